Context: an optimization exercise on an open-source flow, tuned for small area and few clock cycles. The choices shown serve that exercise and are no tape-out recipe.
In this exercise RTL edits were held to simulation tests only and were not proved equivalent to the original.
Order is by start time. A run may have started before the one above it ended, and the first run may already hold edits.
The series may have gaps, and a smaller design here may also do less where the tests do not look.
No driver is modelled on the clock port, so clocking that relies on it looks cheaper here than on a real chip.
No activity file was given, so power comes from the tool's default toggle rates.

--- run.sh ---
#!/bin/bash
# synth_recipe.tcl (not shown) runs the flow's synth.tcl, then flattens the netlist and writes it again
# the make line also repeats each setting of config.mk as NAME=value (left out here)
make -C /OpenROAD-flow-scripts/flow DESIGN_CONFIG=/design/flow/config.mk WORK_HOME=/design/flow/orfs CLKGATE_MAP_FILE= SYNTH_SCRIPT=/design/flow/synth_recipe.tcl finish
--- config.mk ---
export PLATFORM = sky130hd
export DESIGN_NAME = spe_cqm
export DESIGN_NICKNAME = spe_cqm
export VERILOG_FILES = /design/flow/design.v
export SDC_FILE = /design/flow/constraint.sdc
export NUM_CORES = 4
export LEC_CHECK = 0
export CAP_MARGIN = 20
export CORE_MARGIN = 2
export CORE_UTILIZATION = 30
export PLACE_DENSITY = 0.5
export SLEW_MARGIN = 20
--- constraint.sdc ---
create_clock -name core_clock -period 6.0 [get_ports {clk}]
set_input_delay 1.2000 -clock core_clock [delete_from_list [all_inputs] [get_ports {clk}]]
set_output_delay 1.2000 -clock core_clock [all_outputs]
set_load 0.01 [all_outputs]
--- design.v ---
module spe_cqm (
    input  wire       clk,
    input  wire       rst,
    input  wire       op_valid,
    output reg        op_ready,
    input  wire [2:0] op_code,
    input  wire [7:0] op_tag,
    input  wire [2:0] op_target,
    input  wire [2:0] op_lun,
    input  wire [2:0] op_outcome,
    output reg        resp_valid,
    output reg  [2:0] resp_code,
    output reg  [7:0] resp_tag,
    output reg  [2:0] resp_target,
    output reg  [2:0] resp_lun,
    output reg        resp_cb,
    output reg  [7:0] resp_cb_tag,
    output reg  [2:0] resp_cb_outcome,
    output wire [4:0] issue_count,
    output wire [4:0] disc_count,
    output wire       cur_valid,
    output wire [7:0] cur_tag,
    output wire [2:0] cur_target,
    output wire [2:0] cur_lun,
    output wire       done_valid,
    output wire [7:0] done_tag,
    output wire [2:0] done_outcome
);
    localparam IQ_DEPTH = 16;
    localparam DQ_DEPTH = 16;
    localparam OP_ENQUEUE    = 3'd0;
    localparam OP_TAKE_NEXT  = 3'd1;
    localparam OP_RESELECT   = 3'd2;
    localparam OP_REMOVE     = 3'd3;
    localparam OP_PARK       = 3'd4;
    localparam OP_FINISH     = 3'd5;
    localparam OP_PUSH_FRONT = 3'd6;
    localparam OP_DRAIN      = 3'd7;
    localparam R_OK       = 3'd0;
    localparam R_FULL     = 3'd1;
    localparam R_EMPTY    = 3'd2;
    localparam R_BUSY     = 3'd3;
    localparam R_NOTFOUND = 3'd4;
    localparam R_ISSUE    = 3'd5;
    localparam R_DISC     = 3'd6;
    reg [7:0] iq_tag [0:IQ_DEPTH-1];
    reg [2:0] iq_tgt [0:IQ_DEPTH-1];
    reg [2:0] iq_lun [0:IQ_DEPTH-1];
    reg [4:0] iq_cnt;
    reg [7:0] dq_tag [0:DQ_DEPTH-1];
    reg [2:0] dq_tgt [0:DQ_DEPTH-1];
    reg [2:0] dq_lun [0:DQ_DEPTH-1];
    reg [4:0] dq_cnt;
    reg       cur_v;
    reg [7:0] cur_t;
    reg [2:0] cur_tg;
    reg [2:0] cur_l;
    reg       done_v;
    reg [7:0] done_t;
    reg [2:0] done_o;
    assign issue_count  = iq_cnt;
    assign disc_count   = dq_cnt;
    assign cur_valid    = cur_v;
    assign cur_tag      = cur_t;
    assign cur_target   = cur_tg;
    assign cur_lun      = cur_l;
    assign done_valid   = done_v;
    assign done_tag     = done_t;
    assign done_outcome = done_o;
    wire fire = op_valid && op_ready;
    reg       iq_hit;
    reg [3:0] iq_idx;
    integer   a;
    always @(*) begin
        iq_hit = 1'b0;
        iq_idx = 4'd0;
        for (a = 0; a < IQ_DEPTH; a = a + 1) begin
            if (!iq_hit && (a < iq_cnt) && (iq_tag[a] == op_tag)) begin
                iq_hit = 1'b1;
                iq_idx = a[3:0];
            end
        end
    end
    reg       dq_hit;
    reg [3:0] dq_idx;
    integer   b;
    always @(*) begin
        dq_hit = 1'b0;
        dq_idx = 4'd0;
        for (b = 0; b < DQ_DEPTH; b = b + 1) begin
            if (!dq_hit && (b < dq_cnt)) begin
                if ((op_code == OP_REMOVE && dq_tag[b] == op_tag) ||
                    (op_code != OP_REMOVE && dq_tgt[b] == op_target && dq_lun[b] == op_lun)) begin
                    dq_hit = 1'b1;
                    dq_idx = b[3:0];
                end
            end
        end
    end
    always @(posedge clk) begin
        if (rst) begin
            op_ready   <= 1'b0;
            resp_valid <= 1'b0;
            resp_cb    <= 1'b0;
            iq_cnt     <= 5'd0;
            dq_cnt     <= 5'd0;
            cur_v      <= 1'b0;
            done_v     <= 1'b0;
        end else begin
            op_ready   <= 1'b1;
            resp_valid <= fire;
            resp_cb    <= 1'b0;
            if (fire) begin
                case (op_code)
                    OP_ENQUEUE: begin
                        if (iq_cnt != IQ_DEPTH) iq_cnt <= iq_cnt + 5'd1;
                    end
                    OP_TAKE_NEXT: begin
                        if (!cur_v && iq_cnt != 5'd0) begin
                            iq_cnt <= iq_cnt - 5'd1;
                            cur_v  <= 1'b1;
                        end
                    end
                    OP_RESELECT: begin
                        if (!cur_v && dq_hit) begin
                            dq_cnt <= dq_cnt - 5'd1;
                            cur_v  <= 1'b1;
                        end
                    end
                    OP_REMOVE: begin
                        if (iq_hit)      iq_cnt <= iq_cnt - 5'd1;
                        else if (dq_hit) dq_cnt <= dq_cnt - 5'd1;
                    end
                    OP_PARK: begin
                        if (cur_v && dq_cnt != DQ_DEPTH) begin
                            dq_cnt <= dq_cnt + 5'd1;
                            cur_v  <= 1'b0;
                        end
                    end
                    OP_FINISH: begin
                        if (cur_v) begin
                            resp_cb <= done_v;
                            cur_v   <= 1'b0;
                            done_v  <= 1'b1;
                        end
                    end
                    OP_PUSH_FRONT: begin
                        if (cur_v && iq_cnt != IQ_DEPTH) begin
                            iq_cnt <= iq_cnt + 5'd1;
                            cur_v  <= 1'b0;
                        end
                    end
                    OP_DRAIN: begin
                        if (done_v) begin
                            resp_cb <= 1'b1;
                            done_v  <= 1'b0;
                        end
                    end
                endcase
            end
        end
    end
    always @(posedge clk) begin
        if (fire) begin
            resp_code       <= R_OK;
            resp_tag        <= cur_t;
            resp_target     <= cur_tg;
            resp_lun        <= cur_l;
            resp_cb_tag     <= done_t;
            resp_cb_outcome <= done_o;
            case (op_code)
                OP_ENQUEUE: begin
                    resp_tag    <= op_tag;
                    resp_target <= op_target;
                    resp_lun    <= op_lun;
                    if (iq_cnt == IQ_DEPTH) resp_code <= R_FULL;
                end
                OP_TAKE_NEXT: begin
                    resp_tag    <= iq_tag[0];
                    resp_target <= iq_tgt[0];
                    resp_lun    <= iq_lun[0];
                    if (cur_v)                resp_code <= R_BUSY;
                    else if (iq_cnt == 5'd0)  resp_code <= R_EMPTY;
                end
                OP_RESELECT: begin
                    resp_tag    <= dq_tag[dq_idx];
                    resp_target <= dq_tgt[dq_idx];
                    resp_lun    <= dq_lun[dq_idx];
                    if (cur_v)        resp_code <= R_BUSY;
                    else if (!dq_hit) resp_code <= R_NOTFOUND;
                end
                OP_REMOVE: begin
                    if (iq_hit) begin
                        resp_code   <= R_ISSUE;
                        resp_tag    <= iq_tag[iq_idx];
                        resp_target <= iq_tgt[iq_idx];
                        resp_lun    <= iq_lun[iq_idx];
                    end else if (dq_hit) begin
                        resp_code   <= R_DISC;
                        resp_tag    <= dq_tag[dq_idx];
                        resp_target <= dq_tgt[dq_idx];
                        resp_lun    <= dq_lun[dq_idx];
                    end else begin
                        resp_code   <= R_NOTFOUND;
                    end
                end
                OP_PARK: begin
                    if (!cur_v)                 resp_code <= R_EMPTY;
                    else if (dq_cnt == DQ_DEPTH) resp_code <= R_FULL;
                end
                OP_FINISH: begin
                    if (!cur_v) resp_code <= R_EMPTY;
                end
                OP_PUSH_FRONT: begin
                    if (!cur_v)                  resp_code <= R_EMPTY;
                    else if (iq_cnt == IQ_DEPTH) resp_code <= R_FULL;
                end
                OP_DRAIN: begin
                    resp_tag <= done_t;
                    if (!done_v) resp_code <= R_EMPTY;
                end
            endcase
        end
    end
    always @(posedge clk) begin
        if (fire) begin
            case (op_code)
                OP_TAKE_NEXT: begin
                    if (!cur_v && iq_cnt != 5'd0) begin
                        cur_t  <= iq_tag[0];
                        cur_tg <= iq_tgt[0];
                        cur_l  <= iq_lun[0];
                    end
                end
                OP_RESELECT: begin
                    if (!cur_v && dq_hit) begin
                        cur_t  <= dq_tag[dq_idx];
                        cur_tg <= dq_tgt[dq_idx];
                        cur_l  <= dq_lun[dq_idx];
                    end
                end
                OP_FINISH: begin
                    if (cur_v) begin
                        done_t <= cur_t;
                        done_o <= op_outcome;
                    end
                end
                default: ;
            endcase
        end
    end
    integer i;
    always @(posedge clk) begin
        if (fire) begin
            case (op_code)
                OP_ENQUEUE: begin
                    if (iq_cnt != IQ_DEPTH) begin
                        iq_tag[iq_cnt[3:0]] <= op_tag;
                        iq_tgt[iq_cnt[3:0]] <= op_target;
                        iq_lun[iq_cnt[3:0]] <= op_lun;
                    end
                end
                OP_TAKE_NEXT: begin
                    if (!cur_v && iq_cnt != 5'd0) begin
                        for (i = 0; i < IQ_DEPTH - 1; i = i + 1) begin
                            iq_tag[i] <= iq_tag[i+1];
                            iq_tgt[i] <= iq_tgt[i+1];
                            iq_lun[i] <= iq_lun[i+1];
                        end
                    end
                end
                OP_REMOVE: begin
                    if (iq_hit) begin
                        for (i = 0; i < IQ_DEPTH - 1; i = i + 1) begin
                            if (i >= iq_idx) begin
                                iq_tag[i] <= iq_tag[i+1];
                                iq_tgt[i] <= iq_tgt[i+1];
                                iq_lun[i] <= iq_lun[i+1];
                            end
                        end
                    end
                end
                OP_PUSH_FRONT: begin
                    if (cur_v && iq_cnt != IQ_DEPTH) begin
                        for (i = 1; i < IQ_DEPTH; i = i + 1) begin
                            iq_tag[i] <= iq_tag[i-1];
                            iq_tgt[i] <= iq_tgt[i-1];
                            iq_lun[i] <= iq_lun[i-1];
                        end
                        iq_tag[0] <= cur_t;
                        iq_tgt[0] <= cur_tg;
                        iq_lun[0] <= cur_l;
                    end
                end
                default: ;
            endcase
        end
    end
    integer j;
    always @(posedge clk) begin
        if (fire) begin
            case (op_code)
                OP_PARK: begin
                    if (cur_v && dq_cnt != DQ_DEPTH) begin
                        dq_tag[dq_cnt[3:0]] <= cur_t;
                        dq_tgt[dq_cnt[3:0]] <= cur_tg;
                        dq_lun[dq_cnt[3:0]] <= cur_l;
                    end
                end
                OP_RESELECT, OP_REMOVE: begin
                    if (dq_hit && (op_code == OP_RESELECT ? !cur_v : !iq_hit)) begin
                        for (j = 0; j < DQ_DEPTH - 1; j = j + 1) begin
                            if (j >= dq_idx) begin
                                dq_tag[j] <= dq_tag[j+1];
                                dq_tgt[j] <= dq_tgt[j+1];
                                dq_lun[j] <= dq_lun[j+1];
                            end
                        end
                    end
                end
                default: ;
            endcase
        end
    end
endmodule
==> impl_metrics.yaml, run 1 <==
worst_hold_path:
  hold_end: "resp_cb_outcome[0]$_DFFE_PP_"
  hp-start: "done_o[0]$_DFFE_PP_"
  hp-class: "reg2reg"
  hold_depth: 0
logic_synthesis:
  synth_top_area_share_pct: 44.4
  synth.most_common_cell: "edfxtp_1"
  syn_area_um2: 33900
  synth_cells: 3350
  synthTopCellsByCount: "501 x edfxtp_1, 365 x nand2_1, 255 x o21ai_0"
  synth-async-reset-ratio_pct: 0
  synth-edff-count: 501
  yosysWarnings: 1
  synth_cell_types: 96
  synth_seq_area_share_pct: 45.3
  synth.area.top_cells: "edfxtp_1 44%, mux2i_1 6.8%, xnor2_1 5.5%"
  synth_fp_nets: 3383
  synth_seq_cells: 516
  yosysTopAreaCell: "edfxtp_1"
  synth.avg_cell_area_um2: 10.1
  yosys_most_used_dff: "edfxtp_1"
drt:
  vias_per_cell: 5.75
  drcViolationCount: 0
  dr.pass1.iters: 5
  num_vias: 28700
  wl_per_cell_um: 29.3
  drt-initial-drc-count: 3872
  routed_wl_um: 146000
  drtAntennaViolNets: 0
grt:
  grt_max_degree: 112
  antenna_found_initial: 8
  grt-ovfl-total: 0
  grt_pass1_vias: 27100
  gr-usage-all-layers_pct: 24.5
  grt_first_pass_wirelength_um: 207000
cts:
  cts_setup_buffers: 0
  cts.sinks: 516
  cts_hold_buffers: 0
  cts_buffers: 60
  cts_buffer_depth: 3
  clock_latency_ns: 0.68
  ctsResizeCount: 0
  clk_pin_slew_ns: 0.06
  htreeDepth: 2
  root_buffer: "clkbuf_16"
  cts_tree: "done"
placement:
  dp.cells: 4873
  place.gp.congestion: 0.964
  port_buffers: 90
  pre_cts_slack_ns: -0.0378
  dpl_cell_area_um2: 37100
  dp_hpwl_um: 107000
timing:
  hold_ws_ns: 0.447
  timing_hold_violations_final: 0
  drv_slew: 0
  skew_ns: 0.0463
  timing.final.ws_setup_ns: 0.478
  rsz0062_at_grt: "false"
  fmax_ghz: 0.181
  finalSetupViolations: 0
  tightest_slew_ns: 1.17
  max_slew_margin_pct: 21.9
  min_period_ns: 5.52
  period_share_pct: 92.0
setup_path:
  regToRegSetupSlack_ns: 0.70
  slowest_stage: "nor4_1"
  max_stage_delay_ns: 0.61
  path_cells: "clkdlybuf4s50_1, and3b_1, buf_12, nand3_1, nor4_1, buf_4, o21ai_2, and2_1, a31oi_1, o211ai_1, buf_12, nor2_2, buf_4, nand2_1, a311oi_1, buf_4, nor4_1, o21ai_0"
  cp-start-kind: "input pin"
  cpLargestDelayFamily: "simple AND/OR/NAND/NOR gates"
  rr_endpoint: "resp_lun[0]$_DFFE_PP_"
  critPathKind: "in2reg"
  reg2reg_depth: 16
  required_ns: 6.47
  critPathBufInv: 6
  crit_arrival_ns: 6.00
  worstPathMaxFanout: 18
  critPathCaptureType: "flip-flop"
  cp_common_cell: "buf_4"
  cp.depth: 18
  reg2reg_from: "iq_cnt[1]$_SDFFE_PP0P_"
power:
  irDropWorstVdd_uv: 212
  power_mw: 8.42
  power.density_nw_per_um2: 216
  p_leak_nw: 13.2
flow_run:
  maxCapViolCount: 0
layout:
  final_cells: 4983
  drive_gt1_share_pct: 16.1
  synthToLayoutAreaGrowth_pct: 15.0
  nNetsFinal: 3468
  final_area_um2: 39000
die:
  dieArea_um2: 116000
  initial_utilization_pct: 30.2
  core_um2: 112000
  die_h_um: 340
  die_width_um: 340
  top_level_ports: 91
  rows: 123
run_status:
  status: "complete, no violations"
## layout by cell type (no fill, tap or decap), types with 13 or more instances in the layout
| cell | n |
|---|---|
| a211oi_1 | 25 |
| a21o_1 | 20 |
| a21oi_1 | 177 |
| a31oi_1 | 14 |
| buf_12 | 24 |
| buf_2 | 15 |
| buf_4 | 204 |
| clkbuf_16 | 61 |
| clkdlybuf4s50_1 | 75 |
| clkinv_2 | 14 |
| dfxtp_1 | 15 |
| edfxtp_1 | 501 |
| inv_1 | 36 |
| mux2_2 | 156 |
| mux2i_1 | 230 |
| mux4_2 | 13 |
| nand2_1 | 365 |
| nand3_1 | 155 |
| nand4_1 | 55 |
| nor2_1 | 216 |
| nor3_1 | 31 |
| nor4_1 | 43 |
| o21ai_0 | 254 |
| o21ai_1 | 18 |
| o21bai_1 | 13 |
| o22ai_1 | 129 |
| xnor2_1 | 213 |
| xor2_1 | 147 |
## worst max path at each step
| stage | startpoint | endpoint | slack (ns) |
|---|---|---|---|
| 2_1_floorplan | op_tag[4] | iq_lun[10][0]$_DFFE_PP_ | 1.19 |
| 3_3_place_gp | op_tag[0] | resp_lun[0]$_DFFE_PP_ | -0.01 |
| 3_5_place_dp | op_code[0] | cur_t[6]$_DFFE_PP_ | -0.04 |
| 4_1_cts | op_code[0] | cur_t[6]$_DFFE_PP_ | 0.68 |
| 5_1_grt | op_code[0] | cur_t[6]$_DFFE_PP_ | 0.40 |
| 6_report | op_code[0] | cur_t[6]$_DFFE_PP_ | 0.48 |
## power by group
group          switching [mW]  internal (mW)  leakage, nW
sequential             0.0453           3.96         4.64
combinational           0.437          0.269         7.67
clock                    1.65           2.07        0.932
total                    2.13           6.29         13.2
## logic make-up after synthesis
family / synth area share, %
AND/OR/NAND/NOR: 13.2
adder cells (fa/ha/maj): 0.369
buffers and inverters: 5.07
XOR/XNOR: 9.30
flip-flops: 45.3
AO/OA/AOI/OAI: 13.6
multiplexers: 13.2
## metal layers
metal	part of all wire, %	wire [um]	up-vias	track usage, %
li1	-	-	12500	-
met1	44	64000	14300	35.5
met2	43	63400	1607	36.7
met3	9.0	13100	261	3.95
met4	3.8	5580	2	8.43
met5	0.014	20	-	0
## area by class of cell
type / instances / area, um2
Sequential cell: 516 / 15300
Clock buffer: 74 / 1620
Clock inverter: 34 / 277
Antenna cell: 2 / 5.00
Timing Repair Buffer: 318 / 2840
Inverter: 39 / 146
Multi-Input combinational cell: 2500 / 16900
Fill cell: 11400 / 73400
Tap cell: 1500 / 1880
## through the flow
| stage | util, % | setup TNS, ns |
|---|---|---|
| 3_3_place_gp | 33.0 | -0.0199 |
| 5_1_grt | 34.7 | 0 |
| 6_report | 34.7 | 0 |
| 3_5_place_dp | 33.0 | -0.0378 |
| 4_1_cts | 34.7 | 0 |
| 2_1_floorplan | - | 0 |
## sequential cells by signal, indices dropped and copies added (netlist names), 3 cells and up
signal	flops
iq_tgt	48
iq_cnt	5
done_t	8
resp_lun	3
resp_target	3
iq_lun	48
dq_lun	48
iq_tag	128
resp_cb_tag	8
dq_tag	128
cur_l	3
dq_tgt	48
dq_cnt	5
resp_tag	8
cur_t	8
resp_code	3
cur_tg	3
resp_cb_outcome	3
done_o	3
Testbench counts, summed over its fixed seeds: cycles 32,008.
==> run 2, diff against run 1 <==
==> design.v (replaced) <==
module spe_cqm (
    input  wire       clk,
    input  wire       rst,
    input  wire       op_valid,
    output reg        op_ready,
    input  wire [2:0] op_code,
    input  wire [7:0] op_tag,
    input  wire [2:0] op_target,
    input  wire [2:0] op_lun,
    input  wire [2:0] op_outcome,
    output reg        resp_valid,
    output reg  [2:0] resp_code,
    output reg  [7:0] resp_tag,
    output reg  [2:0] resp_target,
    output reg  [2:0] resp_lun,
    output reg        resp_cb,
    output reg  [7:0] resp_cb_tag,
    output reg  [2:0] resp_cb_outcome,
    output wire [4:0] issue_count,
    output wire [4:0] disc_count,
    output wire       cur_valid,
    output wire [7:0] cur_tag,
    output wire [2:0] cur_target,
    output wire [2:0] cur_lun,
    output wire       done_valid,
    output wire [7:0] done_tag,
    output wire [2:0] done_outcome
);
    localparam R_OK       = 3'd0;
    localparam R_FULL     = 3'd1;
    localparam R_EMPTY    = 3'd2;
    localparam R_BUSY     = 3'd3;
    localparam R_NOTFOUND = 3'd4;
    localparam R_ISSUE    = 3'd5;
    localparam R_DISC     = 3'd6;
    integer i;
    reg [13:0] iq [0:15];        
    reg [3:0]  iq_head;
    reg [4:0]  iq_cnt;
    reg [13:0] dq [0:15];
    reg [15:0] dq_v;
    reg [4:0]  dq_cnt;
    reg        cur_v;
    reg [13:0] cur_d;
    reg        done_v;
    reg [7:0]  done_t;
    reg [2:0]  done_o;
    assign issue_count  = iq_cnt;
    assign disc_count   = dq_cnt;
    assign cur_valid    = cur_v;
    assign cur_tag      = cur_d[13:6];
    assign cur_target   = cur_d[5:3];
    assign cur_lun      = cur_d[2:0];
    assign done_valid   = done_v;
    assign done_tag     = done_t;
    assign done_outcome = done_o;
    wire fire     = op_valid & op_ready;
    wire is_enq   = (op_code == 3'd0);
    wire is_take  = (op_code == 3'd1);
    wire is_resel = (op_code == 3'd2);
    wire is_rem   = (op_code == 3'd3);
    wire is_park  = (op_code == 3'd4);
    wire is_fin   = (op_code == 3'd5);
    wire is_pf    = (op_code == 3'd6);
    wire is_drain = (op_code == 3'd7);
    wire [13:0] op_d = {op_tag, op_target, op_lun};
    wire       iq_full  = iq_cnt[4];
    wire       iq_empty = (iq_cnt == 5'd0);
    wire [4:0] tail_sum = {1'b0, iq_head} + {1'b0, iq_cnt[3:0]};
    wire [3:0] iq_tail  = tail_sum[3:0];
    wire       iq_wrap  = tail_sum[4];
    reg [15:0] th, tt, hd, tl, iq_val;
    always @(*) begin
        for (i = 0; i < 16; i = i + 1) begin
            th[i] = (i >= iq_head);
            tt[i] = (i >= iq_tail);
            hd[i] = (i == iq_head);
            tl[i] = (i == iq_tail);
        end
        iq_val = iq_full ? 16'hffff :
                 iq_empty ? 16'h0000 :
                 iq_wrap ? (th | ~tt) : (th & ~tt);
    end
    reg [15:0] iq_hit;
    always @(*)
        for (i = 0; i < 16; i = i + 1)
            iq_hit[i] = iq_val[i] & (iq[i][13:6] == op_tag);
    wire iq_any = |iq_hit;
    reg [15:0] dq_tag_hit, dq_nx_hit;
    always @(*)
        for (i = 0; i < 16; i = i + 1) begin
            dq_tag_hit[i] = dq_v[i] & (dq[i][13:6] == op_tag);
            dq_nx_hit[i]  = dq_v[i] & (dq[i][5:0] == {op_target, op_lun});
        end
    wire dq_tag_any = |dq_tag_hit;
    wire dq_nx_any  = |dq_nx_hit;
    wire dq_full    = dq_cnt[4];
    reg [15:0] dq_free;
    reg        seen;
    always @(*) begin
        seen = 1'b0;
        for (i = 0; i < 16; i = i + 1) begin
            dq_free[i] = !dq_v[i] && !seen;
            seen = seen | !dq_v[i];
        end
    end
    wire enq_ok   = is_enq   & !iq_full;
    wire take_ok  = is_take  & !cur_v & !iq_empty;
    wire resel_ok = is_resel & !cur_v & dq_nx_any;
    wire rem_iq   = is_rem   & iq_any;
    wire rem_dq   = is_rem   & !iq_any & dq_tag_any;
    wire park_ok  = is_park  & cur_v & !dq_full;
    wire fin_ok   = is_fin   & cur_v;
    wire pf_ok    = is_pf    & cur_v & !iq_full;
    wire drain_ok = is_drain & done_v;
    reg [15:0] iq_sel, dq_sel;
    always @(*)
        for (i = 0; i < 16; i = i + 1) begin
            iq_sel[i] = (is_take & hd[i]) | (is_rem & iq_hit[i]);
            dq_sel[i] = (is_resel & dq_nx_hit[i]) | (is_rem & !iq_any & dq_tag_hit[i]);
        end
    reg [13:0] rd;
    always @(*) begin
        rd = 14'd0;
        for (i = 0; i < 16; i = i + 1)
            rd = rd | ({14{iq_sel[i]}} & iq[i]) | ({14{dq_sel[i]}} & dq[i]);
    end
    always @(posedge clk) begin
        if (rst) begin
            op_ready   <= 1'b0;
            resp_valid <= 1'b0;
            resp_cb    <= 1'b0;
            iq_head    <= 4'd0;
            iq_cnt     <= 5'd0;
            dq_v       <= 16'd0;
            dq_cnt     <= 5'd0;
            cur_v      <= 1'b0;
            done_v     <= 1'b0;
        end else begin
            op_ready   <= 1'b1;
            resp_valid <= fire;
            resp_cb    <= fire & ((is_fin & cur_v & done_v) | drain_ok);
            if (fire) begin
                if (take_ok)    iq_head <= iq_head + 4'd1;
                else if (pf_ok) iq_head <= iq_head - 4'd1;
                if (enq_ok | pf_ok)        iq_cnt <= iq_cnt + 5'd1;
                else if (take_ok | rem_iq) iq_cnt <= iq_cnt - 5'd1;
                if (park_ok)               dq_cnt <= dq_cnt + 5'd1;
                else if (resel_ok | rem_dq) dq_cnt <= dq_cnt - 5'd1;
                for (i = 0; i < 16; i = i + 1) begin
                    if (park_ok & dq_free[i]) dq_v[i] <= 1'b1;
                    if ((resel_ok | rem_dq) & dq_sel[i]) dq_v[i] <= 1'b0;
                end
                if (take_ok | resel_ok)         cur_v <= 1'b1;
                else if (park_ok | fin_ok | pf_ok) cur_v <= 1'b0;
                if (fin_ok)        done_v <= 1'b1;
                else if (drain_ok) done_v <= 1'b0;
            end
        end
    end
    always @(posedge clk) begin
        resp_cb_tag     <= done_t;
        resp_cb_outcome <= done_o;
        if (is_enq)
            {resp_tag, resp_target, resp_lun} <= op_d;
        else if (is_take | is_resel | is_rem)
            {resp_tag, resp_target, resp_lun} <= rd;
        else if (is_drain)
            resp_tag <= done_t;
        else
            {resp_tag, resp_target, resp_lun} <= cur_d;
        case (op_code)
            3'd0: resp_code <= iq_full ? R_FULL : R_OK;
            3'd1: resp_code <= cur_v ? R_BUSY : iq_empty ? R_EMPTY : R_OK;
            3'd2: resp_code <= cur_v ? R_BUSY : !dq_nx_any ? R_NOTFOUND : R_OK;
            3'd3: resp_code <= iq_any ? R_ISSUE : dq_tag_any ? R_DISC : R_NOTFOUND;
            3'd4: resp_code <= !cur_v ? R_EMPTY : dq_full ? R_FULL : R_OK;
            3'd5: resp_code <= !cur_v ? R_EMPTY : R_OK;
            3'd6: resp_code <= !cur_v ? R_EMPTY : iq_full ? R_FULL : R_OK;
            default: resp_code <= !done_v ? R_EMPTY : R_OK;
        endcase
    end
    always @(posedge clk) begin
        if (fire & (take_ok | resel_ok)) cur_d <= rd;
        if (fire & fin_ok) begin
            done_t <= cur_d[13:6];
            done_o <= op_outcome;
        end
    end
    reg [15:0] pre;
    reg        hit_ge_head;
    reg [15:0] sh, wr, hold;
    wire [13:0] bus = is_enq ? op_d : cur_d;
    always @(*) begin
        pre[0] = iq_hit[0];
        for (i = 1; i < 16; i = i + 1) pre[i] = pre[i-1] | iq_hit[i];
        hit_ge_head = |(iq_hit & th);
        for (i = 0; i < 16; i = i + 1) begin
            sh[i]   = fire & rem_iq & (th[i] ? (pre[i] & hit_ge_head) : (pre[i] | hit_ge_head));
            wr[i]   = fire & ((enq_ok & tl[i]) | (pf_ok & hd[(i + 1) % 16]));
            hold[i] = !sh[i] & !wr[i];
        end
    end
    always @(posedge clk)
        for (i = 0; i < 16; i = i + 1)
            iq[i] <= ({14{hold[i]}} & iq[i]) | ({14{sh[i]}} & iq[(i + 1) % 16]) |
                     ({14{wr[i]}} & bus);
    always @(posedge clk)
        for (i = 0; i < 16; i = i + 1)
            if (fire & park_ok & dq_free[i]) dq[i] <= cur_d;
endmodule
==> run 2 against run 1 <==
Power up 4.5%. Wire length up 26%. Utilization up 2.1 points. Largest power group is now the clock network. Final cell count down 3.3%. Still clean. Worst setup slack worse by 0.39 ns. Non-clock buffer count up 67. Die area down 9.6%.
==> impl_metrics.yaml, run 2 <==
die:
  die_h_um: 324
  rows: 117
  initial_utilization_pct: 30.2
  top_level_ports: 91
  dieArea_um2: 105000
  core_um2: 101000
  die_width_um: 324
grt:
  antenna_found_initial: 14
  grt_first_pass_wirelength_um: 250000
  grt-ovfl-total: 0
  grt_pass1_vias: 28900
  grt_max_degree: 33
  gr-usage-all-layers_pct: 34.4
timing:
  skew_ns: 0.0311
  drv_slew: 0
  tightest_slew_ns: 1.11
  fin_setup_tns_ns: 0
  timing_hold_violations_final: 0
  max_slew_margin_pct: 25.1
  fmax_ghz: 0.169
  period_share_pct: 98.5
  rsz0062_at_grt: "false"
  hold_ws_ns: 0.366
  min_period_ns: 5.91
  finalSetupViolations: 0
logic_synthesis:
  synthMuxAreaShare_pct: 0.723
  synth-edff-count: 255
  synthTopCellsByCount: "300 x nor2_1, 281 x dfxtp_1, 255 x edfxtp_1"
  yosysTopAreaCell: "edfxtp_1"
  synth_fp_nets: 3220
  yosysWarnings: 3
  synth_cell_types: 94
  synth.most_common_cell: "nor2_1"
  synthAdderAreaFrac_pct: 1.07
  synth-xor-area-share_pct: 10.5
  synth_cells: 3180
  synth_seq_area_share_pct: 43.4
  synth_top_area_share_pct: 25.0
  syn_area_um2: 30600
  synth_seq_cells: 536
  synth_compound_area_share_pct: 23.9
  yosys_most_used_dff: "dfxtp_1"
  synth-async-reset-ratio_pct: 0
  synth_comb_area_leader: "compound AO/OA/AOI/OAI gates"
  synth.area.top_cells: "edfxtp_1 25%, dfxtp_1 18%, xnor2_1 6.4%"
  synth.avg_cell_area_um2: 9.63
  yosys.area_share.simple_pct: 16.4
layout:
  nNetsFinal: 3436
  final_common_cell: "nor2_1"
  drive_gt1_share_pct: 14.5
  synthToLayoutAreaGrowth_pct: 21.9
  reg.largest.list: "dq: 224 flops, iq: 224 flops, dq_v: 16 flops"
  mostFrequentLayoutCells: "295 x nor2_1, 281 x dfxtp_1, 257 x buf_4"
drt:
  drtAntennaViolNets: 0
  vias_per_cell: 6.44
  drt-initial-drc-count: 4574
  num_vias: 31000
  drcViolationCount: 0
  dr.pass1.iters: 9
  wl_per_cell_um: 38.0
  routed_wl_um: 183000
setup_path:
  worstPathMaxFanout: 11
  cp-start-kind: "flip-flop"
  critPathKind: "reg2reg"
  required_ns: 6.40
  crit_arrival_ns: 6.31
  critPathCaptureType: "flip-flop"
placement:
  port_buffers: 90
  place.gp.congestion: 1.06
  dp_hpwl_um: 141000
power:
  clkPwrFrac_pct: 47.2
  irDropWorstVdd_uv: 197
  seqPwrFrac_pct: 45.5
  p_sw_share_pct: 26.0
  comb_power_share_pct: 7.2
  p_sw_mw: 2.28
  p_int_mw: 6.52
  p_leak_nw: 13.8
  power.density_nw_per_um2: 236
cts:
  clock_latency_ns: 0.68
  cts_setup_buffers: 0
  cts_buffer_depth: 3
  cts_buffers: 67
  root_buffer: "clkbuf_16"
  cts_tree: "done"
  htreeDepth: 3
  clk_pin_slew_ns: 0.06
  cts.sinks: 536
worst_hold_path:
  hp-class: "reg2reg"
run_status:
  status: "complete, no violations"
flow_run:
  maxCapViolCount: 0
[run 2: cells by family after synthesis]
logic type | count (synthesis)
compound gates | 928
xor+xnor | 366
fa+ha+maj | 26
buf+inv | 298
flops | 536
mux | 22
simple gates | 1004
[run 2: area by class of cell]
| class | instances | area, um2 |
|---|---|---|
| inverter | 60 | 225 |
| tap | 1368 | 1710 |
| fill | 10200 | 64100 |
| timing repair buffer | 385 | 3520 |
| clock inverter | 30 | 293 |
| antenna | 3 | 7.51 |
| multi-input combinational | 2346 | 16400 |
| clock buffer | 91 | 1910 |
| sequential | 536 | 13300 |
[run 2: power by group through the flow]
stage          logic (mW)  clock network (mW)  registers (mW)
2_1_floorplan       0.360                   0            3.99
3_3_place_gp        0.613                   0            4.08
3_5_place_dp        0.614                   0            4.07
4_1_cts             0.618                4.20            4.00
5_1_grt             0.663                4.33            4.00
6_report            0.635                4.16            4.01
[run 2: path summary, 6_finish.rpt]
path	from	end	slack (ns)	depth (start not counted)
worst min register to register	done_o[2]$_DFFE_PP_	resp_cb_outcome[2]$_DFF_P_	0.37	0
worst max-delay path	iq_head[0]$_SDFFE_PP0P_	cur_d[1]$_DFFE_PP_	0.09	14
worst min-delay path	done_o[2]$_DFFE_PP_	resp_cb_outcome[2]$_DFF_P_	0.37	0
worst max register to register	iq_head[0]$_SDFFE_PP0P_	cur_d[1]$_DFFE_PP_	0.09	14
[run 2: what timing repair did]
item	in CTS	in global routing
setup endpoints to repair	0	2
hold buffers	0	0
gates resized for setup	0	2
[run 2: through the flow]
step	total power, mW	instances	setup slack, ns	instance area (um2)	utilization, %
4_1_cts	8.82	4816	0.00577	37300	36.8
3_5_place_dp	4.69	4695	0.0465	35100	34.6
2_1_floorplan	4.35	3180	1.48	30600	-
3_3_place_gp	4.69	4692	0.0753	35100	34.6
6_report	8.80	4819	0.0929	37300	36.8
5_1_grt	8.99	4816	0.131	37300	36.8
[run 2: per-layer routing]
metal | up-vias | routed length [um] | global-route usage, %
li1 | 12700 | - | -
met1 | 15400 | 71500 | 44.1
met5 | - | 120 | 0
met2 | 2302 | 79700 | 52.8
met3 | 537 | 18400 | 7.84
met4 | 18 | 13600 | 20.8
[run 2: worst max-delay path: stages (launching register included)]
cell       delay [ns]
dfxtp_1          0.67
ha_1             0.35
fa_1             0.48
xor2_1           0.25
nor3_1           0.36
o221ai_1         0.37
a21oi_2          0.37
o21ai_0          0.16
buf_4            0.25
a222oi_1         0.96
o211ai_1         0.37
a2111oi_1        0.58
buf_4            0.23
o21a_1           0.14
nand3_1          0.07
Testbench counts for the RTL of run 2, summed over its fixed seeds: cycles 32,008.
==> run 3, diff against run 2 <==
--- a/design.v
+++ b/design.v
@@ -37,4 +37,5 @@
     reg [13:0] iq [0:15];        
     reg [3:0]  iq_head;
+    reg [3:0]  iq_tail;          
     reg [4:0]  iq_cnt;
     reg [13:0] dq [0:15];
@@ -67,7 +68,4 @@
     wire       iq_full  = iq_cnt[4];
     wire       iq_empty = (iq_cnt == 5'd0);
-    wire [4:0] tail_sum = {1'b0, iq_head} + {1'b0, iq_cnt[3:0]};
-    wire [3:0] iq_tail  = tail_sum[3:0];
-    wire       iq_wrap  = tail_sum[4];
     reg [15:0] th, tt, hd, tl, iq_val;
     always @(*) begin
@@ -80,5 +78,5 @@
         iq_val = iq_full ? 16'hffff :
                  iq_empty ? 16'h0000 :
-                 iq_wrap ? (th | ~tt) : (th & ~tt);
+                 (|(th & ~tt)) ? (th & ~tt) : (th | ~tt);
     end
     reg [15:0] iq_hit;
@@ -118,5 +116,5 @@
         for (i = 0; i < 16; i = i + 1) begin
             iq_sel[i] = (is_take & hd[i]) | (is_rem & iq_hit[i]);
-            dq_sel[i] = (is_resel & dq_nx_hit[i]) | (is_rem & !iq_any & dq_tag_hit[i]);
+            dq_sel[i] = (is_resel & dq_nx_hit[i]) | (is_rem & dq_tag_hit[i]);
         end
     reg [13:0] rd;
@@ -132,4 +130,5 @@
             resp_cb    <= 1'b0;
             iq_head    <= 4'd0;
+            iq_tail    <= 4'd0;
             iq_cnt     <= 5'd0;
             dq_v       <= 16'd0;
@@ -144,4 +143,6 @@
                 if (take_ok)    iq_head <= iq_head + 4'd1;
                 else if (pf_ok) iq_head <= iq_head - 4'd1;
+                if (enq_ok)      iq_tail <= iq_tail + 4'd1;
+                else if (rem_iq) iq_tail <= iq_tail - 4'd1;
                 if (enq_ok | pf_ok)        iq_cnt <= iq_cnt + 5'd1;
                 else if (take_ok | rem_iq) iq_cnt <= iq_cnt - 5'd1;
@@ -150,5 +151,5 @@
                 for (i = 0; i < 16; i = i + 1) begin
                     if (park_ok & dq_free[i]) dq_v[i] <= 1'b1;
-                    if ((resel_ok | rem_dq) & dq_sel[i]) dq_v[i] <= 1'b0;
+                    if ((resel_ok & dq_nx_hit[i]) | (rem_dq & dq_tag_hit[i])) dq_v[i] <= 1'b0;
                 end
                 if (take_ok | resel_ok)         cur_v <= 1'b1;
==> flow/run.sh (new file) <==
#!/bin/bash
set -euo pipefail
export CTS_ARGS="-sink_clustering_enable -repair_clock_nets -dont_use_dummy_load -buf_list sky130_fd_sc_hd__clkbuf_4 -sink_clustering_size 30 -sink_clustering_max_diameter 35"
export BUFFER_PORTS_ARGS="-buffer_cell sky130_fd_sc_hd__buf_1"
bash standard.sh > standard.log 2>&1
==> standard.sh (new file) <==
#!/bin/bash
# synth_recipe.tcl (not shown) runs the flow's synth.tcl, then flattens the netlist and writes it again
# the make line also repeats each setting of config.mk as NAME=value (left out here)
make -C /OpenROAD-flow-scripts/flow DESIGN_CONFIG=/design/flow/config.mk WORK_HOME=/design/flow/orfs CLKGATE_MAP_FILE= SYNTH_SCRIPT=/design/flow/synth_recipe.tcl "${@:-finish}"
removed: run.sh
==> run 3 against run 2 <==
Flip-flop and latch count grew 4. Critical path type unchanged. Synthesized cell count shrank 11%. Wire length shrank 28%. Maximum frequency grew 12%. Register-to-register slack gained 0.65 ns. Utilization shrank 2.5 points. Clock skew grew 0.089 ns. Cell area shrank 13%. Via count shrank 16%. Clock power shrank 51%. Sequential share of layout area grew 5.4 points. Worst hold slack gained 0.011 ns.
==> impl_metrics.yaml, run 3 <==
timing:
  tightest_slew_ns: 1.18
  finalSetupViolations: 0
  timing.final.ws_setup_ns: 0.746
  period_share_pct: 87.6
  max_slew_margin_pct: 20.9
  drv_slew: 0
  min_period_ns: 5.25
  timing_hold_violations_final: 0
  rsz0062_at_grt: "false"
  skew_ns: 0.120
  fmax_ghz: 0.190
  hold_ws_ns: 0.377
grt:
  grt_first_pass_wirelength_um: 188000
  grt_pass1_vias: 24400
  grt-ovfl-total: 0
  gr-usage-all-layers_pct: 26.2
  antenna_found_initial: 6
  grt_max_degree: 34
setup_path:
  critPathKind: "reg2reg"
  worstPathMaxFanout: 9
  reg2reg_from: "iq_tail[0]$_SDFFE_PP0P_"
  rr_endpoint: "resp_lun[2]$_DFFE_PP_"
  cp-start-kind: "flip-flop"
  crit_arrival_ns: 5.83
  required_ns: 6.58
  regToRegSetupSlack_ns: 0.75
  reg2reg_depth: 15
  critPathCaptureType: "flip-flop"
logic_synthesis:
  synth.most_common_cell: "nor2_1"
  synth_cells: 2839
  yosys_most_used_dff: "dfxtp_1"
  synth.avg_cell_area_um2: 10.1
  synth_seq_area_share_pct: 46.4
  yosysWarnings: 3
  yosysTopAreaCell: "edfxtp_1"
  synth_cell_types: 97
  synth-edff-count: 255
  synth-async-reset-ratio_pct: 0
  synthTopCellsByCount: "302 x nor2_1, 285 x dfxtp_1, 259 x xnor2_1"
  synth_top_area_share_pct: 26.6
  synth_fp_nets: 2882
  syn_area_um2: 28800
  synth_seq_cells: 540
  synth.area.top_cells: "edfxtp_1 27%, dfxtp_1 20%, xnor2_1 7.9%"
cts:
  cts_setup_buffers: 0
  cts.sinks: 540
  ctsResizeCount: 0
  root_buffer: "clkbuf_4"
  clk_pin_slew_ns: 0.10
  cts_buffers: 97
  cts_hold_buffers: 0
  clock_latency_ns: 0.95
  cts_tree: "done"
  cts_buffer_depth: 3
  htreeDepth: 3
drt:
  drt-initial-drc-count: 4028
  wl_per_cell_um: 30.5
  routed_wl_um: 132000
  drcViolationCount: 0
  drtAntennaViolNets: 0
  dr.pass1.iters: 10
  num_vias: 26200
  vias_per_cell: 6.04
placement:
  dp_hpwl_um: 102000
  pre_cts_slack_ns: 0.00759
  dpl_cell_area_um2: 31900
  place.gp.congestion: 1.01
  port_buffers: 90
die:
  die_width_um: 314
  rows: 113
  initial_utilization_pct: 30.3
  die_h_um: 314
  core_um2: 95000
  top_level_ports: 91
  dieArea_um2: 98400
layout:
  reg.largest.list: "dq: 224 flops, iq: 224 flops, dq_v: 16 flops"
  synthToLayoutAreaGrowth_pct: 13.4
  mostFrequentLayoutCells: "301 x nor2_1, 285 x dfxtp_1, 259 x xnor2_1"
  nNetsFinal: 3108
  final_area_um2: 32600
  fillers: 9710
  drive_gt1_share_pct: 14.9
  final_common_cell: "nor2_1"
power:
  p_leak_nw: 11.9
  power.density_nw_per_um2: 198
  irDropWorstVdd_uv: 92.7
  power_mw: 6.46
worst_hold_path:
  hold_end: "resp_cb_outcome[2]$_DFF_P_"
  hp-start: "done_o[2]$_DFFE_PP_"
  hp-class: "reg2reg"
  hold_depth: 0
run_status:
  status: "complete, no violations"
flow_run:
  maxCapViolCount: 0
## run 3: cell count changes in the layout (fill, tap and decap cells not counted), moves of 37 or more
cell             before  now
buf_1                 0   81
clkbuf_4              0   97
a22oi_1             139   81
clkdlybuf4s50_1      81    0
xor2_1              140  102
clkbuf_16            69    0
a211o_1              38    1
## run 3: through the flow
stage | instances | setup TNS [ns] | utilization [%]
after floorplan | 2839 | 0 | -
after global placement | 4231 | -0.143 | 33.6
after detailed placement | 4231 | 0 | 33.6
after CTS | 4328 | 0 | 34.3
after global routing | 4331 | 0 | 34.3
final | 4333 | 0 | 34.4
## run 3: worst max-delay path, cell delays in order (launching register included)
cell and delay, ns:
dfxtp_1 0.49, inv_1 0.17, ha_1 0.33, nand2b_1 0.29
nor3b_1 0.34, a311o_1 0.22, or3_1 0.34, buf_4 0.23
o41ai_4 0.11, a32o_1 0.47, buf_4 0.25, a2111oi_0 0.41
buf_4 0.18, nand2_1 0.08, or4_1 0.70, a221o_1 0.34
## run 3: final cells by class
| type | count | area, um2 | share of cell area (%) |
|---|---|---|---|
| antenna | 5 | 12.5 | 0.0383 |
| clock buffer | 97 | 728 | 2.23 |
| inverter | 39 | 146 | 0.449 |
| multi-input combinational | 2054 | 14400 | 44.1 |
| sequential | 540 | 13400 | 40.9 |
| tap | 1265 | 1580 | 4.85 |
| timing repair buffer | 333 | 2410 | 7.39 |
## run 3: where the power goes
part	switching [mW]	internal, mW
clock	1.31	0.733
sequential	0.0419	3.86
combinational	0.323	0.187
## run 3: worst max path at each step
stage,startpoint,end,slack [ns]
final,iq_tail[0]$_SDFFE_PP0P_,resp_lun[2]$_DFFE_PP_,0.75
after global routing,iq_tail[0]$_SDFFE_PP0P_,resp_lun[2]$_DFFE_PP_,0.47
after CTS,iq_tail[0]$_SDFFE_PP0P_,resp_lun[2]$_DFFE_PP_,0.80
after detailed placement,op_lun[0],resp_lun[2]$_DFFE_PP_,0.008
after global placement,op_lun[0],resp_lun[2]$_DFFE_PP_,-0.14
after floorplan,op_code[2],dq[15][0]$_DFFE_PP_,1.48
## run 3: layer usage
metal | up-vias | part of all wire, % | track usage (%)
li1 | 11300 | - | -
met1 | 13000 | 44 | 38.0
met2 | 1688 | 42 | 38.5
met3 | 253 | 11 | 5.40
met4 | 4 | 3.4 | 9.08
met5 | - | 0.026 | 0
## run 3: cell families (layout without fill, tap and decap cells)
group	after synthesis	count (layout)	share of synthesized area, %
simple gates	847	847	13.9
compound gates	803	803	23.0
flops	540	540	46.4
xor+xnor	361	361	11.0
buf+inv	245	469	3.89
fa+ha+maj	22	22	0.991
mux	21	21	0.731
other cells	0	5	0
Testbench counts for the RTL of run 3, summed over its fixed seeds: cycles 32,008.
==> run 4, diff against run 3 <==
==> flow/run.sh (replaced) <==
#!/bin/bash
set -euo pipefail
W=$PWD
# ORFS synth.tcl with one line added after its preamble: use $MY_ABC_SCRIPT for abc
awk '{print} /^source \$::env\(SCRIPTS_DIR\)\/synth_preamble.tcl/ {print "set abc_args [lreplace $abc_args 1 1 $::env(MY_ABC_SCRIPT)]"}' \
  "$FLOW_HOME/scripts/synth.tcl" > "$W/my_synth_core.tcl"
grep -q MY_ABC_SCRIPT "$W/my_synth_core.tcl"
# The standard flow's synthesis script, sourcing that copy
sed "s#source \$::env(SCRIPTS_DIR)/synth.tcl#source $W/my_synth_core.tcl#" "$W/synth_recipe.tcl" > "$W/my_synth_recipe.tcl"
grep -q my_synth_core "$W/my_synth_recipe.tcl"
# standard.sh, using that synthesis script
sed "s#SYNTH_SCRIPT=[^ ]*synth_recipe.tcl#SYNTH_SCRIPT=$W/my_synth_recipe.tcl#" "$W/standard.sh" > "$W/my_standard.sh"
grep -q my_synth_recipe "$W/my_standard.sh"
export MY_ABC_SCRIPT="$W/flow/area.abc"
export BUFFER_PORTS_ARGS="-buffer_cell sky130_fd_sc_hd__buf_1"

R=$W/orfs/results/$FLOW_PLATFORM/spe_cqm/base
L=$W/orfs/logs/$FLOW_PLATFORM/spe_cqm/base
bash my_standard.sh place > standard_place.log 2>&1
for d in 35 30 26 22 18 14; do
  export CTS_ARGS="-sink_clustering_enable -repair_clock_nets -dont_use_dummy_load -buf_list sky130_fd_sc_hd__clkbuf_4 -sink_clustering_size 30 -sink_clustering_max_diameter $d"
  bash my_standard.sh clean_cts > /dev/null 2>&1
  bash my_standard.sh cts > standard_cts_d$d.log 2>&1
  cp "$L/4_1_cts.log" "$W/cts_d$d.log"
  CTS_ODB=$R/4_cts.odb CTS_SDC=$R/4_cts.sdc openroad -no_init -exit flow/clkslew.tcl > clkslew_d$d.log 2>&1
  s=$(awk '/^CLKSLEW/ {print $2}' clkslew_d$d.log)
  echo "diameter $d: clock-pin slew $s" >> cts_choice.log
  if awk -v s="$s" 'BEGIN {exit !(s != "" && s <= 0.105)}'; then break; fi
done
bash my_standard.sh > standard.log 2>&1
==> flow/area.abc (new file) <==
&get -n
&st
&syn2
&dch
&nf -R 1000
&st
&syn2
&dch
&nf -R 1000
&put
topo
stime -c
dnsize -c
==> flow/clkslew.tcl (new file) <==
# Prints the largest clock-pin slew (ns) of the flip-flops in the CTS result.
set P $::env(FLOW_HOME)/platforms/sky130hd
read_lef $P/lef/sky130_fd_sc_hd.tlef
read_lef $P/lef/sky130_fd_sc_hd_merged.lef
read_liberty $P/lib/sky130_fd_sc_hd__tt_025C_1v80.lib
read_db $::env(CTS_ODB)
read_sdc $::env(CTS_SDC)
source $P/setRC.tcl
set_propagated_clock [all_clocks]
estimate_parasitics -placement
set mx 0
foreach p [get_pins -hierarchical */CLK] {
  set s [get_property $p slew_max]
  if {$s > $mx} { set mx $s }
}
puts "CLKSLEW $mx"
--- a/config.mk
+++ b/config.mk
@@ -9,4 +9,5 @@
 export CORE_MARGIN = 2
 export CORE_UTILIZATION = 30
+export GPL_TIMING_DRIVEN = 0
 export PLACE_DENSITY = 0.5
 export SLEW_MARGIN = 20
==> run 4 against run 3 <==
Register-to-register slack got worse by 0.56 ns. Maximum frequency decreased by 13%. Sequential power about the same. Clock power increased by 18%. First-iteration DRC count decreased by 3.5%. The layout now fails its checks (setup timing). Largest power group unchanged. Clock skew increased by 0.014 ns. Die area decreased by 9.8%. Utilization increased by 1.8 points. Synthesized area decreased by 9.9%. Critical endpoint is now resp_target[0]$_DFFE_PP_. Critical path type is now in2reg. Worst setup slack got worse by 0.80 ns.
==> impl_metrics.yaml, run 4 <==
setup_path:
  reg2reg_from: "iq_tail[1]$_SDFFE_PP0P_"
  cp-start-kind: "input pin"
  slowest_stage: "buf_1"
  regToRegSetupSlack_ns: 0.19
  max_stage_delay_ns: 0.91
  critPathKind: "in2reg"
  worstPathMaxFanout: 16
  path_cells: "buf_1, clkinvlp_4, o22ai_1, a221o_1, nor4_1, a21o_1, a22o_1, a221oi_1, and3_1, nand4_1, a221oi_1, nand2_1, a211oi_1, nand4_1, a21oi_1, o21ai_0"
  critPathCaptureType: "flip-flop"
  crit_arrival_ns: 6.74
  reg2reg_depth: 23
  rr_endpoint: "dq_cnt[4]$_SDFFE_PP0P_"
  required_ns: 6.68
cts:
  clock_latency_ns: 1.03
  root_buffer: "clkbuf_4"
  clk_pin_slew_ns: 0.08
  cts_buffers: 135
  cts_buffer_depth: 3
  htreeDepth: 4
  cts_hold_buffers: 0
  cts.sinks: 540
  cts_tree: "done"
timing:
  finalSetupViolations: 2
  tightest_slew_ns: 1.28
  period_share_pct: 101
  drv_slew: 0
  fmax_ghz: 0.165
  min_period_ns: 6.06
  timing_hold_violations_final: 0
  timing.final.ws_setup_ns: -0.0567
  skew_ns: 0.134
  max_slew_margin_pct: 14.6
drt:
  dr.pass1.iters: 9
  num_vias: 25100
  drt-initial-drc-count: 3886
  routed_wl_um: 124000
  drcViolationCount: 0
  drtAntennaViolNets: 0
  vias_per_cell: 6.40
  wl_per_cell_um: 31.5
layout:
  drive_gt1_share_pct: 13.7
  synthToLayoutAreaGrowth_pct: 18.9
  nNetsFinal: 2825
  final_core_util_pct: 36.1
  final_common_cell: "dfxtp_1"
  mostFrequentLayoutCells: "281 x dfxtp_1, 255 x edfxtp_1, 182 x a22oi_1"
  reg.largest.list: "dq: 224 flops, iq: 224 flops, dq_v: 16 flops"
logic_synthesis:
  synth_cells: 2451
  synthTopCellsByCount: "285 x dfxtp_1, 255 x edfxtp_1, 198 x nor2_1"
  yosysWarnings: 3
  yosysTopAreaCell: "edfxtp_1"
  synth-edff-count: 255
  synth_cell_types: 55
  synth-async-reset-ratio_pct: 0
  synth_fp_nets: 2494
  synth.area.top_cells: "edfxtp_1 30%, dfxtp_1 22%, a22oi_1 5.3%"
  syn_area_um2: 25900
  synth_seq_cells: 540
  synth.most_common_cell: "dfxtp_1"
  synth_top_area_share_pct: 29.5
  yosys_most_used_dff: "dfxtp_1"
  synth.avg_cell_area_um2: 10.6
  synth_seq_area_share_pct: 51.5
run_status:
  status: "complete, but fails checks"
  so.violations: "setup timing"
die:
  rows: 107
  core_um2: 85400
  initial_utilization_pct: 30.4
  die_h_um: 298
  dieArea_um2: 88800
  top_level_ports: 91
  die_width_um: 298
worst_hold_path:
  hold_end: "resp_cb_outcome[1]$_DFF_P_"
  hold_depth: 0
  hp-class: "reg2reg"
  hp-start: "done_o[1]$_DFFE_PP_"
placement:
  port_buffers: 90
  pre_cts_slack_ns: -2.38
  dp_hpwl_um: 88800
  place.gp.congestion: 0.969
power:
  power.density_nw_per_um2: 222
  irDropWorstVdd_uv: 140
  p_leak_nw: 9.97
grt:
  gr-usage-all-layers_pct: 27.0
  grt_first_pass_wirelength_um: 176000
  grt-ovfl-total: 0
  grt_max_degree: 31
  grt_pass1_vias: 23900
  antenna_found_initial: 2
flow_run:
  maxCapViolCount: 0
[run 4: changes by cell type after synthesis, sizes merged, moves of 29 or more]
| cell | previous run | this run |
|---|---|---|
| nand3 | 68 | 39 |
| a21o | 39 | 5 |
| clkinv | 2 | 70 |
| a21bo | 44 | 0 |
| clkbuf | 112 | 0 |
| a22oi | 82 | 182 |
| buf | 94 | 2 |
| o22ai | 19 | 54 |
| xnor2 | 259 | 151 |
| inv | 37 | 0 |
| a221o | 147 | 109 |
| nand2 | 203 | 169 |
| nor2 | 305 | 198 |
| o21ai | 59 | 185 |
[run 4: worst max path at each step]
stage                                  from                       end
floorplan           iq_tail[0]$_SDFFE_PP0P_         iq[8][10]$_DFF_P_
global placement                  op_tag[6]          iq[9][5]$_DFF_P_
detailed placement  iq_tail[0]$_SDFFE_PP0P_          iq[4][0]$_DFF_P_
CTS                 iq_head[0]$_SDFFE_PP0P_         iq[12][7]$_DFF_P_
global route        iq_head[0]$_SDFFE_PP0P_          iq[0][1]$_DFF_P_
finish                            op_lun[1]  resp_target[0]$_DFFE_PP_
[run 4: worst max-delay path, delay by kind of cell]
| family | cells | cell delay [ns] |
|---|---|---|
| simple gates | 5 | 0.99 |
| compound gates | 9 | 2.79 |
| buf+inv | 2 | 1.72 |
[run 4: cell families (layout without fill, tap and decap cells)]
kind of cell               after synthesis  count (layout)  synth area share [%]
AOI/OAI and AO/OA                      899             899                  25.4
xor gates and xnor gates               244             244                  8.24
adders and majority gates               25              25                  1.22
buffers and inverters                   72             401                  1.07
DFF                                    540             540                  51.5
muxes                                   15              15                 0.579
other                                    0               3                     0
and+or+nand+nor                        656             656                  12.0
[run 4: metal layers]
metal  part of all wire (%)  up-vias  GRT usage [%]  wire length, um
met5                      0        -              0                0
met4                    5.6        0           13.6             6980
met3                     10      384           5.44            12900
met2                     45     1870           42.1            55200
met1                     39    12400           35.5            48600
li1                       -    10500              -                -
[run 4: area by class of cell]
type                       instances  area, um2
fill                            8624      54600
sequential                       540      13400
multi-input combinational       1839      13000
timing repair buffer             194       1730
tap                             1144       1430
clock buffer                     135       1010
inverter                          70        278
buffer                             2       15.0
antenna                            3       7.51
[run 4: timing repair]
action / CTS / global route
pin swaps: 4 / 5
setup buffers: 7 / 15
setup endpoints to repair: 268 / 274
cloned: 0 / 0
resized for setup: 31 / 34
[run 4: through the flow]
step                      setup TNS (ns)  hold WS, ns  power [mW]  instance area, um2  std cells
after global placement          -1374.32        0.350        4.43               27700       3685
after CTS                              0        0.345        6.88               30500       3905
after detailed placement         -559.47        0.362        4.47               29300       3763
final                            -0.0572        0.379        6.85               30800       3927
after floorplan                        0        0.416        4.22               25900       2451
after global routing             -0.0880        0.392        7.08               30800       3925
[run 4: report_power, final]
| part | internal (mW) | total (mW) | leakage (nW) | switching, mW |
|---|---|---|---|---|
| Sequential | 3.87 | 3.93 | 4.60 | 0.0620 |
| Combinational | 0.176 | 0.491 | 4.75 | 0.316 |
| Clock | 1.02 | 2.42 | 0.621 | 1.41 |
| Total | 5.07 | 6.85 | 9.97 | 1.78 |
==> run 5, diff against run 4 <==
--- a/config.mk
+++ b/config.mk
@@ -9,5 +9,4 @@
 export CORE_MARGIN = 2
 export CORE_UTILIZATION = 30
-export GPL_TIMING_DRIVEN = 0
 export PLACE_DENSITY = 0.5
 export SLEW_MARGIN = 20
==> run 5 against run 4 <==
Die area stayed put. The run now finishes clean. Critical endpoint is now iq[4][13]$_DFF_P_. Global-route usage rose by 2.3 points. Wire length rose by 8.9%. Synthesized area unchanged. Cell area rose by 1.0%. Sequential share of layout area down 0.46 points. Clock skew decreased by 0.018 ns.
==> impl_metrics.yaml, run 5 <==
logic_synthesis:
  synth.area.top_cells: "edfxtp_1 30%, dfxtp_1 22%, a22oi_1 5.3%"
  synth_seq_cells: 540
  synth.avg_cell_area_um2: 10.6
  syn_area_um2: 25900
  synthTopCellsByCount: "285 x dfxtp_1, 255 x edfxtp_1, 198 x nor2_1"
  synth_cell_types: 55
  synth_top_area_share_pct: 29.5
  synth_cells: 2451
  synth.most_common_cell: "dfxtp_1"
  yosysWarnings: 3
  yosys_most_used_dff: "dfxtp_1"
  synth_seq_area_share_pct: 51.5
  synth-edff-count: 255
  synth-async-reset-ratio_pct: 0
  yosysTopAreaCell: "edfxtp_1"
  synth_fp_nets: 2494
cts:
  cts_buffers: 164
  cts_buffer_depth: 3
  htreeDepth: 4
  clk_pin_slew_ns: 0.07
  cts.sinks: 540
  cts_tree: "done"
  clock_latency_ns: 1.05
  cts_hold_buffers: 0
  root_buffer: "clkbuf_4"
die:
  rows: 107
  initial_utilization_pct: 30.4
  core_um2: 85400
  die_width_um: 298
  top_level_ports: 91
  die_h_um: 298
  dieArea_um2: 88800
timing:
  min_period_ns: 5.79
  tightest_slew_ns: 1.17
  timing.final.ws_setup_ns: 0.206
  skew_ns: 0.116
  fin_setup_tns_ns: 0
  rsz0062_at_grt: "false"
  period_share_pct: 96.6
  fmax_ghz: 0.173
  hold_ws_ns: 0.369
  drv_slew: 0
  timing_hold_violations_final: 0
  max_slew_margin_pct: 21.8
  finalSetupViolations: 0
layout:
  mostFrequentLayoutCells: "285 x dfxtp_1, 255 x edfxtp_1, 223 x buf_4"
  nNetsFinal: 2990
  fillers: 8746
  seqCellArea_um2: 13400
  drive_gt1_share_pct: 15.1
  multiInputGateArea_um2: 12500
  final_cells: 4095
  reg.largest.list: "dq: 224 flops, iq: 224 flops, dq_v: 16 flops"
  final_common_cell: "dfxtp_1"
  synthToLayoutAreaGrowth_pct: 20.2
setup_path:
  critPathCaptureType: "flip-flop"
  regToRegSetupSlack_ns: 0.21
  worstPathMaxFanout: 23
  cp-start-kind: "flip-flop"
  reg2reg_from: "iq_tail[2]$_SDFFE_PP0P_"
  required_ns: 6.87
  crit_arrival_ns: 6.66
  crit_start: "iq_tail[2]$_SDFFE_PP0P_"
  critPathKind: "reg2reg"
drt:
  num_vias: 25800
  vias_per_cell: 6.30
  drcViolationCount: 0
  dr.pass1.iters: 8
  routed_wl_um: 135000
  drtAntennaViolNets: 0
  wl_per_cell_um: 32.9
  drt-initial-drc-count: 3894
placement:
  pre_cts_slack_ns: -0.0282
  port_buffers: 90
  dp_hpwl_um: 99500
  place.gp.congestion: 1.01
  dp.cells: 3924
run_status:
  status: "complete, no violations"
flow_run:
  maxCapViolCount: 0
grt:
  antenna_found_initial: 5
  grt_max_degree: 32
  gr-usage-all-layers_pct: 29.3
  grt_first_pass_wirelength_um: 189000
  grt_pass1_vias: 24700
  grt-ovfl-total: 0
power:
  p_leak_nw: 10.5
  power.density_nw_per_um2: 228
  irDropWorstVdd_uv: 143
  power_mw: 7.10
worst_hold_path:
  hp-start: "done_o[0]$_DFFE_PP_"
  hp-class: "reg2reg"
==> run 5: cell counts after synthesis <==
No cell type changed its count.
==> run 5: layer usage <==
metal	part of all wire, %	global-route usage (%)	up-vias
met1	40	38.2	12700
met2	45	46.0	1840
met3	9.8	6.85	375
li1	-	-	10800
met4	5.1	13.7	0
met5	0	0	-
==> run 5: path summary, 6_finish.rpt <==
check | end | cells after the start
setup / recovery | iq[4][13]$_DFF_P_ | 19
setup reg to reg | iq[4][13]$_DFF_P_ | 19
hold / removal | resp_cb_outcome[0]$_DFF_P_ | 0
hold reg to reg | resp_cb_outcome[0]$_DFF_P_ | 0
==> run 5: through the flow <==
stage,cell area (um2),utilization [%]
after floorplan,25900,-
after global placement,29900,35.0
after detailed placement,29900,35.0
after CTS,31100,36.4
after global routing,31200,36.5
final,31200,36.5
==> run 5: final cells by class <==
class	count	area share (%)
diodes	6	0.0482
multi-input cells	1839	40.0
inverters	70	0.843
repair buffers	332	7.71
flip-flops and latches	540	42.9
clock buffers	164	3.95
well taps	1144	4.59
==> run 5: cells by family (layout without fill, tap and decap cells) <==
family	Yosys count	in the layout	share of synthesized area, %
compound gates	899	899	25.4
other cells	0	6	0
fa+ha+maj	25	25	1.22
xor+xnor	244	244	8.24
simple gates	656	656	12.0
mux	15	15	0.579
buf+inv	72	566	1.07
flops	540	540	51.5
==> run 5: what timing repair did <==
| item | CTS | global route |
|---|---|---|
| setup endpoints to repair | 0 | 231 |
| gates resized for setup | 0 | 5 |
| setup buffers | 0 | 0 |
==> run 5: critical path: stages (launching register included) <==
cell	delay [ns]
dfxtp_1	0.58
nor2_1	0.60
o21ai_0	0.38
nand2_1	0.19
nand2_1	0.07
nor3_1	0.16
nand4_1	0.26
buf_4	0.26
o21ai_0	0.07
a21oi_1	0.12
nor3_1	0.71
a221oi_1	0.18
o21a_1	0.17
nor4b_4	0.16
buf_4	0.19
maj3_1	0.33
nor2_1	0.52
a21oi_2	0.13
buf_4	0.23
a221o_1	0.30
==> run 5: power breakdown <==
| part | total (mW) | switching (mW) | leakage (nW) | internal (mW) |
|---|---|---|---|---|
| logic | 0.490 | 0.319 | 5.15 | 0.171 |
| registers | 3.94 | 0.0605 | 4.60 | 3.88 |
| clock network | 2.68 | 1.45 | 0.755 | 1.22 |
==> run 6, diff against run 5 <==
--- a/flow/run.sh
+++ b/flow/run.sh
@@ -18,5 +18,5 @@
 L=$W/orfs/logs/$FLOW_PLATFORM/spe_cqm/base
 bash my_standard.sh place > standard_place.log 2>&1
-for d in 35 30 26 22 18 14; do
+for d in 40 35 30 26 22 18 14; do
   export CTS_ARGS="-sink_clustering_enable -repair_clock_nets -dont_use_dummy_load -buf_list sky130_fd_sc_hd__clkbuf_4 -sink_clustering_size 30 -sink_clustering_max_diameter $d"
   bash my_standard.sh clean_cts > /dev/null 2>&1
@@ -26,5 +26,5 @@
   s=$(awk '/^CLKSLEW/ {print $2}' clkslew_d$d.log)
   echo "diameter $d: clock-pin slew $s" >> cts_choice.log
-  if awk -v s="$s" 'BEGIN {exit !(s != "" && s <= 0.105)}'; then break; fi
+  if awk -v s="$s" 'BEGIN {exit !(s != "" && s <= 0.115)}'; then break; fi
 done
 bash my_standard.sh > standard.log 2>&1
==> run 6 against run 5 <==
Critical path type unchanged. Still clean. Largest cell class unchanged. Clock skew is 0.041 ns higher. Register-to-register slack hardly changed. Sequential power hardly changed. Worst hold slack worse by 0.025 ns. Global-route usage is 0.22 points lower.
==> impl_metrics.yaml, run 6 <==
run_status:
  status: "complete, no violations"
drt:
  num_vias: 25700
  drt-met1-wl_um: 54600
  highest_layer: "met5"
  wl_per_cell_um: 33.2
  drtAntennaViolNets: 0
  drcViolationCount: 0
  vias_per_cell: 6.36
  routed_wl_um: 134000
  wl_met2_um: 60900
  drt-initial-drc-count: 4149
  wl_met3_um: 12700
  dr.pass1.iters: 9
power:
  p_leak_nw: 10.3
  power.density_nw_per_um2: 216
  irDropWorstVdd_uv: 128
  p_sw_mw: 1.75
  comb_power_share_pct: 7.4
  clkPwrFrac_pct: 33.3
  power_mw: 6.63
  p_sw_share_pct: 26.4
  seqPwrFrac_pct: 59.3
  p_int_mw: 4.88
setup_path:
  regToRegSetupSlack_ns: 0.20
  rr_endpoint: "iq[4][9]$_DFF_P_"
  path_cells: "nor2_1, o21ai_0, nand2_1, nand2_1, nor3_1, nand4_1, buf_4, o21ai_0, a21oi_1, nor3_1, a221oi_1, o21a_1, nor4b_4, buf_4, maj3_1, nor2_1, a21oi_2, buf_4, a221o_1"
  required_ns: 6.78
  crit_arrival_ns: 6.58
  slowest_stage: "nor3_1"
  critPathKind: "reg2reg"
  cp-start-kind: "flip-flop"
  reg2reg_from: "iq_tail[2]$_SDFFE_PP0P_"
  cp_common_cell: "buf_4"
  worstPathMaxFanout: 23
  critPathCaptureType: "flip-flop"
  max_stage_delay_ns: 0.69
  reg2reg_depth: 19
layout:
  final_common_cell: "dfxtp_1"
  reg.largest.list: "dq: 224 flops, iq: 224 flops, dq_v: 16 flops"
  final_area_um2: 30800
  mostFrequentLayoutCells: "285 x dfxtp_1, 255 x edfxtp_1, 223 x buf_4"
  synthToLayoutAreaGrowth_pct: 18.6
  final_core_util_pct: 36.0
  drive_gt1_share_pct: 13.6
  nNetsFinal: 2938
grt:
  grt_max_degree: 32
  grt_first_pass_wirelength_um: 188000
  antenna_found_initial: 7
  gr-usage-all-layers_pct: 29.1
  grt-ovfl-total: 0
  grt_pass1_vias: 24200
logic_synthesis:
  synth.area.top_cells: "edfxtp_1 30%, dfxtp_1 22%, a22oi_1 5.3%"
  yosys.area_share.simple_pct: 12.0
  synth-async-reset-ratio_pct: 0
  synth-edff-count: 255
  yosysTopAreaCell: "edfxtp_1"
  synth_comb_area_leader: "compound AO/OA/AOI/OAI gates"
  synthMuxAreaShare_pct: 0.579
  synth_seq_area_share_pct: 51.5
  synth_compound_area_share_pct: 25.4
  yosys_most_used_dff: "dfxtp_1"
  synth.most_common_cell: "dfxtp_1"
  synth_cell_types: 55
  yosysWarnings: 3
  synthAdderAreaFrac_pct: 1.22
  synthTopCellsByCount: "285 x dfxtp_1, 255 x edfxtp_1, 198 x nor2_1"
  synth_seq_cells: 540
  synth_top_area_share_pct: 29.5
  synth-xor-area-share_pct: 8.24
  synth.avg_cell_area_um2: 10.6
  synth_fp_nets: 2494
  syn_area_um2: 25900
  synth_cells: 2451
timing:
  tightest_slew_ns: 1.19
  period_share_pct: 96.7
  finalSetupViolations: 0
  max_slew_margin_pct: 20.8
  drv_slew: 0
  skew_ns: 0.157
  timing_hold_violations_final: 0
  min_period_ns: 5.80
  fmax_ghz: 0.172
  rsz0062_at_grt: "false"
cts:
  cts_buffer_depth: 3
  clock_latency_ns: 0.99
  htreeDepth: 3
  cts.sinks: 540
  cts_buffers: 112
  root_buffer: "clkbuf_4"
  cts_tree: "done"
  clk_pin_slew_ns: 0.08
die:
  top_level_ports: 91
  dieArea_um2: 88800
  rows: 107
  die_h_um: 298
  initial_utilization_pct: 30.4
  die_width_um: 298
  core_um2: 85400
placement:
  place.gp.congestion: 1.01
  dp_hpwl_um: 99500
  port_buffers: 90
  dpl_cell_area_um2: 29900
worst_hold_path:
  hp-start: "done_o[0]$_DFFE_PP_"
  hold_end: "resp_cb_outcome[0]$_DFF_P_"
  hp-class: "reg2reg"
  hold_depth: 0
flow_run:
  maxCapViolCount: 0
run 6: cells by family after synthesis:
logic type               count (synthesis)
buffers and inverters                   72
flip-flops                             540
XOR/XNOR                               244
AO/OA/AOI/OAI                          899
multiplexers                            15
adder cells (fa/ha/maj)                 25
AND/OR/NAND/NOR                        656
run 6: stage by stage:
| stage | setup slack, ns | setup TNS [ns] | cells | hold WS [ns] |
|---|---|---|---|---|
| floorplan | 0.0538 | 0 | 2451 | 0.416 |
| global placement | -0.0728 | -0.0728 | 3924 | 0.353 |
| detailed placement | -0.0282 | -0.0282 | 3924 | 0.365 |
| CTS | 0.213 | 0 | 4036 | 0.353 |
| global route | 0.0743 | 0 | 4039 | 0.367 |
| finish | 0.196 | 0 | 4040 | 0.344 |
run 6: per-layer routing:
metal  global-route usage, %  up-vias
li1                        -    10700
met1                    38.5    12900
met2                    46.6     1799
met3                    5.47      357
met4                    12.3        4
met5                       0        -
run 6: worst max-delay path by stage:
stage	startpoint	endpoint	depth (start not counted)
6_report	iq_tail[2]$_SDFFE_PP0P_	iq[4][9]$_DFF_P_	19
5_1_grt	iq_tail[2]$_SDFFE_PP0P_	iq[4][9]$_DFF_P_	19
4_1_cts	iq_tail[0]$_SDFFE_PP0P_	iq[4][7]$_DFF_P_	26
3_5_place_dp	op_tag[7]	resp_lun[0]$_DFFE_PP_	17
3_3_place_gp	op_tag[5]	resp_target[0]$_DFFE_PP_	19
2_1_floorplan	iq_tail[0]$_SDFFE_PP0P_	iq[8][10]$_DFF_P_	18
run 6: repair_timing:
item                       CTS  global route
gates resized for setup      0             5
setup endpoints to repair    0           223
hold buffers                 0             0
hold endpoints to repair     0             0
setup buffers                0             0
run 6: area by class of cell:
type,instances,area (um2)
fill,8746,54700
sequential,540,13400
multi-input combinational,1839,12500
timing repair buffer,332,2400
tap,1144,1430
clock buffer,112,841
inverter,70,263
antenna,3,7.51
run 6: power groups by stage:
stage | Sequential [mW] | Clock (mW) | Combinational [mW]
global route | 3.93 | 2.41 | 0.517
finish | 3.93 | 2.21 | 0.490
floorplan | 3.99 | 0 | 0.227
CTS | 3.93 | 2.27 | 0.477
detailed placement | 4.01 | 0 | 0.475
global placement | 4.01 | 0 | 0.475
run 6: critical path: cells and delay by family, from the launching register on:
family / cells / cell delay (ns)
AOI/OAI and AO/OA: 7 / 1.34
adders and majority gates: 1 / 0.33
buffers and inverters: 3 / 0.68
and+or+nand+nor: 8 / 2.66
DFF: 1 / 0.59
==> run 7, diff against run 6 <==
--- a/config.mk
+++ b/config.mk
@@ -6,7 +6,7 @@
 export NUM_CORES = 4
 export LEC_CHECK = 0
-export CAP_MARGIN = 20
+export CAP_MARGIN = 5
 export CORE_MARGIN = 2
 export CORE_UTILIZATION = 30
 export PLACE_DENSITY = 0.5
-export SLEW_MARGIN = 20
+export SLEW_MARGIN = 5
==> run 7 against run 6 <==
Non-clock buffer count shrank 1. Sequential share of layout area shrank 0.31 points. Critical path type unchanged. Sequential power is essentially flat. Largest power group unchanged. Largest cell class unchanged. Wire length grew 0.27%. Clock skew shrank 0.036 ns. Die area is the same. Cell area grew 0.72%. Worst setup slack lost 0.048 ns. Highest routed layer unchanged. Combinational power is essentially flat.
==> impl_metrics.yaml, run 7 <==
power:
  irDropWorstVdd_uv: 160
  p_leak_nw: 10.4
  power.density_nw_per_um2: 223
timing:
  rsz0062_at_grt: "false"
  tightest_slew_ns: 1.27
  finalSetupViolations: 0
  fmax_ghz: 0.171
  drv_slew: 0
  max_slew_margin_pct: 14.5
  fin_setup_tns_ns: 0
  skew_ns: 0.121
  min_period_ns: 5.85
  timing_hold_violations_final: 0
  period_share_pct: 97.5
logic_synthesis:
  synth_seq_cells: 540
  synth_cell_types: 55
  synthTopCellsByCount: "285 x dfxtp_1, 255 x edfxtp_1, 198 x nor2_1"
  synth.most_common_cell: "dfxtp_1"
  syn_area_um2: 25900
  yosys_most_used_dff: "dfxtp_1"
  yosysWarnings: 3
  synth_cells: 2451
  yosysTopAreaCell: "edfxtp_1"
  synth-edff-count: 255
  synth.avg_cell_area_um2: 10.6
  synth_fp_nets: 2494
  synth_top_area_share_pct: 29.5
  synth.area.top_cells: "edfxtp_1 30%, dfxtp_1 22%, a22oi_1 5.3%"
  synth_seq_area_share_pct: 51.5
  synth-async-reset-ratio_pct: 0
setup_path:
  regToRegSetupSlack_ns: 0.15
  cp.depth: 19
  cp_common_cell: "buf_4"
  critPathKind: "reg2reg"
  cp-start-kind: "flip-flop"
  path_cells: "nor2_1, o21ai_0, nand2_1, nand2_1, nor3_1, nand4_1, buf_4, o21ai_0, a21oi_1, nor3_1, a221oi_1, o21a_1, nor4b_4, buf_4, maj3_1, nor2_1, a21oi_2, buf_4, a221o_1"
  reg2reg_from: "iq_tail[2]$_SDFFE_PP0P_"
  crit_path_end: "iq[4][1]$_DFF_P_"
  crit_start: "iq_tail[2]$_SDFFE_PP0P_"
  worstPathMaxFanout: 23
  max_stage_delay_ns: 0.71
  critPathBufInv: 3
  cpLargestDelayFamily: "simple AND/OR/NAND/NOR gates"
  critPathCaptureType: "flip-flop"
  slowest_stage: "nor3_1"
  crit_arrival_ns: 6.71
  rr_endpoint: "iq[4][1]$_DFF_P_"
  required_ns: 6.85
  reg2reg_depth: 19
layout:
  synthToLayoutAreaGrowth_pct: 19.5
  mostFrequentLayoutCells: "285 x dfxtp_1, 255 x edfxtp_1, 222 x buf_4"
  nNetsFinal: 2967
  reg.largest.list: "dq: 224 flops, iq: 224 flops, dq_v: 16 flops"
  final_common_cell: "dfxtp_1"
  final_area_um2: 31000
  fillers: 8692
  drive_gt1_share_pct: 14.5
worst_hold_path:
  hold_depth: 1
  hp-class: "in2reg"
drt:
  vias_per_cell: 6.33
  dr.pass1.iters: 6
  wl_per_cell_um: 33.0
  drtAntennaViolNets: 0
  drcViolationCount: 0
  drt-initial-drc-count: 3959
  num_vias: 25800
  routed_wl_um: 135000
cts:
  cts_setup_buffers: 0
  clock_latency_ns: 1.05
  cts.sinks: 540
  cts_buffers: 142
  cts_hold_buffers: 0
  root_buffer: "clkbuf_4"
  htreeDepth: 4
  ctsResizeCount: 0
  cts_buffer_depth: 3
  cts_tree: "done"
  clk_pin_slew_ns: 0.09
grt:
  grt_max_degree: 32
  antenna_found_initial: 6
  grt_pass1_vias: 24600
  gr-usage-all-layers_pct: 29.4
  grt_first_pass_wirelength_um: 189000
  grt-ovfl-total: 0
die:
  die_width_um: 298
  die_h_um: 298
  rows: 107
  core_um2: 85400
  top_level_ports: 91
  initial_utilization_pct: 30.4
  dieArea_um2: 88800
placement:
  place.gp.congestion: 1.01
  dp_hpwl_um: 99400
  dpl_cell_area_um2: 29900
  port_buffers: 90
run_status:
  status: "complete, no violations"
flow_run:
  maxCapViolCount: 0
-- run 7: cell count changes in the layout (fill, tap and decap cells not counted), sizes merged --
cell / change
diode: +6
buf: -1
clkbuf: +30
-- run 7: stage by stage --
stage | setup WS [ns] | utilization (%) | power (mW) | cells | hold slack [ns]
2_1_floorplan | 0.0538 | - | 4.22 | 2451 | 0.416
3_3_place_gp | -0.0728 | 35.0 | 4.48 | 3924 | 0.353
3_5_place_dp | -0.0320 | 35.0 | 4.48 | 3924 | 0.365
4_1_cts | 0.138 | 36.2 | 6.98 | 4066 | 0.256
5_1_grt | 0.0493 | 36.3 | 7.18 | 4074 | 0.225
6_report | 0.148 | 36.3 | 6.92 | 4075 | 0.323
-- run 7: layout make-up --
| cell class | count | area, um2 | share of cell area [%] |
|---|---|---|---|
| inverters | 70 | 263 | 0.848 |
| multi-input cells | 1839 | 12400 | 40.2 |
| diodes | 9 | 22.5 | 0.0727 |
| well taps | 1144 | 1430 | 4.62 |
| clock buffers | 142 | 1070 | 3.44 |
| repair buffers | 331 | 2400 | 7.73 |
| flip-flops and latches | 540 | 13400 | 43.1 |
-- run 7: kinds of logic after synthesis --
group	count (synthesis)	share of synthesized area [%]
buffers and inverters	72	1.07
and+or+nand+nor	656	12.0
xor gates and xnor gates	244	8.24
AOI/OAI and AO/OA	899	25.4
muxes	15	0.579
DFF	540	51.5
adders and majority gates	25	1.22
-- run 7: worst min path at each step --
stage,startpoint,endpoint,slack [ns]
after floorplan,done_o[0]$_DFFE_PP_,resp_cb_outcome[0]$_DFF_P_,0.42
after global routing,op_outcome[1],done_o[1]$_DFFE_PP_,0.23
after CTS,op_outcome[1],done_o[1]$_DFFE_PP_,0.26
final,op_outcome[1],done_o[1]$_DFFE_PP_,0.32
after detailed placement,done_o[0]$_DFFE_PP_,resp_cb_outcome[0]$_DFF_P_,0.36
after global placement,done_o[2]$_DFFE_PP_,resp_cb_outcome[2]$_DFF_P_,0.35
-- run 7: report_power, final --
group	internal (mW)	switching (mW)	total [mW]
combinational	0.170	0.319	0.490
sequential	3.87	0.0592	3.93
clock	1.07	1.43	2.50
-- run 7: per-layer routing --
metal / part of all wire, % / wire (um) / track usage [%] / up-vias
li1: - / - / - / 10800
met1: 41 / 54600 / 38.5 / 12800
met2: 45 / 61000 / 46.6 / 1802
met5: 0.0074 / 10 / 0 / -
met4: 4.7 / 6330 / 12.9 / 2
met3: 9.4 / 12700 / 6.28 / 383
==> run 8, diff against run 7 <==
--- a/config.mk
+++ b/config.mk
@@ -6,7 +6,7 @@
 export NUM_CORES = 4
 export LEC_CHECK = 0
-export CAP_MARGIN = 5
+export CAP_MARGIN = 20
 export CORE_MARGIN = 2
-export CORE_UTILIZATION = 30
-export PLACE_DENSITY = 0.5
-export SLEW_MARGIN = 5
+export CORE_UTILIZATION = 40
+export PLACE_DENSITY = 0.62
+export SLEW_MARGIN = 20
==> run 8 against run 7 <==
Still clean. Global-route usage grew 8.7 points. Clock skew up 0.022 ns. Clock-buffer cell count down 40. Via count shrank 0.69%. Wire length shrank 3.6%. Power is 5.7% lower. Final cell count is 8.4% lower. Utilization up 11 points. Worst setup slack better by 0.18 ns. Clock power decreased by 17%. Critical path depth up 4. Critical endpoint is now iq[0][12]$_DFF_P_. Highest routed layer is now met4.
==> impl_metrics.yaml, run 8 <==
timing:
  period_share_pct: 94.5
  rsz0062_at_grt: "false"
  tightest_slew_ns: 1.27
  max_slew_margin_pct: 14.8
  skew_ns: 0.143
  fmax_ghz: 0.176
  hold_ws_ns: 0.386
  timing_hold_violations_final: 0
  min_period_ns: 5.67
  drv_slew: 0
  finalSetupViolations: 0
drt:
  dr.pass1.iters: 9
  vias_per_cell: 6.87
  drt-initial-drc-count: 4007
  drcViolationCount: 0
  wl_per_cell_um: 34.8
  drtAntennaViolNets: 0
  routed_wl_um: 130000
  num_vias: 25600
run_status:
  status: "complete, no violations"
cts:
  cts.sinks: 540
  cts_tree: "done"
  clk_pin_slew_ns: 0.11
  root_buffer: "clkbuf_4"
  clock_latency_ns: 0.93
  cts_hold_buffers: 0
  cts_buffer_depth: 3
  cts_buffers: 102
  htreeDepth: 3
setup_path:
  critPathKind: "reg2reg"
  critPathCaptureType: "flip-flop"
  critPathBufInv: 7
  required_ns: 6.79
  reg2reg_from: "iq_head[0]$_SDFFE_PP0P_"
  cpLargestDelayFamily: "compound AO/OA/AOI/OAI gates"
  path_cells: "clkinv_1, buf_4, ha_1, clkinv_1, a21oi_1, and3_1, nor3_1, nand4_1, buf_4, nand2_1, a21oi_1, nor3_1, a221oi_1, o211ai_1, nor4b_4, clkinv_1, buf_4, a21oi_1, nor2_1, a21oi_1, buf_4, a22oi_1, o21ai_0"
  max_stage_delay_ns: 0.45
  worstPathMaxFanout: 14
  crit_arrival_ns: 6.46
  rr_endpoint: "iq[0][12]$_DFF_P_"
  cp-start-kind: "flip-flop"
  reg2reg_depth: 23
  slowest_stage: "a21oi_1"
  regToRegSetupSlack_ns: 0.33
layout:
  final_common_cell: "dfxtp_1"
  nNetsFinal: 2919
  fillers: 6177
  synthToLayoutAreaGrowth_pct: 16.4
  mostFrequentLayoutCells: "284 x dfxtp_1, 255 x edfxtp_1, 216 x buf_4"
  drive_gt1_share_pct: 12.8
  final_core_util_pct: 47.0
  reg.largest.list: "dq: 224 flops, iq: 224 flops, dq_v: 16 flops"
logic_synthesis:
  synth_seq_cells: 540
  synthMuxAreaShare_pct: 0.579
  yosysWarnings: 3
  yosysTopAreaCell: "edfxtp_1"
  synth.most_common_cell: "dfxtp_1"
  synthAdderAreaFrac_pct: 1.22
  syn_area_um2: 25900
  synth_compound_area_share_pct: 25.4
  synth_comb_area_leader: "compound AO/OA/AOI/OAI gates"
  synth.avg_cell_area_um2: 10.6
  yosys.area_share.simple_pct: 12.0
  synth-async-reset-ratio_pct: 0
  synth_cells: 2451
  synth_top_area_share_pct: 29.5
  synth-xor-area-share_pct: 8.24
  yosys_most_used_dff: "dfxtp_1"
  synthTopCellsByCount: "285 x dfxtp_1, 255 x edfxtp_1, 198 x nor2_1"
  synth_cell_types: 55
  synth-edff-count: 255
  synth.area.top_cells: "edfxtp_1 30%, dfxtp_1 22%, a22oi_1 5.3%"
  synth_seq_area_share_pct: 51.5
  synth_fp_nets: 2494
power:
  power.density_nw_per_um2: 216
  p_sw_mw: 1.72
  irDropWorstVdd_uv: 156
  comb_power_share_pct: 7.7
  p_leak_nw: 10.2
  p_sw_share_pct: 26.3
  power_mw: 6.52
  seqPwrFrac_pct: 60.3
  clkPwrFrac_pct: 31.9
  p_int_mw: 4.81
grt:
  grt_first_pass_wirelength_um: 183000
  gr-usage-all-layers_pct: 38.1
  grt_max_degree: 32
  antenna_found_initial: 1
  grt-ovfl-total: 0
  grt_pass1_vias: 24600
placement:
  dp_hpwl_um: 96300
  port_buffers: 90
  place.gp.congestion: 1.05
die:
  dieArea_um2: 66900
  rows: 93
  core_um2: 64200
  initial_utilization_pct: 40.4
  top_level_ports: 91
  die_width_um: 259
  die_h_um: 259
worst_hold_path:
  hold_depth: 0
  hp-class: "reg2reg"
  hold_end: "resp_cb_outcome[1]$_DFF_P_"
  hp-start: "done_o[1]$_DFFE_PP_"
flow_run:
  maxCapViolCount: 0
run 8: worst reg2reg max path: stages, from the launching register on:
cell	delay, ns
dfxtp_1	0.37
clkinv_1	0.08
buf_4	0.14
ha_1	0.31
clkinv_1	0.14
a21oi_1	0.40
and3_1	0.26
nor3_1	0.07
nand4_1	0.22
buf_4	0.23
nand2_1	0.07
a21oi_1	0.45
nor3_1	0.26
a221oi_1	0.36
o211ai_1	0.26
nor4b_4	0.39
clkinv_1	0.30
buf_4	0.25
a21oi_1	0.32
nor2_1	0.16
a21oi_1	0.15
buf_4	0.23
a22oi_1	0.10
o21ai_0	0.10
run 8: logic make-up (layout without fill, tap and decap cells):
logic type               count (synthesis)  count (layout)
adder cells (fa/ha/maj)                 25              25
AND/OR/NAND/NOR                        656             656
buffers and inverters                   72             495
XOR/XNOR                               244             244
other                                    0               2
flip-flops                             540             540
multiplexers                            15              15
AO/OA/AOI/OAI                          899             899
run 8: area by class of cell:
type,count,area [um2],share of cell area (%)
Multi-Input combinational cell,1839,12400,41.1
Timing Repair Buffer,323,2310,7.65
Inverter,70,263,0.870
Sequential cell,540,13400,44.3
Tap cell,855,1070,3.54
Clock buffer,102,766,2.54
Antenna cell,2,5.00,0.0166
run 8: power by group through the flow:
| stage | Combinational, mW | Sequential, mW | Clock, mW |
|---|---|---|---|
| after floorplan | 0.227 | 3.99 | 0 |
| after CTS | 0.489 | 3.93 | 2.10 |
| after detailed placement | 0.486 | 4.01 | 0 |
| final | 0.505 | 3.94 | 2.08 |
| after global placement | 0.482 | 4.01 | 0 |
| after global routing | 0.524 | 3.94 | 2.25 |
run 8: through the flow:
step                      setup TNS (ns)  instance area (um2)  setup slack, ns  instances
after floorplan                        0                25900           0.0538       2451
after global placement            -34.04                29400           -0.406       3625
after detailed placement          -12.17                29400           -0.213       3625
after CTS                              0                30200           0.0592       3727
after global routing                   0                30200          0.00706       3730
final                                  0                30200            0.333       3731
run 8: metal layers:
| layer | up-vias | part of all wire (%) | track usage (%) |
|---|---|---|---|
| met5 | - | 0 | 0 |
| li1 | 10700 | - | - |
| met1 | 12600 | 38 | 49.0 |
| met4 | 0 | 7.4 | 24.7 |
| met3 | 452 | 10 | 6.97 |
| met2 | 1898 | 44 | 59.0 |
run 8: what timing repair did:
item	4_1_cts	5_1_grt
setup endpoints to repair	103	133
resized for setup	2	3
pin swaps	0	1
endpoints found under the hold margin	0	0
setup buffers	0	2
run 8: how the worst max path moves through the flow:
stage                                 start                 end  slack (ns)  cells after the start
finish              iq_head[0]$_SDFFE_PP0P_   iq[0][12]$_DFF_P_        0.33                     23
global route        iq_tail[0]$_SDFFE_PP0P_    iq[1][7]$_DFF_P_       0.007                     22
CTS                 iq_tail[0]$_SDFFE_PP0P_   iq[12][0]$_DFF_P_        0.06                     20
detailed placement  iq_tail[0]$_SDFFE_PP0P_  iq[12][11]$_DFF_P_       -0.21                     20
global placement    iq_tail[0]$_SDFFE_PP0P_   iq[12][5]$_DFF_P_       -0.41                     20
floorplan           iq_tail[0]$_SDFFE_PP0P_   iq[8][10]$_DFF_P_        0.05                     18
==> run 9, diff against run 8 <==
--- a/flow/run.sh
+++ b/flow/run.sh
@@ -18,13 +18,25 @@
 L=$W/orfs/logs/$FLOW_PLATFORM/spe_cqm/base
 bash my_standard.sh place > standard_place.log 2>&1
-for d in 40 35 30 26 22 18 14; do
-  export CTS_ARGS="-sink_clustering_enable -repair_clock_nets -dont_use_dummy_load -buf_list sky130_fd_sc_hd__clkbuf_4 -sink_clustering_size 30 -sink_clustering_max_diameter $d"
+# CTS at several cluster diameters; keep the one with the least cell area among those
+# whose flip-flop clock-pin slew is at most 115 ps (else the smallest diameter).
+cts_at() {
+  export CTS_ARGS="-sink_clustering_enable -repair_clock_nets -dont_use_dummy_load -buf_list sky130_fd_sc_hd__clkbuf_4 -sink_clustering_size 30 -sink_clustering_max_diameter $1"
   bash my_standard.sh clean_cts > /dev/null 2>&1
-  bash my_standard.sh cts > standard_cts_d$d.log 2>&1
-  cp "$L/4_1_cts.log" "$W/cts_d$d.log"
+  bash my_standard.sh cts > standard_cts_d$1.log 2>&1
+  cp "$L/4_1_cts.log" "$W/cts_d$1.log"
+}
+best=""; best_area=""
+for d in 44 40 36 32 28 24 20 16; do
+  cts_at $d
   CTS_ODB=$R/4_cts.odb CTS_SDC=$R/4_cts.sdc openroad -no_init -exit flow/clkslew.tcl > clkslew_d$d.log 2>&1
   s=$(awk '/^CLKSLEW/ {print $2}' clkslew_d$d.log)
-  echo "diameter $d: clock-pin slew $s" >> cts_choice.log
-  if awk -v s="$s" 'BEGIN {exit !(s != "" && s <= 0.115)}'; then break; fi
+  a=$(awk '/^AREA/ {print $2}' clkslew_d$d.log)
+  echo "diameter $d: clock-pin slew $s, cell area $a" >> cts_choice.log
+  if awk -v s="$s" -v a="$a" -v b="$best_area" 'BEGIN {exit !(s != "" && a != "" && s <= 0.115 && (b == "" || a < b))}'; then
+    best=$d; best_area=$a
+  fi
 done
+if [[ -z "$best" ]]; then best=12; fi
+echo "chosen diameter $best" >> cts_choice.log
+cts_at $best
 bash my_standard.sh > standard.log 2>&1
--- a/flow/clkslew.tcl
+++ b/flow/clkslew.tcl
@@ -1,3 +1,4 @@
-# Prints the largest clock-pin slew (ns) of the flip-flops in the CTS result.
+# Prints the largest clock-pin slew (ns) of the flip-flops in the CTS result,
+# and the total cell area.
 set P $::env(FLOW_HOME)/platforms/sky130hd
 read_lef $P/lef/sky130_fd_sc_hd.tlef
@@ -14,3 +15,11 @@
   if {$s > $mx} { set mx $s }
 }
+set a 0
+set block [ord::get_db_block]
+set dbu [[ord::get_db_tech] getDbUnitsPerMicron]
+foreach inst [$block getInsts] {
+  set m [$inst getMaster]
+  set a [expr {$a + double([$m getWidth]) * [$m getHeight] / $dbu / $dbu}]
+}
 puts "CLKSLEW $mx"
+puts "AREA $a"
==> run 9 against run 8 <==
Sequential power hardly changed. Wire length hardly changed. Combinational power hardly changed. Clock skew is 0.0023 ns lower. Largest cell class unchanged. Sequential share of layout area hardly changed. Flip-flop and latch count stayed put. First-iteration DRC count is 5.6% lower. Critical endpoint is now iq[12][0]$_DFF_P_.
==> impl_metrics.yaml, run 9 <==
timing:
  max_slew_margin_pct: 14.1
  hold_ws_ns: 0.386
  timing.final.ws_setup_ns: 0.402
  tightest_slew_ns: 1.28
  skew_ns: 0.140
  min_period_ns: 5.60
  drv_slew: 0
  rsz0062_at_grt: "false"
  fin_setup_tns_ns: 0
  fmax_ghz: 0.179
  timing_hold_violations_final: 0
  finalSetupViolations: 0
  period_share_pct: 93.3
placement:
  port_buffers: 90
  place.gp.congestion: 1.05
  pre_cts_slack_ns: -0.213
  dp_hpwl_um: 96300
grt:
  top_usage_layer: "met2"
  grt_max_degree: 32
  grt-ovfl-total: 0
  grt_first_pass_wirelength_um: 183000
  grt_pass1_vias: 24500
  antenna_found_initial: 1
  grt_use_met3_pct: 7.32
  grtUsageMet2_pct: 59.4
  gr-usage-all-layers_pct: 38.1
  met1_usage_pct: 48.8
cts:
  cts_buffer_depth: 3
  cts_hold_buffers: 0
  cts_buffers: 102
  cts_tree: "done"
  htreeDepth: 3
  clk_pin_slew_ns: 0.11
  clock_latency_ns: 0.94
  root_buffer: "clkbuf_4"
  cts.sinks: 540
die:
  core_um2: 64200
  initial_utilization_pct: 40.4
  die_h_um: 259
  top_level_ports: 91
  dieArea_um2: 66900
  rows: 93
  die_width_um: 259
logic_synthesis:
  synth_fp_nets: 2494
  synthTopCellsByCount: "285 x dfxtp_1, 255 x edfxtp_1, 198 x nor2_1"
  synth_seq_cells: 540
  yosysWarnings: 3
  synth.avg_cell_area_um2: 10.6
  synth-edff-count: 255
  synth-async-reset-ratio_pct: 0
  synth.area.top_cells: "edfxtp_1 30%, dfxtp_1 22%, a22oi_1 5.3%"
  synth_cells: 2451
  synth_seq_area_share_pct: 51.5
  yosysTopAreaCell: "edfxtp_1"
  synth_cell_types: 55
  yosys_most_used_dff: "dfxtp_1"
  synth_top_area_share_pct: 29.5
  synth.most_common_cell: "dfxtp_1"
  syn_area_um2: 25900
layout:
  fillers: 6178
  nNetsFinal: 2919
  final_common_cell: "dfxtp_1"
  mostFrequentLayoutCells: "284 x dfxtp_1, 255 x edfxtp_1, 216 x buf_4"
  drive_gt1_share_pct: 12.8
  final_core_util_pct: 47.0
  synthToLayoutAreaGrowth_pct: 16.4
  reg.largest.list: "dq: 224 flops, iq: 224 flops, dq_v: 16 flops"
power:
  irDropWorstVdd_uv: 156
  power.density_nw_per_um2: 216
  p_leak_nw: 10.2
setup_path:
  cp-start-kind: "flip-flop"
  crit_arrival_ns: 6.35
  critPathKind: "reg2reg"
  critPathCaptureType: "flip-flop"
  worstPathMaxFanout: 14
  required_ns: 6.76
drt:
  drt-initial-drc-count: 3781
  vias_per_cell: 6.87
  dr.pass1.iters: 8
  drcViolationCount: 0
  wl_per_cell_um: 34.8
  drtAntennaViolNets: 0
  num_vias: 25600
  routed_wl_um: 130000
worst_hold_path:
  hp-class: "reg2reg"
flow_run:
  maxCapViolCount: 0
run_status:
  status: "complete, no violations"
## run 9: cell count changes in the layout (fill, tap and decap cells not counted)
cell	previous run	this run
diode_2	2	1
## run 9: layer usage
layer	wire length (um)	part of all wire (%)
met1	49200	38
met3	13700	11
met5	0	0
met4	9460	7.3
met2	57600	44
## run 9: critical path, cell delays in order (launching register included)
cell,delay [ns]
dfxtp_1,0.44
clkinv_1,0.12
ha_1,0.27
nor2b_2,0.34
nor2_1,0.17
nand2_1,0.15
nand2_1,0.06
nor3_1,0.22
nand4_1,0.26
buf_4,0.26
nand2b_1,0.08
a31oi_1,0.22
nor3_1,0.67
a221oi_1,0.26
o21a_1,0.17
nor4b_4,0.14
clkinv_1,0.16
buf_4,0.18
a21oi_1,0.10
a221oi_2,0.58
a21oi_1,0.09
buf_4,0.24
a221o_1,0.29
## run 9: where the power goes
| group | internal (mW) | switching, mW | total, mW | leakage, nW |
|---|---|---|---|---|
| sequential | 3.87 | 0.0672 | 3.94 | 4.60 |
| combinational | 0.172 | 0.331 | 0.503 | 5.08 |
| clock | 0.768 | 1.32 | 2.09 | 0.469 |
| total | 4.81 | 1.72 | 6.53 | 10.2 |
## run 9: final cells by class
cell class	instances	area [um2]	share of cell area, %
sequential	540	13400	44.3
multi-input combinational	1839	12400	41.1
timing repair buffer	323	2310	7.65
tap	855	1070	3.54
clock buffer	102	766	2.54
inverter	70	263	0.870
antenna	1	2.50	0.00829
## run 9: per-stage QoR
step | cells | power [mW] | cell area (um2)
3_5_place_dp | 3625 | 4.50 | 29400
2_1_floorplan | 2451 | 4.22 | 25900
5_1_grt | 3730 | 6.72 | 30200
4_1_cts | 3727 | 6.53 | 30200
6_report | 3730 | 6.53 | 30200
3_3_place_gp | 3625 | 4.50 | 29400
## run 9: what timing repair did
item                       CTS  global route
gates cloned                 0             0
setup buffers                0             2
pin swaps                    0             1
setup endpoints to repair  100           200
gates resized for setup      1             4
## run 9: final timing paths
check                           slack [ns]                     from                         end  cells after the start
worst max-delay path                  0.40  iq_head[0]$_SDFFE_PP0P_           iq[12][0]$_DFF_P_                     22
worst min-delay path                  0.39      done_o[1]$_DFFE_PP_  resp_cb_outcome[1]$_DFF_P_                      0
worst max register to register        0.40  iq_head[0]$_SDFFE_PP0P_           iq[12][0]$_DFF_P_                     22
worst min register to register        0.39      done_o[1]$_DFFE_PP_  resp_cb_outcome[1]$_DFF_P_                      0
## run 9: cell families (layout without fill, tap and decap cells)
kind of cell             after synthesis  count (layout)  share of synthesized area (%)
XOR/XNOR                             244             244                           8.24
buffers and inverters                 72             495                           1.07
adder cells (fa/ha/maj)               25              25                           1.22
AND/OR/NAND/NOR                      656             656                           12.0
multiplexers                          15              15                          0.579
flip-flops                           540             540                           51.5
other                                  0               1                              0
AO/OA/AOI/OAI                        899             899                           25.4
==> run 10, diff against run 9 <==
--- a/flow/run.sh
+++ b/flow/run.sh
@@ -40,3 +40,5 @@
 echo "chosen diameter $best" >> cts_choice.log
 cts_at $best
+CTS_ODB=$R/4_cts.odb CTS_SDC=$R/4_cts.sdc openroad -no_init -exit flow/post_cts.tcl > post_cts.log 2>&1
+CTS_ODB=$R/4_cts.odb CTS_SDC=$R/4_cts.sdc openroad -no_init -exit flow/clkslew.tcl > clkslew_post.log 2>&1
 bash my_standard.sh > standard.log 2>&1
==> flow/post_cts.tcl (new file) <==
# After CTS: downsize gates on paths with positive slack (repair_timing -recover_power),
# then fix any max-slew/max-cap violation this made and any setup/hold violation,
# legalize, and write the result back as the CTS result.
set P $::env(FLOW_HOME)/platforms/sky130hd
read_lef $P/lef/sky130_fd_sc_hd.tlef
read_lef $P/lef/sky130_fd_sc_hd_merged.lef
read_liberty $P/lib/sky130_fd_sc_hd__tt_025C_1v80.lib
read_db $::env(CTS_ODB)
read_sdc $::env(CTS_SDC)
source $P/setRC.tcl
set_dont_use [concat [get_lib_cells sky130_fd_sc_hd__probe*] [get_lib_cells sky130_fd_sc_hd__lpflow_*]]
set_propagated_clock [all_clocks]
estimate_parasitics -placement
report_design_area
report_worst_slack -max
repair_timing -recover_power 100 -verbose
estimate_parasitics -placement
repair_design -slew_margin 20 -cap_margin 20 -verbose
estimate_parasitics -placement
repair_timing -setup -hold -verbose
detailed_placement
check_placement -verbose
estimate_parasitics -placement
report_design_area
report_worst_slack -max
report_worst_slack -min
report_check_types -max_slew -max_capacitance -violators
write_db $::env(CTS_ODB)
==> run 10 against run 9 <==
Still clean. Synthesized cell count did not move. Flip-flop and latch count unchanged. Critical path depth rose by 1. Synthesized area is the same. Clock-buffer cell count stayed put. Die area did not move. First-iteration DRC count up 2.3%. Non-clock buffer count up 1. Clock skew grew 0.0049 ns. Sequential share of layout area is 0.37 points higher. Largest cell class unchanged.
==> impl_metrics.yaml, run 10 <==
timing:
  fmax_ghz: 0.178
  fin_setup_tns_ns: 0
  timing_hold_violations_final: 0
  max_slew_margin_pct: 17.3
  period_share_pct: 93.7
  min_period_ns: 5.62
  skew_ns: 0.145
  tightest_slew_ns: 1.23
  finalSetupViolations: 0
  rsz0062_at_grt: "false"
  drv_slew: 0
layout:
  mostFrequentLayoutCells: "284 x dfxtp_1, 255 x edfxtp_1, 197 x nor2_1"
  nNetsFinal: 2920
  reg.largest.list: "dq: 224 flops, iq: 224 flops, dq_v: 16 flops"
  synthToLayoutAreaGrowth_pct: 15.5
  final_common_cell: "dfxtp_1"
  drive_gt1_share_pct: 11.7
  fillers: 6228
die:
  die_width_um: 259
  rows: 93
  initial_utilization_pct: 40.4
  top_level_ports: 91
  core_um2: 64200
  die_h_um: 259
  dieArea_um2: 66900
grt:
  grt_max_degree: 26
  grt_pass1_vias: 24500
  gr-usage-all-layers_pct: 38.1
  grt-ovfl-total: 0
  grt_first_pass_wirelength_um: 183000
  antenna_found_initial: 3
cts:
  cts.sinks: 540
  cts_tree: "done"
  root_buffer: "clkbuf_4"
  clock_latency_ns: 0.94
  htreeDepth: 3
  cts_buffers: 102
  cts_hold_buffers: 0
  cts_buffer_depth: 3
  clk_pin_slew_ns: 0.11
setup_path:
  critPathBufInv: 5
  path_cells: "clkinv_1, ha_1, nor2b_2, nor2_1, nand2_1, nand2_1, nor3_1, nand4_1, buf_4, a211oi_1, nor2_2, nor3_2, a221oi_1, o211ai_1, nor4b_4, buf_4, clkbuf_1, o21ai_0, and3_1, a21oi_1, clkbuf_2, a22oi_1, o21ai_0"
  crit_arrival_ns: 6.37
  worstPathMaxFanout: 14
  slowest_stage: "nor3_2"
  cp-start-kind: "flip-flop"
  critPathCaptureType: "flip-flop"
  critPathKind: "reg2reg"
  max_stage_delay_ns: 0.48
  required_ns: 6.75
  cpLargestDelayFamily: "simple AND/OR/NAND/NOR gates"
logic_synthesis:
  yosysWarnings: 3
  synth-edff-count: 255
  synth_top_area_share_pct: 29.5
  synth_cells: 2451
  syn_area_um2: 25900
  synth_fp_nets: 2494
  synthTopCellsByCount: "285 x dfxtp_1, 255 x edfxtp_1, 198 x nor2_1"
  synth_seq_area_share_pct: 51.5
  synth_cell_types: 55
  yosysTopAreaCell: "edfxtp_1"
  synth.most_common_cell: "dfxtp_1"
  yosys_most_used_dff: "dfxtp_1"
  synth_seq_cells: 540
  synth-async-reset-ratio_pct: 0
  synth.area.top_cells: "edfxtp_1 30%, dfxtp_1 22%, a22oi_1 5.3%"
  synth.avg_cell_area_um2: 10.6
drt:
  drt-initial-drc-count: 3869
  routed_wl_um: 130000
  dr.pass1.iters: 7
  drtAntennaViolNets: 0
  drcViolationCount: 0
  wl_per_cell_um: 34.8
  num_vias: 25600
  vias_per_cell: 6.87
power:
  irDropWorstVdd_uv: 155
  power.density_nw_per_um2: 218
  p_leak_nw: 9.98
  power_mw: 6.53
worst_hold_path:
  hp-class: "reg2reg"
placement:
  port_buffers: 90
  place.gp.congestion: 1.05
  dp_hpwl_um: 96300
run_status:
  status: "complete, no violations"
flow_run:
  maxCapViolCount: 0
[run 10: per-stage QoR]
stage	util (%)	worst slack (ns)	area, um2	std cells	hold WS (ns)
2_1_floorplan	-	0.0538	25900	2451	0.416
3_3_place_gp	45.7	-0.406	29400	3625	0.354
3_5_place_dp	45.8	-0.213	29400	3625	0.360
4_1_cts	47.0	0.00899	30200	3727	0.386
5_1_grt	46.6	0.00764	29900	3731	0.411
6_report	46.6	0.378	29900	3731	0.386
[run 10: per-layer routing]
| metal | track usage [%] | routed length [um] | share of wire (%) | up-vias |
|---|---|---|---|---|
| li1 | - | - | - | 10700 |
| met1 | 49.0 | 49300 | 38 | 12600 |
| met2 | 59.2 | 57500 | 44 | 1864 |
| met3 | 7.16 | 13500 | 10 | 435 |
| met4 | 24.1 | 9440 | 7.3 | 4 |
| met5 | 0 | 28 | 0.022 | - |
[run 10: worst paths after layout]
check | start | end | slack (ns) | depth (start not counted)
setup / recovery | iq_head[0]$_SDFFE_PP0P_ | iq[14][8]$_DFF_P_ | 0.38 | 23
hold / removal | done_o[1]$_DFFE_PP_ | resp_cb_outcome[1]$_DFF_P_ | 0.39 | 0
setup reg to reg | iq_head[0]$_SDFFE_PP0P_ | iq[14][8]$_DFF_P_ | 0.38 | 23
hold reg to reg | done_o[1]$_DFFE_PP_ | resp_cb_outcome[1]$_DFF_P_ | 0.39 | 0
[run 10: cell families after synthesis]
kind of cell	share of synthesized area, %
AO/OA/AOI/OAI	25.4
XOR/XNOR	8.24
adder cells (fa/ha/maj)	1.22
buffers and inverters	1.07
flip-flops	51.5
multiplexers	0.579
AND/OR/NAND/NOR	12.0
[run 10: worst reg2reg max path, stage by stage (launching register included)]
cell and delay [ns]:
dfxtp_1 0.44, clkinv_1 0.12, ha_1 0.27, nor2b_2 0.34, nor2_1 0.17, nand2_1 0.15
nand2_1 0.06, nor3_1 0.22, nand4_1 0.26, buf_4 0.26, a211oi_1 0.33, nor2_2 0.14
nor3_2 0.48, a221oi_1 0.20, o211ai_1 0.26, nor4b_4 0.11, buf_4 0.17, clkbuf_1 0.14
o21ai_0 0.40, and3_1 0.31, a21oi_1 0.06, clkbuf_2 0.30, a22oi_1 0.25, o21ai_0 0.10
[run 10: layout make-up]
cell class | count | area [um2] | area share [%]
repair buffers | 324 | 2060 | 6.88
multi-input cells | 1839 | 12400 | 41.5
flip-flops and latches | 540 | 13400 | 44.6
well taps | 855 | 1070 | 3.57
clock buffers | 102 | 766 | 2.56
inverters | 70 | 263 | 0.878
diodes | 1 | 2.50 | 0.00836
[run 10: report_power, final]
group / switching (mW) / leakage [nW] / internal, mW
Combinational: 0.332 / 4.91 / 0.172
Sequential: 0.0659 / 4.60 / 3.87
Clock: 1.33 / 0.469 / 0.769
Total: 1.72 / 9.98 / 4.81
[run 10: timing repair]
action	CTS	global route
pin swaps	0	1
gates resized for setup	1	11
gates cloned	0	0
endpoints found under the setup margin	100	248
setup buffers	0	2
==> run 11, diff against run 10 <==
--- a/flow/run.sh
+++ b/flow/run.sh
@@ -18,4 +18,5 @@
 L=$W/orfs/logs/$FLOW_PLATFORM/spe_cqm/base
 bash my_standard.sh place > standard_place.log 2>&1
+PLACE_ODB=$R/3_place.odb PLACE_SDC=$R/3_place.sdc openroad -no_init -exit flow/post_place.tcl > post_place.log 2>&1
 # CTS at several cluster diameters; keep the one with the least cell area among those
 # whose flip-flop clock-pin slew is at most 115 ps (else the smallest diameter).
==> flow/post_place.tcl (new file) <==
# After placement: downsize gates on paths with positive slack (repair_timing -recover_power),
# fix any max-slew/max-cap violation this made, legalize, and write the result back.
set P $::env(FLOW_HOME)/platforms/sky130hd
read_lef $P/lef/sky130_fd_sc_hd.tlef
read_lef $P/lef/sky130_fd_sc_hd_merged.lef
read_liberty $P/lib/sky130_fd_sc_hd__tt_025C_1v80.lib
read_db $::env(PLACE_ODB)
read_sdc $::env(PLACE_SDC)
source $P/setRC.tcl
set_dont_use [concat [get_lib_cells sky130_fd_sc_hd__probe*] [get_lib_cells sky130_fd_sc_hd__lpflow_*]]
estimate_parasitics -placement
report_design_area
report_worst_slack -max
repair_timing -recover_power 100 -verbose
estimate_parasitics -placement
repair_design -slew_margin 20 -cap_margin 20 -verbose
detailed_placement
check_placement -verbose
estimate_parasitics -placement
report_design_area
report_worst_slack -max
report_check_types -max_slew -max_capacitance -violators
write_db $::env(PLACE_ODB)
==> run 11 against run 10 <==
Still clean on timing, DRC and antenna. Critical path depth fell by 1. Power down 0.93%. Maximum frequency fell by 1.5%. Die area unchanged. Worst hold slack worse by 0.033 ns. Critical path type unchanged.
==> impl_metrics.yaml, run 11 <==
setup_path:
  reg2reg_depth: 22
  rr_endpoint: "iq[14][1]$_DFF_P_"
  required_ns: 6.74
  crit_path_end: "iq[14][1]$_DFF_P_"
  reg2reg_from: "iq_head[0]$_SDFFE_PP0P_"
  critPathBufInv: 5
  max_stage_delay_ns: 0.54
  path_cells: "clkinv_1, ha_1, nor2b_2, nor2_1, nand2_1, nand2_1, nor3_1, nand4_1, buf_4, a211oi_1, nor2_1, nor3_2, a221oi_1, o211ai_1, nor4b_4, buf_4, clkbuf_1, o21ai_0, and3_1, a21oi_1, clkbuf_2, a221o_1"
  crit_arrival_ns: 6.44
  worstPathMaxFanout: 14
  slowest_stage: "nor3_2"
  cp-start-kind: "flip-flop"
  critPathCaptureType: "flip-flop"
  regToRegSetupSlack_ns: 0.29
  cp.depth: 22
  critPathKind: "reg2reg"
  cpLargestDelayFamily: "simple AND/OR/NAND/NOR gates"
  crit_start: "iq_head[0]$_SDFFE_PP0P_"
placement:
  dp_hpwl_um: 96300
  dp.cells: 3625
  port_buffers: 90
  place.gp.congestion: 1.05
layout:
  multiInputGateArea_um2: 12400
  final_cells: 3731
  mostFrequentLayoutCells: "284 x dfxtp_1, 255 x edfxtp_1, 198 x nor2_1"
  reg.largest.list: "dq: 224 flops, iq: 224 flops, dq_v: 16 flops"
  seqCellArea_um2: 13400
  fillers: 6232
  final_common_cell: "dfxtp_1"
  nNetsFinal: 2918
  final_core_util_pct: 46.6
  drive_gt1_share_pct: 11.4
  synthToLayoutAreaGrowth_pct: 15.3
die:
  rows: 93
  core_um2: 64200
  die_h_um: 259
  initial_utilization_pct: 40.4
  dieArea_um2: 66900
  die_width_um: 259
  top_level_ports: 91
cts:
  clock_latency_ns: 0.93
  cts_buffers: 100
  htreeDepth: 3
  cts.sinks: 540
  cts_tree: "done"
  root_buffer: "clkbuf_4"
  clk_pin_slew_ns: 0.09
  cts_buffer_depth: 3
timing:
  min_period_ns: 5.71
  fmax_ghz: 0.175
  rsz0062_at_grt: "false"
  period_share_pct: 95.1
  hold_ws_ns: 0.353
  tightest_slew_ns: 1.30
  max_slew_margin_pct: 12.6
  skew_ns: 0.173
  finalSetupViolations: 0
  timing_hold_violations_final: 0
  drv_slew: 0
logic_synthesis:
  synth_fp_nets: 2494
  synth-async-reset-ratio_pct: 0
  yosysWarnings: 3
  yosys_most_used_dff: "dfxtp_1"
  synthTopCellsByCount: "285 x dfxtp_1, 255 x edfxtp_1, 198 x nor2_1"
  synth.avg_cell_area_um2: 10.6
  synth.area.top_cells: "edfxtp_1 30%, dfxtp_1 22%, a22oi_1 5.3%"
  synth_cell_types: 55
  synth-edff-count: 255
  synth_cells: 2451
  synth.most_common_cell: "dfxtp_1"
  synth_seq_area_share_pct: 51.5
  yosysTopAreaCell: "edfxtp_1"
  syn_area_um2: 25900
  synth_seq_cells: 540
  synth_top_area_share_pct: 29.5
power:
  seqPwrFrac_pct: 60.8
  irDropWorstVdd_uv: 157
  clkPwrFrac_pct: 31.4
  comb_power_share_pct: 7.8
  power.density_nw_per_um2: 216
  p_sw_share_pct: 25.9
  p_sw_mw: 1.68
  p_leak_nw: 9.95
  power_mw: 6.47
  p_int_mw: 4.79
grt:
  grt_pass1_vias: 24300
  grt-ovfl-total: 0
  grt_max_degree: 26
  gr-usage-all-layers_pct: 37.9
  antenna_found_initial: 3
  grt_first_pass_wirelength_um: 182000
drt:
  wl_per_cell_um: 34.6
  vias_per_cell: 6.88
  drt-initial-drc-count: 3772
  routed_wl_um: 129000
  drtAntennaViolNets: 0
  dr.pass1.iters: 7
  drcViolationCount: 0
  num_vias: 25700
flow_run:
  maxCapViolCount: 0
run_status:
  status: "complete, no violations"
worst_hold_path:
  hp-class: "reg2reg"
==> run 11: cell type report <==
| type | instances | area share [%] |
|---|---|---|
| antenna | 3 | 0.0251 |
| timing repair buffer | 324 | 6.77 |
| clock buffer | 100 | 2.51 |
| tap | 855 | 3.58 |
| multi-input combinational | 1839 | 41.5 |
| sequential | 540 | 44.7 |
| inverter | 70 | 0.879 |
==> run 11: power groups by stage <==
stage | Sequential [mW] | Clock (mW) | Combinational [mW]
final | 3.94 | 2.03 | 0.502
after global routing | 3.94 | 2.20 | 0.523
after global placement | 4.01 | 0 | 0.482
after CTS | 3.93 | 2.06 | 0.488
after floorplan | 3.99 | 0 | 0.227
after detailed placement | 4.01 | 0 | 0.486
==> run 11: timing repair <==
item	in CTS	in global routing
setup endpoints to repair	99	253
setup buffers	0	2
endpoints found under the hold margin	0	0
gates resized for setup	1	9
hold buffers	0	0
pin swaps	0	1
==> run 11: worst min-delay path by stage <==
stage | slack [ns] | depth (start not counted) | start | to
after floorplan | 0.42 | 0 | done_o[0]$_DFFE_PP_ | resp_cb_outcome[0]$_DFF_P_
after global placement | 0.35 | 0 | done_o[1]$_DFFE_PP_ | resp_cb_outcome[1]$_DFF_P_
after detailed placement | 0.36 | 0 | done_o[1]$_DFFE_PP_ | resp_cb_outcome[1]$_DFF_P_
after CTS | 0.36 | 0 | done_o[1]$_DFFE_PP_ | resp_cb_outcome[1]$_DFF_P_
after global routing | 0.38 | 0 | done_o[1]$_DFFE_PP_ | resp_cb_outcome[1]$_DFF_P_
final | 0.35 | 0 | done_o[1]$_DFFE_PP_ | resp_cb_outcome[1]$_DFF_P_
==> run 11: worst reg2reg max path, stage by stage, from the launching register on <==
cell and delay (ns):
dfxtp_1 0.43, clkinv_1 0.12, ha_1 0.27, nor2b_2 0.35, nor2_1 0.17, nand2_1 0.15, nand2_1 0.06, nor3_1 0.23
nand4_1 0.26, buf_4 0.26, a211oi_1 0.29, nor2_1 0.17, nor3_2 0.54, a221oi_1 0.21, o211ai_1 0.27, nor4b_4 0.11
buf_4 0.17, clkbuf_1 0.14, o21ai_0 0.40, and3_1 0.30, a21oi_1 0.06, clkbuf_2 0.29, a221o_1 0.38
==> run 11: cell families (layout without fill, tap and decap cells) <==
| kind of cell | after synthesis | after routing | share of synthesized area (%) |
|---|---|---|---|
| compound gates | 899 | 899 | 25.4 |
| mux | 15 | 15 | 0.579 |
| other cells | 0 | 3 | 0 |
| simple gates | 656 | 656 | 12.0 |
| fa+ha+maj | 25 | 25 | 1.22 |
| xor+xnor | 244 | 244 | 8.24 |
| flops | 540 | 540 | 51.5 |
| buf+inv | 72 | 494 | 1.07 |
==> run 11: layer usage <==
| metal | vias up | GRT usage (%) | wire length (um) |
|---|---|---|---|
| li1 | 10700 | - | - |
| met1 | 12600 | 48.5 | 49100 |
| met2 | 1941 | 59.1 | 57200 |
| met3 | 427 | 7.24 | 13400 |
| met4 | 2 | 24.1 | 9560 |
| met5 | - | 0 | 13 |
==> run 11: stage by stage <==
| stage | instance area, um2 | worst slack [ns] | setup TNS [ns] |
|---|---|---|---|
| after floorplan | 25900 | 0.0538 | 0 |
| after global placement | 29400 | -0.406 | -34.04 |
| after detailed placement | 29400 | -0.213 | -12.17 |
| after CTS | 29900 | 0.0337 | 0 |
| after global routing | 29900 | 0.00243 | 0 |
| final | 29900 | 0.295 | 0 |

## port drivers added, routing unchanged
In the flow no input, the clock included, has a driving cell. The finished layouts below were timed again as built, in two steps. Step 1 sets driving cells, clkbuf_16 on the clock port and buf_2 on the other inputs (assumed; they add their load-dependent delay and slew). Step 2 times the ports against the registers' clock, not the clock port: input delays grow and output delays shrink by t, the midpoint of the rising clock arrivals with the driver on. a / b / c = ideal ports / drivers / drivers and shift; a / b = the first two.
run | t, ns | setup slack, ns | worst setup path after step 2
run 1 | 0.736 | 0.478 / 0.521 / -0.215 | input to register
run 2 | 0.730 | 0.093 / 0.093 / 0.051 | input to register
run 3 | 0.947 | 0.746 / 0.746 / -0.138 | input to register
run 4 | 1.027 | -0.057 / -0.030 / -1.057 | input to register
run 5 | 1.043 | 0.206 / 0.206 / -0.147 | input to register
run 6 | 0.973 | 0.196 / 0.196 / -0.111 | input to register
run 7 | 1.052 | 0.148 / 0.148 / -0.227 | input to register
run 8 | 0.916 | 0.333 / 0.333 / -0.186 | input to register
run 9 | 0.924 | 0.402 / 0.402 / -0.204 | input to register
run 10 | 0.921 | 0.378 / 0.378 / -0.369 | input to register
run 11 | 0.902 | 0.295 / 0.295 / -0.444 | input to register
With both steps, setup timing fails in 9 of these runs, where it was met with ideal ports. The setup slack of run 4, which loses most, moves by +0.027 ns with the drivers and by -1.000 ns with both steps.
